What follows belongs to an exercise in optimizing a design on an open flow for small area; a production flow would make more cautious choices. In this exercise RTL edits were held to simulation tests only and were not proved equivalent to the original. Runs are listed by start time; runs that overlapped did not see each other's results, and the first one shown may already differ from the original design. Not every run is shown, and edits may drop behaviour that the tests do not exercise. Power is estimated from default activity; no workload was simulated.

**flow/constraint.sdc**
```tcl
create_clock -name core_clock -period 10.0 [get_ports {clk}]
set_input_delay 2.0000 -clock core_clock [delete_from_list [all_inputs] [get_ports {clk}]]
set_output_delay 2.0000 -clock core_clock [all_outputs]
set_load 0.01 [all_outputs]
```
**flow/design.v**
```verilog
module dcsbios_ss #(
    parameter [7:0]  SYNC_BYTE    = 8'h55,
    parameter integer SYNC_RUN_LEN = 4,
    parameter [15:0] ESC_ADDR     = 16'h5555
) (
    input  wire        clk,
    input  wire        rst,
    input  wire        in_valid,
    input  wire [7:0]  in_byte,
    input  wire [63:0] in_ss,
    input  wire [63:0] in_es,
    output reg         ev_valid,
    output reg  [3:0]  ev_kind,
    output reg  [63:0] ev_ss,
    output reg  [63:0] ev_es,
    output reg  [15:0] ev_addr,
    output reg  [15:0] ev_data,
    output reg         ev_esc,
    output reg         dg_valid,
    output reg  [1:0]  dg_code,
    output wire [2:0]  st_state,
    output wire        st_count_neg
);
    localparam integer RUN_W = (SYNC_RUN_LEN <= 2) ? 1 : $clog2(SYNC_RUN_LEN);
    localparam [2:0] S_AWAIT_SYNC = 3'd0, S_ADDR_LOW  = 3'd1, S_ADDR_HIGH = 3'd2,
                     S_COUNT_LOW  = 3'd3, S_COUNT_HIGH = 3'd4, S_DATA_LOW = 3'd5,
                     S_DATA_HIGH  = 3'd6;
    localparam [3:0] K_NONE = 4'd0, K_SYNC = 4'd1, K_ADDR = 4'd2, K_COUNT = 4'd3, K_WRITE = 4'd4;
    localparam [1:0] DG_NONE = 2'd0, DG_ESCAPE = 2'd1, DG_COUNT_UNDERRUN = 2'd3;
    reg [2:0]       state;
    reg [RUN_W-1:0] run;
    reg [63:0]      sync_start;
    reg [15:0]      address;
    reg [15:0]      count;
    reg             count_neg;
    reg [15:0]      value;
    reg [63:0]      field_start;
    assign st_state     = state;
    assign st_count_neg = count_neg;
    wire        match = (in_byte == SYNC_BYTE);
    wire [63:0] first = (run == {RUN_W{1'b0}}) ? in_ss : sync_start;
    wire        hit   = match && ({{(32-RUN_W){1'b0}}, run} + 32'd1 == SYNC_RUN_LEN);
    wire [15:0] addr_hi  = {in_byte, address[7:0]};
    wire        esc      = (addr_hi == ESC_ADDR);
    wire [15:0] count_hi = {in_byte, count[7:0]};
    wire [15:0] value_hi = {in_byte, value[7:0]};
    wire [15:0] count_dec = count - 16'd1;
    wire        neg_dec   = count_neg | (count == 16'd0);
    wire        underrun  = (count == 16'd0) && !count_neg;
    always @(posedge clk) begin
        if (rst) begin
            state       <= S_AWAIT_SYNC;
            run         <= {RUN_W{1'b0}};
            sync_start  <= 64'd0;
            address     <= 16'd0;
            count       <= 16'd0;
            count_neg   <= 1'b0;
            value       <= 16'd0;
            field_start <= 64'd0;
            ev_valid    <= 1'b0;
            ev_kind     <= K_NONE;
            ev_ss       <= 64'd0;
            ev_es       <= 64'd0;
            ev_addr     <= 16'd0;
            ev_data     <= 16'd0;
            ev_esc      <= 1'b0;
            dg_valid    <= 1'b0;
            dg_code     <= DG_NONE;
        end else begin
            ev_valid <= 1'b0;
            ev_kind  <= K_NONE;
            ev_addr  <= 16'd0;
            ev_data  <= 16'd0;
            ev_esc   <= 1'b0;
            dg_valid <= 1'b0;
            dg_code  <= DG_NONE;
            if (in_valid) begin
                if (match) begin
                    sync_start <= first;
                    run        <= hit ? {RUN_W{1'b0}} : run + 1'b1;
                end else begin
                    run <= {RUN_W{1'b0}};
                end
                if (hit) begin
                    address   <= 16'd0;
                    count     <= 16'd0;
                    count_neg <= 1'b0;
                    value     <= 16'd0;
                    state     <= S_ADDR_LOW;
                    ev_valid  <= 1'b1;
                    ev_kind   <= K_SYNC;
                    ev_ss     <= first;
                    ev_es     <= in_es;
                end else begin
                    case (state)
                        S_AWAIT_SYNC: ;
                        S_ADDR_LOW: begin
                            address     <= {8'd0, in_byte};
                            field_start <= in_ss;
                            state       <= S_ADDR_HIGH;
                        end
                        S_ADDR_HIGH: begin
                            address  <= addr_hi;
                            ev_valid <= 1'b1;
                            ev_kind  <= K_ADDR;
                            ev_ss    <= field_start;
                            ev_es    <= in_es;
                            ev_addr  <= addr_hi;
                            ev_esc   <= esc;
                            if (esc) begin
                                state    <= S_AWAIT_SYNC;
                                dg_valid <= 1'b1;
                                dg_code  <= DG_ESCAPE;
                            end else begin
                                state <= S_COUNT_LOW;
                            end
                        end
                        S_COUNT_LOW: begin
                            count       <= {8'd0, in_byte};
                            count_neg   <= 1'b0;
                            field_start <= in_ss;
                            state       <= S_COUNT_HIGH;
                        end
                        S_COUNT_HIGH: begin
                            count    <= count_hi;
                            ev_valid <= 1'b1;
                            ev_kind  <= K_COUNT;
                            ev_ss    <= field_start;
                            ev_es    <= in_es;
                            ev_data  <= count_hi;
                            state    <= S_DATA_LOW;
                        end
                        S_DATA_LOW: begin
                            value       <= {8'd0, in_byte};
                            count       <= count_dec;
                            count_neg   <= neg_dec;
                            field_start <= in_ss;
                            state       <= S_DATA_HIGH;
                            if (underrun) begin
                                dg_valid <= 1'b1;
                                dg_code  <= DG_COUNT_UNDERRUN;
                            end
                        end
                        S_DATA_HIGH: begin
                            value     <= value_hi;
                            count     <= count_dec;
                            count_neg <= neg_dec;
                            address   <= address + 16'd2;
                            ev_valid  <= 1'b1;
                            ev_kind   <= K_WRITE;
                            ev_ss     <= field_start;
                            ev_es     <= in_es;
                            ev_addr   <= address;
                            ev_data   <= value_hi;
                            if (underrun) begin
                                dg_valid <= 1'b1;
                                dg_code  <= DG_COUNT_UNDERRUN;
                            end
                            if (count_dec == 16'd0 && !neg_dec)
                                state <= S_ADDR_LOW;
                            else
                                state <= S_DATA_LOW;
                        end
                        default: ;  
                    endcase
                end
            end
        end
    end
endmodule
module dcsbios_fb #(
    parameter [63:0] GAP_RESET_THRESHOLD = 64'd300,
    parameter [63:0] GAP_NOISE_CEILING   = 64'd5000
) (
    input  wire        clk,
    input  wire        rst,
    input  wire        in_valid,
    input  wire [7:0]  in_byte,
    input  wire [63:0] in_ss,
    input  wire [63:0] in_es,
    output reg         gap_valid,
    output reg  [63:0] gap_ss,
    output reg  [63:0] gap_es,
    output reg  [63:0] gap_dur,
    output reg         ev_valid,
    output reg  [3:0]  ev_kind,
    output reg  [63:0] ev_ss,
    output reg  [63:0] ev_es,
    output reg  [7:0]  ev_byte,
    output reg  [7:0]  fr_address,
    output reg  [7:0]  fr_msg_type,
    output reg  [7:0]  fr_data_length,
    output reg  [7:0]  fr_checksum,
    input  wire [7:0]  pl_raddr,
    output wire [7:0]  pl_rdata,
    output reg         dg_valid,
    output reg  [1:0]  dg_code,
    output wire [2:0]  st_state,
    output wire [7:0]  st_pl_count
);
    localparam [2:0] F_SYNC            = 3'd0,   
                     F_WAIT_ADDRESS    = 3'd1,   
                     F_WAIT_MSGTYPE    = 3'd2,   
                     F_WAIT_DATALENGTH = 3'd3,   
                     F_WAIT_DATA       = 3'd4,   
                     F_WAIT_CHECKSUM   = 3'd5;   
    localparam [3:0] K_NONE = 4'd0, K_GAP = 4'd8, K_ADDR = 4'd9, K_MSGTYPE = 4'd10,
                     K_DATALEN = 4'd11, K_PAYLOAD = 4'd12, K_FRAME = 4'd13;
    localparam [1:0] DG_NONE = 2'd0, DG_GAP_RESET = 2'd2;
    reg [2:0]  state;
    reg [7:0]  address;
    reg [7:0]  msg_type;
    reg [7:0]  data_length;
    reg [7:0]  checksum;
    reg [7:0]  pl_count;
    reg [63:0] pl_start;
    reg [63:0] frame_start;
    reg [63:0] last_end;
    reg        last_valid;
    reg [7:0]  pl_mem [0:255];
    assign pl_rdata    = pl_mem[pl_raddr];
    assign st_state    = state;
    assign st_pl_count = pl_count;
    wire [63:0] gap    = (in_ss >= last_end) ? (in_ss - last_end) : 64'd0;
    wire        g      = last_valid && (gap >= GAP_RESET_THRESHOLD);
    wire        report = g && (gap < GAP_NOISE_CEILING);
    wire [63:0] pl_first   = (pl_count == 8'd0) ? in_ss : pl_start;
    wire        pl_append  = (pl_count < data_length);
    wire [7:0]  pl_next    = pl_append ? pl_count + 8'd1 : pl_count;
    always @(posedge clk) begin
        if (rst) begin
            state          <= F_SYNC;
            address        <= 8'd0;
            msg_type       <= 8'd0;
            data_length    <= 8'd0;
            checksum       <= 8'd0;
            pl_count       <= 8'd0;
            pl_start       <= 64'd0;
            frame_start    <= 64'd0;
            last_end       <= 64'd0;
            last_valid     <= 1'b0;
            gap_valid      <= 1'b0;
            gap_ss         <= 64'd0;
            gap_es         <= 64'd0;
            gap_dur        <= 64'd0;
            ev_valid       <= 1'b0;
            ev_kind        <= K_NONE;
            ev_ss          <= 64'd0;
            ev_es          <= 64'd0;
            ev_byte        <= 8'd0;
            fr_address     <= 8'd0;
            fr_msg_type    <= 8'd0;
            fr_data_length <= 8'd0;
            fr_checksum    <= 8'd0;
            dg_valid       <= 1'b0;
            dg_code        <= DG_NONE;
        end else begin
            gap_valid <= 1'b0;
            ev_valid  <= 1'b0;
            ev_kind   <= K_NONE;
            dg_valid  <= 1'b0;
            dg_code   <= DG_NONE;
            if (in_valid) begin
                last_end   <= in_es;
                last_valid <= 1'b1;
                if (g) begin
                    dg_valid <= 1'b1;
                    dg_code  <= DG_GAP_RESET;
                    if (report) begin
                        gap_valid <= 1'b1;
                        gap_ss    <= last_end;
                        gap_es    <= in_ss;
                        gap_dur   <= gap;
                    end
                    pl_count    <= 8'd0;
                    address     <= in_byte;
                    frame_start <= in_ss;
                    ev_valid    <= 1'b1;
                    ev_kind     <= K_ADDR;
                    ev_ss       <= in_ss;
                    ev_es       <= in_es;
                    ev_byte     <= in_byte;
                    state       <= F_WAIT_ADDRESS;
                end else begin
                    case (state)
                        F_SYNC: begin
                            address     <= in_byte;
                            frame_start <= in_ss;
                            ev_valid    <= 1'b1;
                            ev_kind     <= K_ADDR;
                            ev_ss       <= in_ss;
                            ev_es       <= in_es;
                            ev_byte     <= in_byte;
                            state       <= F_WAIT_ADDRESS;
                        end
                        F_WAIT_ADDRESS: begin
                            msg_type <= in_byte;
                            ev_valid <= 1'b1;
                            ev_kind  <= K_MSGTYPE;
                            ev_ss    <= in_ss;
                            ev_es    <= in_es;
                            ev_byte  <= in_byte;
                            state    <= F_WAIT_MSGTYPE;
                        end
                        F_WAIT_MSGTYPE: begin
                            data_length <= in_byte;
                            ev_valid    <= 1'b1;
                            ev_kind     <= K_DATALEN;
                            ev_ss       <= in_ss;
                            ev_es       <= in_es;
                            ev_byte     <= in_byte;
                            state       <= (in_byte == 8'd0) ? F_WAIT_CHECKSUM : F_WAIT_DATALENGTH;
                        end
                        F_WAIT_DATALENGTH: begin
                            if (pl_append) begin
                                pl_mem[pl_count] <= in_byte;
                                pl_start         <= pl_first;
                                pl_count         <= pl_next;
                            end
                            if (pl_next == data_length) begin
                                ev_valid <= 1'b1;
                                ev_kind  <= K_PAYLOAD;
                                ev_ss    <= pl_first;
                                ev_es    <= in_es;
                                ev_byte  <= data_length;
                                state    <= F_WAIT_CHECKSUM;
                            end
                        end
                        F_WAIT_CHECKSUM: begin
                            checksum       <= in_byte;
                            ev_valid       <= 1'b1;
                            ev_kind        <= K_FRAME;
                            ev_ss          <= frame_start;
                            ev_es          <= in_es;
                            ev_byte        <= in_byte;
                            fr_address     <= address;
                            fr_msg_type    <= msg_type;
                            fr_data_length <= data_length;
                            fr_checksum    <= in_byte;
                            if (address == 8'd0) begin
                                state    <= F_SYNC;
                                pl_count <= 8'd0;
                            end
                        end
                        default: ;  
                    endcase
                end
            end
        end
    end
endmodule
module dcsbios_decoder (
    input  wire        clk,
    input  wire        rst,
    input  wire        ss_in_valid,
    input  wire [7:0]  ss_in_byte,
    input  wire [63:0] ss_in_ss,
    input  wire [63:0] ss_in_es,
    output wire        ss_ev_valid,
    output wire [3:0]  ss_ev_kind,
    output wire [63:0] ss_ev_ss,
    output wire [63:0] ss_ev_es,
    output wire [15:0] ss_ev_addr,
    output wire [15:0] ss_ev_data,
    output wire        ss_ev_esc,
    output wire        ss_dg_valid,
    output wire [1:0]  ss_dg_code,
    output wire [2:0]  ss_st_state,
    output wire        ss_st_count_neg,
    input  wire        fb_in_valid,
    input  wire [7:0]  fb_in_byte,
    input  wire [63:0] fb_in_ss,
    input  wire [63:0] fb_in_es,
    output wire        fb_gap_valid,
    output wire [63:0] fb_gap_ss,
    output wire [63:0] fb_gap_es,
    output wire [63:0] fb_gap_dur,
    output wire        fb_ev_valid,
    output wire [3:0]  fb_ev_kind,
    output wire [63:0] fb_ev_ss,
    output wire [63:0] fb_ev_es,
    output wire [7:0]  fb_ev_byte,
    output wire [7:0]  fb_fr_address,
    output wire [7:0]  fb_fr_msg_type,
    output wire [7:0]  fb_fr_data_length,
    output wire [7:0]  fb_fr_checksum,
    input  wire [7:0]  fb_pl_raddr,
    output wire [7:0]  fb_pl_rdata,
    output wire        fb_dg_valid,
    output wire [1:0]  fb_dg_code,
    output wire [2:0]  fb_st_state,
    output wire [7:0]  fb_st_pl_count
);
    dcsbios_ss u_ss (
        .clk(clk), .rst(rst),
        .in_valid(ss_in_valid), .in_byte(ss_in_byte), .in_ss(ss_in_ss), .in_es(ss_in_es),
        .ev_valid(ss_ev_valid), .ev_kind(ss_ev_kind), .ev_ss(ss_ev_ss), .ev_es(ss_ev_es),
        .ev_addr(ss_ev_addr), .ev_data(ss_ev_data), .ev_esc(ss_ev_esc),
        .dg_valid(ss_dg_valid), .dg_code(ss_dg_code),
        .st_state(ss_st_state), .st_count_neg(ss_st_count_neg)
    );
    dcsbios_fb u_fb (
        .clk(clk), .rst(rst),
        .in_valid(fb_in_valid), .in_byte(fb_in_byte), .in_ss(fb_in_ss), .in_es(fb_in_es),
        .gap_valid(fb_gap_valid), .gap_ss(fb_gap_ss), .gap_es(fb_gap_es), .gap_dur(fb_gap_dur),
        .ev_valid(fb_ev_valid), .ev_kind(fb_ev_kind), .ev_ss(fb_ev_ss), .ev_es(fb_ev_es),
        .ev_byte(fb_ev_byte),
        .fr_address(fb_fr_address), .fr_msg_type(fb_fr_msg_type),
        .fr_data_length(fb_fr_data_length), .fr_checksum(fb_fr_checksum),
        .pl_raddr(fb_pl_raddr), .pl_rdata(fb_pl_rdata),
        .dg_valid(fb_dg_valid), .dg_code(fb_dg_code),
        .st_state(fb_st_state), .st_pl_count(fb_st_pl_count)
    );
endmodule
```
**flow/config.mk**
```make
export PLATFORM = sky130hd
export DESIGN_NAME = dcsbios_decoder
export DESIGN_NICKNAME = dcsbios_decoder
export VERILOG_FILES = /design/flow/design.v
export SDC_FILE = /design/flow/constraint.sdc
export NUM_CORES = 4
export LEC_CHECK = 0
export CAP_MARGIN = 20
export CORE_MARGIN = 2
export CORE_UTILIZATION = 40
export SLEW_MARGIN = 20
```
**flow/run.sh**
```bash
#!/bin/bash
# synth_recipe.tcl (not shown) runs the flow's synth.tcl, then flattens the netlist and writes it again
# the make line also repeats each setting of config.mk as NAME=value (left out here)
make -C /OpenROAD-flow-scripts/flow DESIGN_CONFIG=/design/flow/config.mk WORK_HOME=/design/flow/orfs CLKGATE_MAP_FILE= SYNTH_SCRIPT=/design/flow/synth_recipe.tcl finish
```
==> results of run 1 <==
kinds of logic (layout without fill, tap and decap cells):
logic type | Yosys count | in the layout | synth area share
other cells | 1 | 12 | 0.0000307
flops | 2984 | 2984 | 0.658
compound gates | 1284 | 1284 | 0.0677
buf+inv | 853 | 1824 | 0.0278
xor+xnor | 86 | 86 | 0.00617
fa+ha+maj | 81 | 81 | 0.00837
simple gates | 2091 | 2091 | 0.0737
mux | 1081 | 1081 | 0.158
cells in the mapped netlist (all sizes together), types with 27 or more instances:
| library cell | instances | area, µm² |
|---|---|---|
| o211ai | 139 | 1050 |
| a211oi | 145 | 1090 |
| nor4 | 33 | 221 |
| nand2b | 27 | 169 |
| nand3 | 60 | 300 |
| a31o | 68 | 596 |
| dfxtp | 936 | 18700 |
| nand2 | 886 | 3330 |
| nor3 | 78 | 390 |
| edfxtp | 2048 | 61500 |
| inv | 245 | 920 |
| xnor2 | 54 | 473 |
| mux4 | 680 | 15300 |
| o21ai | 118 | 598 |
| xor2 | 32 | 280 |
| buf | 162 | 797 |
| nor2 | 727 | 2730 |
| o31ai | 76 | 571 |
| a21oi | 537 | 2690 |
| mux2i | 398 | 3980 |
| a2bb2oi | 64 | 561 |
| clkbuf | 446 | 1680 |
| ha | 80 | 1000 |
| a22oi | 32 | 240 |
| and2 | 83 | 519 |
| nand4 | 116 | 732 |
worst max-delay path by stage:
stage                         from  slack (ps)                   to
CTS                    fb_in_ss[0]        1620  u_fb.pl_mem[119][7]
global placement       fb_in_ss[1]         500  u_fb.pl_mem[213][6]
detailed placement     fb_in_ss[0]         660    u_fb.pl_mem[4][2]
finish                 fb_in_ss[0]        1480  u_fb.pl_mem[215][2]
global route           fb_in_ss[0]        1050    u_fb.pl_mem[9][6]
floorplan           fb_pl_raddr[0]        2940       fb_pl_rdata[0]
worst max-delay path, stage by stage:
cell,delay (ps)
clkdlybuf4s50_1,500
inv_1,160
ha_1,210
inv_1,70
fa_1,410
a21o_1,220
a221oi_1,570
o221a_2,400
nor3_1,110
nor4b_1,500
nor4_1,140
a2111oi_0,430
nand4_1,190
a2111o_1,450
nand2b_1,270
o21ai_4,220
buf_4,520
nand3b_1,760
nor2_1,860
per-stage QoR:
stage / hold WS [ps] / util / instance area, µm²
after floorplan: 427 / - / 122000
after global placement: 441 / 0.444 / 135000
after detailed placement: 443 / 0.444 / 135000
after CTS: 450 / 0.480 / 146000
after global routing: 469 / 0.481 / 146000
final: 450 / 0.481 / 146000
area by class of cell:
class	instances	area (µm²)	share of cell area
flip-flops and latches	2984	80200	0.551
multi-input cells	4625	38700	0.265
repair buffers	1002	9960	0.0684
clock buffers	393	8560	0.0587
well taps	3978	4980	0.0342
clock inverters	184	2330	0.0160
inverters	245	927	0.00636
diodes	10	25.0	0.000172
power by group:
part | leakage (nW) | internal [mW] | switching, mW
Sequential | 26.0 | 13.3 | 0.0724
Clock | 5.27 | 7.25 | 5.06
Combinational | 16.5 | 0.803 | 1.31
metal layers:
metal | GRT usage | vias to the layer above | wire length [µm]
met2 | 0.388 | 3794 | 181000
met5 | 0 | - | 27
met1 | 0.327 | 39900 | 156000
li1 | - | 33600 | -
met4 | 0.0787 | 4 | 13400
met3 | 0.0583 | 632 | 35500
==> flow_summary.yaml, run 1 <==
run_status:
  status: "no timing/DRC/antenna violations"
worst_hold_path:
  hold_start: "u_ss.ev_ss[44]"
  worstHoldPathType: "reg2reg"
  hold_end: "u_ss.ev_ss[44]"
  hold_depth: 2
final_layout:
  mostFrequentLayoutCells: "edfxtp_1, dfxtp_1, nand2_1"
  final_nets: 9541
  mostFrequentLayoutCell: "edfxtp_1"
  layout.cells.non_filler: 13400
  largest_reg_flops: 2048
  area_delta_synth_final_pct: 19.4
  fillers: 25700
  drive_gt1_frac: 0.158
  top_register: "u_fb.pl_mem"
logic_synthesis:
  ys_seq_area_frac: 0.658
  synth.avg_cell_area_um2: 14.4
  ys_warn_count: 2
  synth-edff-count: 2048
  synth_seq_cells: 2984
  synthFlopType: "edfxtp_1"
  syn_inst: 8461
  async_reset_ff_frac: 0
  synth_area_mm2: 0.122
  yosysUniqueCellTypes: 81
route:
  drc_errors: 0
  avgViaCountPerCell: 5.81
  firstDrtPassIters: 6
  avgRoutedWirePerCell_um: 28.7
  drt_iter0_drc: 8768
  wirelength_um: 386000
  vias: 77900
  ant_nets: 0
clock_network:
  cts_hold_buffers: 0
  cts_resized: 0
  clock-sinks: 2984
  cts.clk_slew.worst_paths_ps: 60
  cts_tree: "built"
  clkLatencyLatePin_ps: 930
  clockRootBuffer: "clkbuf_16"
  h-tree-depth: 5
  cts_setup_buffers: 0
  numCtsBuffers: 318
  cts_max_path_buffers: 4
setup_path:
  worstSetupPathType: "in2reg"
  crit_required_ps: 10530
  critPathLaunchType: "primary input"
  end_kind: "flop"
  r2r_setup_slack_ps: 2620
  r2r_end: "u_fb.pl_mem[215][2]"
  reg2reg_depth: 17
  cp.arrival_ps: 9060
  rr_startpoint: "u_fb.last_end[0]"
  cp_max_fo: 30
power_and_ir_drop:
  p_per_area_mw_per_mm2: 191
  vdd_drop_max_mv: 0.158
  power_mw: 27.8
  leakagePower_nw: 47.8
global_route:
  grt_pass1_vias: 76600
  grt_max_degree: 142
  grt_pass1_wl_um: 555000
  antenna_found_initial: 16
  overflow: 0
  grt.total_usage: 0.243
sta:
  finClkSkew_ps: 69.8
  rsz0062_at_grt: "false"
  max_freq_ghz: 0.117
  fin_crit_ps: 8520
  hold_viol: 0
  period_share: 0.852
  setup_viol: 0
  relSlewSlack: 0.239
  setup_tns_ps: 0
  tightest_slew_ps: 1130
  finalMaxSlewViolations: 0
  worst_slack_ps: 1480
job:
  maxCapViolCount: 0
die:
  die_h_um: 556
  die_area_mm2: 0.309
  num_rows: 202
  die_width_um: 556
  pin_count: 845
  core_area_mm2: 0.303
  initial_core_util: 0.403
placed_design:
  dp_cells: 12800
  gp_congestion: 0.976
  dp_slack_ps: 659
  dp_hpwl_um: 256000
  io_buffer_count: 842
==> run 2, diff against run 1 <==
==> flow/design.v (replaced) <==
module dcsbios_ss #(
    parameter [7:0]  SYNC_BYTE    = 8'h55,
    parameter integer SYNC_RUN_LEN = 4,
    parameter [15:0] ESC_ADDR     = 16'h5555
) (
    input  wire        clk,
    input  wire        rst,
    input  wire        in_valid,
    input  wire [7:0]  in_byte,
    input  wire [63:0] in_ss,
    input  wire [63:0] in_es,
    output wire        ev_valid,
    output wire [3:0]  ev_kind,
    output wire [63:0] ev_ss,
    output wire [63:0] ev_es,
    output wire [15:0] ev_addr,
    output wire [15:0] ev_data,
    output wire        ev_esc,
    output wire        dg_valid,
    output wire [1:0]  dg_code,
    output wire [2:0]  st_state,
    output wire        st_count_neg
);
    localparam [2:0] S_AWAIT_SYNC = 3'd0, S_ADDR_LOW  = 3'd1, S_ADDR_HIGH = 3'd2,
                     S_COUNT_LOW  = 3'd3, S_COUNT_HIGH = 3'd4, S_DATA_LOW = 3'd5,
                     S_DATA_HIGH  = 3'd6;
    reg [2:0]  state;
    reg [1:0]  run;
    reg [63:0] sync_start;
    reg [63:0] fs;           
    reg [63:0] es;           
    reg [15:0] address;
    reg        addr_inc;     
    reg [15:0] count;
    reg        count_neg;
    reg [15:0] data;         
    reg [2:0]  kind;
    reg [1:0]  dg;
    assign st_state     = state;
    assign st_count_neg = count_neg;
    assign ev_kind      = {1'b0, kind};
    assign ev_valid     = |kind;
    assign ev_ss        = fs;
    assign ev_es        = es;
    assign ev_addr      = address & {16{kind[2] | (kind[1] & ~kind[0])}};
    assign ev_data      = data;
    assign ev_esc       = dg[0] & ~dg[1];
    assign dg_valid     = dg[0];
    assign dg_code      = dg;
    wire match = (in_byte == SYNC_BYTE);
    wire hit   = in_valid & match & (run == 2'd3);
    wire go    = in_valid & ~hit;
    wire esc      = ({in_byte, address[7:0]} == ESC_ADDR);
    wire underrun = (count == 16'd0) & ~count_neg;
    wire is_high  = (state == S_ADDR_HIGH) | (state == S_COUNT_HIGH) | (state == S_DATA_HIGH);
    always @(posedge clk) begin
        if (run == 2'd0) sync_start <= in_ss;
        if (hit)          fs <= sync_start;
        else if (!is_high) fs <= in_ss;
        es <= in_es;
        data[15:8] <= (!hit && (state == S_COUNT_HIGH || state == S_DATA_HIGH)) ? in_byte : 8'd0;
        if (hit)                        data[7:0] <= 8'd0;
        else if (state == S_DATA_HIGH)  data[7:0] <= data[7:0];
        else if (state == S_COUNT_HIGH) data[7:0] <= count[7:0];
        else if (state == S_DATA_LOW)   data[7:0] <= in_byte;
        else                            data[7:0] <= 8'd0;
        if (go) begin
            case (state)
                S_ADDR_LOW: begin
                    address[7:0] <= in_byte;
                    addr_inc     <= 1'b0;
                end
                S_ADDR_HIGH:  address[15:8] <= in_byte;
                S_COUNT_LOW:  count[7:0]    <= in_byte;
                S_COUNT_HIGH: count[15:8]   <= in_byte;
                S_DATA_LOW:   count <= count - 16'd1;
                S_DATA_HIGH: begin
                    count    <= count - 16'd1;
                    address  <= address + {addr_inc, 1'b0};
                    addr_inc <= 1'b1;
                end
                default: ;
            endcase
        end
        if (rst) begin
            state     <= S_AWAIT_SYNC;
            run       <= 2'd0;
            count_neg <= 1'b0;
            kind      <= 3'd0;
            dg        <= 2'd0;
        end else begin
            if (in_valid) run <= match ? run + 2'd1 : 2'd0;
            kind <= 3'd0;
            dg   <= 2'd0;
            if (hit) begin
                count_neg <= 1'b0;
                state     <= S_ADDR_LOW;
                kind      <= 3'd1;
            end else if (in_valid) begin
                case (state)
                    S_ADDR_LOW: state <= S_ADDR_HIGH;
                    S_ADDR_HIGH: begin
                        kind <= 3'd2;
                        if (esc) begin
                            state <= S_AWAIT_SYNC;
                            dg    <= 2'd1;
                        end else begin
                            state <= S_COUNT_LOW;
                        end
                    end
                    S_COUNT_LOW: begin
                        count_neg <= 1'b0;
                        state     <= S_COUNT_HIGH;
                    end
                    S_COUNT_HIGH: begin
                        kind  <= 3'd3;
                        state <= S_DATA_LOW;
                    end
                    S_DATA_LOW: begin
                        count_neg <= count_neg | (count == 16'd0);
                        if (underrun) dg <= 2'd3;
                        state <= S_DATA_HIGH;
                    end
                    S_DATA_HIGH: begin
                        count_neg <= count_neg | (count == 16'd0);
                        if (underrun) dg <= 2'd3;
                        kind <= 3'd4;
                        state <= (count == 16'd1 && !count_neg) ? S_ADDR_LOW : S_DATA_LOW;
                    end
                    default: ;
                endcase
            end
        end
    end
endmodule
module dcsbios_fb #(
    parameter [63:0] GAP_RESET_THRESHOLD = 64'd300,
    parameter [63:0] GAP_NOISE_CEILING   = 64'd5000
) (
    input  wire        clk,
    input  wire        rst,
    input  wire        in_valid,
    input  wire [7:0]  in_byte,
    input  wire [63:0] in_ss,
    input  wire [63:0] in_es,
    output reg         gap_valid,
    output wire [63:0] gap_ss,
    output wire [63:0] gap_es,
    output wire [63:0] gap_dur,
    output wire        ev_valid,
    output wire [3:0]  ev_kind,
    output wire [63:0] ev_ss,
    output wire [63:0] ev_es,
    output reg  [7:0]  ev_byte,
    output wire [7:0]  fr_address,
    output wire [7:0]  fr_msg_type,
    output wire [7:0]  fr_data_length,
    output wire [7:0]  fr_checksum,
    input  wire [7:0]  pl_raddr,
    output wire [7:0]  pl_rdata,
    output wire        dg_valid,
    output wire [1:0]  dg_code,
    output wire [2:0]  st_state,
    output wire [7:0]  st_pl_count
);
    localparam [2:0] F_SYNC            = 3'd0,
                     F_WAIT_ADDRESS    = 3'd1,
                     F_WAIT_MSGTYPE    = 3'd2,
                     F_WAIT_DATALENGTH = 3'd3,
                     F_WAIT_CHECKSUM   = 3'd5;
    reg [2:0]  state;
    reg [7:0]  address;
    reg [7:0]  msg_type;
    reg [7:0]  data_length;
    reg [7:0]  pl_count;
    reg [63:0] ess;          
    reg [63:0] fstart;       
    reg [63:0] last_end;     
    reg        last_valid;
    reg [12:0] gdur;
    reg [3:0]  kind;
    reg        dg;
    reg [7:0]  pl_mem [0:254];
    wire [255:0] rsel = 256'd1 << pl_raddr;
    reg  [7:0]   rdata;
    integer ri;
    always @* begin
        rdata = 8'd0;
        for (ri = 0; ri < 255; ri = ri + 1)
            rdata = rdata | (pl_mem[ri] & {8{rsel[ri]}});
    end
    assign pl_rdata       = rdata;
    assign st_state       = state;
    assign st_pl_count    = pl_count;
    assign gap_ss         = fstart;
    assign gap_es         = ess;
    assign gap_dur        = {51'd0, gdur};
    assign ev_valid       = kind[3];
    assign ev_kind        = kind;
    assign ev_ss          = ess;
    assign ev_es          = last_end;
    assign fr_address     = address;
    assign fr_msg_type    = msg_type;
    assign fr_data_length = data_length;
    assign fr_checksum    = ev_byte;
    assign dg_valid       = dg;
    assign dg_code        = {dg, 1'b0};
    wire [64:0] diff   = {1'b0, in_ss} - {1'b0, last_end};
    wire        g      = last_valid & ~diff[64] & (diff[63:0] >= GAP_RESET_THRESHOLD);
    wire        report = (diff[63:0] < GAP_NOISE_CEILING);
    wire        pl_last = (pl_count + 8'd1 == data_length);
    always @(posedge clk) begin
        gdur    <= diff[12:0];
        ev_byte <= (state == F_WAIT_DATALENGTH && !g) ? data_length : in_byte;
        if (in_valid) begin
            last_end <= in_es;
            if (g) begin
                fstart  <= last_end;
                ess     <= in_ss;
                address <= in_byte;
            end else begin
                case (state)
                    F_SYNC: begin
                        address <= in_byte;
                        ess     <= in_ss;
                    end
                    F_WAIT_ADDRESS: begin
                        msg_type <= in_byte;
                        fstart   <= ess;
                        ess      <= in_ss;
                    end
                    F_WAIT_MSGTYPE: begin
                        data_length <= in_byte;
                        ess         <= in_ss;
                    end
                    F_WAIT_DATALENGTH: begin
                        if (!rst) pl_mem[pl_count] <= in_byte;
                        if (pl_count == 8'd0) ess <= in_ss;
                    end
                    F_WAIT_CHECKSUM: ess <= fstart;
                    default: ;
                endcase
            end
        end
        if (rst) begin
            state      <= F_SYNC;
            pl_count   <= 8'd0;
            last_valid <= 1'b0;
            gap_valid  <= 1'b0;
            kind       <= 4'd0;
            dg         <= 1'b0;
        end else begin
            gap_valid <= 1'b0;
            kind      <= 4'd0;
            dg        <= 1'b0;
            if (in_valid) begin
                last_valid <= 1'b1;
                if (g) begin
                    dg        <= 1'b1;
                    gap_valid <= report;
                    pl_count  <= 8'd0;
                    kind      <= 4'd9;
                    state     <= F_WAIT_ADDRESS;
                end else begin
                    case (state)
                        F_SYNC: begin
                            kind  <= 4'd9;
                            state <= F_WAIT_ADDRESS;
                        end
                        F_WAIT_ADDRESS: begin
                            kind  <= 4'd10;
                            state <= F_WAIT_MSGTYPE;
                        end
                        F_WAIT_MSGTYPE: begin
                            kind  <= 4'd11;
                            state <= (in_byte == 8'd0) ? F_WAIT_CHECKSUM : F_WAIT_DATALENGTH;
                        end
                        F_WAIT_DATALENGTH: begin
                            pl_count <= pl_count + 8'd1;
                            if (pl_last) begin
                                kind  <= 4'd12;
                                state <= F_WAIT_CHECKSUM;
                            end
                        end
                        F_WAIT_CHECKSUM: begin
                            kind <= 4'd13;
                            if (address == 8'd0) begin
                                state    <= F_SYNC;
                                pl_count <= 8'd0;
                            end
                        end
                        default: ;
                    endcase
                end
            end
        end
    end
endmodule
module dcsbios_decoder (
    input  wire        clk,
    input  wire        rst,
    input  wire        ss_in_valid,
    input  wire [7:0]  ss_in_byte,
    input  wire [63:0] ss_in_ss,
    input  wire [63:0] ss_in_es,
    output wire        ss_ev_valid,
    output wire [3:0]  ss_ev_kind,
    output wire [63:0] ss_ev_ss,
    output wire [63:0] ss_ev_es,
    output wire [15:0] ss_ev_addr,
    output wire [15:0] ss_ev_data,
    output wire        ss_ev_esc,
    output wire        ss_dg_valid,
    output wire [1:0]  ss_dg_code,
    output wire [2:0]  ss_st_state,
    output wire        ss_st_count_neg,
    input  wire        fb_in_valid,
    input  wire [7:0]  fb_in_byte,
    input  wire [63:0] fb_in_ss,
    input  wire [63:0] fb_in_es,
    output wire        fb_gap_valid,
    output wire [63:0] fb_gap_ss,
    output wire [63:0] fb_gap_es,
    output wire [63:0] fb_gap_dur,
    output wire        fb_ev_valid,
    output wire [3:0]  fb_ev_kind,
    output wire [63:0] fb_ev_ss,
    output wire [63:0] fb_ev_es,
    output wire [7:0]  fb_ev_byte,
    output wire [7:0]  fb_fr_address,
    output wire [7:0]  fb_fr_msg_type,
    output wire [7:0]  fb_fr_data_length,
    output wire [7:0]  fb_fr_checksum,
    input  wire [7:0]  fb_pl_raddr,
    output wire [7:0]  fb_pl_rdata,
    output wire        fb_dg_valid,
    output wire [1:0]  fb_dg_code,
    output wire [2:0]  fb_st_state,
    output wire [7:0]  fb_st_pl_count
);
    dcsbios_ss u_ss (
        .clk(clk), .rst(rst),
        .in_valid(ss_in_valid), .in_byte(ss_in_byte), .in_ss(ss_in_ss), .in_es(ss_in_es),
        .ev_valid(ss_ev_valid), .ev_kind(ss_ev_kind), .ev_ss(ss_ev_ss), .ev_es(ss_ev_es),
        .ev_addr(ss_ev_addr), .ev_data(ss_ev_data), .ev_esc(ss_ev_esc),
        .dg_valid(ss_dg_valid), .dg_code(ss_dg_code),
        .st_state(ss_st_state), .st_count_neg(ss_st_count_neg)
    );
    dcsbios_fb u_fb (
        .clk(clk), .rst(rst),
        .in_valid(fb_in_valid), .in_byte(fb_in_byte), .in_ss(fb_in_ss), .in_es(fb_in_es),
        .gap_valid(fb_gap_valid), .gap_ss(fb_gap_ss), .gap_es(fb_gap_es), .gap_dur(fb_gap_dur),
        .ev_valid(fb_ev_valid), .ev_kind(fb_ev_kind), .ev_ss(fb_ev_ss), .ev_es(fb_ev_es),
        .ev_byte(fb_ev_byte),
        .fr_address(fb_fr_address), .fr_msg_type(fb_fr_msg_type),
        .fr_data_length(fb_fr_data_length), .fr_checksum(fb_fr_checksum),
        .pl_raddr(fb_pl_raddr), .pl_rdata(fb_pl_rdata),
        .dg_valid(fb_dg_valid), .dg_code(fb_dg_code),
        .st_state(fb_st_state), .st_pl_count(fb_st_pl_count)
    );
endmodule
==> flow/flow/run.sh (new file) <==
#!/bin/bash
# Own layout flow: the standard flow (standard synthesis unchanged), with
# the port buffers made of the smallest buffer cell and CTS without dummy loads.
set -euo pipefail
bash standard.sh \
  "BUFFER_PORTS_ARGS=-buffer_cell sky130_fd_sc_hd__buf_1" \
  "CTS_ARGS=-sink_clustering_enable -repair_clock_nets -dont_use_dummy_load" \
  finish > flow_make.log 2>&1
==> flow/standard.sh (new file) <==
#!/bin/bash
# synth_recipe.tcl (not shown) runs the flow's synth.tcl, then flattens the netlist and writes it again
# the make line also repeats each setting of config.mk as NAME=value (left out here)
make -C /OpenROAD-flow-scripts/flow DESIGN_CONFIG=/design/flow/config.mk WORK_HOME=/design/flow/orfs CLKGATE_MAP_FILE= SYNTH_SCRIPT=/design/flow/synth_recipe.tcl "${@:-finish}"
removed: flow/run.sh
==> run 2 against run 1 <==
Compared with the run above: maximum frequency decreased by 19%; worst hold slack improved by 31 ps; global-route usage grew 30 points; critical path depth fell by 3; now fails the layout checks on capacitance limit, slew limit, setup timing; largest power group unchanged; wire length increased by 80%; sequential power decreased by 11%; flip-flop and latch count decreased by 437; largest cell class unchanged; area after synthesis shrank 19%; critical path type is now in2out; sequential share of layout area is 8.1 points higher.
==> flow_summary.yaml, run 2 <==
run_status:
  status: "complete, but fails checks"
  failed_checks: "capacitance limit, slew limit, setup timing"
die:
  die_h_um: 501
  die_width_um: 501
  pin_count: 845
  initial_core_util: 0.402
  num_rows: 182
  core_area_mm2: 0.246
  die_area_mm2: 0.251
setup_path:
  critPathLaunchType: "primary input"
  reg2reg_depth: 14
  path_cells: "buf_1 -> nand2b_1 -> nor2_1 -> nand2_1 -> nor2_1 -> buf_4 -> a22o_1 -> a221oi_1 -> nand4_1 -> nor4_1 -> buf_4 -> nand4_1 -> nor4_2 -> nand4_1 -> buf_4 -> buf_1"
  worstSetupPathType: "in2out"
  critPathMaxStageDelay_ps: 950
  worst-path-stages: 16
  r2r_end: "u_fb.pl_mem[172][3]"
  critical_path_buf_inv_count: 5
  slowest_stage: "nand2_1"
  cp.arrival_ps: 8490
  rr_startpoint: "u_fb.last_end[0]"
  crit_required_ps: 8000
  end_kind: "output pin"
  cp_max_fo: 9
  r2r_setup_slack_ps: 2440
  cpLargestDelayFamily: "simple AND/OR/NAND/NOR gates"
final_layout:
  area_delta_synth_final_pct: 20.4
  final-seq-area_mm2: 0.0752
  mostFrequentLayoutCells: "edfxtp_1, buf_1, buf_4"
  drive_gt1_frac: 0.184
  final_nets: 8206
  layout.cells.non_filler: 11200
  fillers: 21100
  top_register: "u_fb.pl_mem"
  multi_input_area_mm2: 0.0228
  mostFrequentLayoutCell: "edfxtp_1"
  largest_reg_flops: 2040
logic_synthesis:
  ys_warn_count: 2
  ys_seq_area_frac: 0.761
  synth.most_common_cell: "edfxtp_1"
  synth_seq_cells: 2547
  synthFlopType: "edfxtp_1"
  netlist.area_leader.share: 0.734
  synth_area_mm2: 0.0988
  ys_top_cells_by_count: "edfxtp_1, nor2_1, nand2_1"
  yosys.area.top_type: "edfxtp_1"
  async_reset_ff_frac: 0
  syn_inst: 6270
  yosys-top-cells-area: "edfxtp_1, a22o_1, a221oi_1"
  yosysUniqueCellTypes: 88
  synth-edff-count: 2417
  synth.avg_cell_area_um2: 15.8
route:
  wirelength_um: 696000
  avgViaCountPerCell: 7.67
  firstDrtPassIters: 10
  ant_nets: 0
  drt_iter0_drc: 19100
  avgRoutedWirePerCell_um: 62.1
  vias: 85900
  drc_errors: 0
sta:
  finalMaxSlewViolations: 5
  tightest_slew_ps: 1520
  setup_tns_ps: -493
  whs_ps: 481
  setup_viol: 1
  worst_slack_ps: -493
  relSlewSlack: -0.0180
  finClkSkew_ps: 113
  period_share: 1.05
  hold_viol: 0
  max_freq_ghz: 0.0953
  fin_crit_ps: 10490
  rsz0062_at_grt: "false"
power_and_ir_drop:
  vdd_drop_max_mv: 0.174
  power_mw: 22.8
  p_per_area_mw_per_mm2: 192
  leakagePower_nw: 39.0
global_route:
  grt.total_usage: 0.541
  antenna_found_initial: 136
  grt_pass1_vias: 73000
  overflow: 0
  grt_max_degree: 115
  grt_pass1_wl_um: 850000
worst_hold_path:
  worstHoldPathType: "reg2reg"
  hold_end: "u_ss.fs[45]"
  hold_start: "u_ss.sync_start[45]"
  hold_depth: 2
placed_design:
  dp_hpwl_um: 509000
  io_buffer_count: 791
  dp_slack_ps: -62.9
  dp_cells: 10800
  gp_congestion: 1.21
clock_network:
  cts_tree: "built"
  clkLatencyLatePin_ps: 1030
  numCtsBuffers: 297
  clock-sinks: 2547
  cts_max_path_buffers: 4
  h-tree-depth: 5
  clockRootBuffer: "clkbuf_16"
  cts.clk_slew.worst_paths_ps: 60
job:
  maxCapViolCount: 1
## run 2: timing repair
item,in CTS,in global routing
setup buffers,0,0
hold buffers,0,0
resized for setup,1,0
setup endpoints to repair,1,0
## run 2: cell families (layout without fill, tap and decap cells)
| family | count (synthesis) | in the layout | synth area share |
|---|---|---|---|
| flops | 2547 | 2547 | 0.761 |
| compound gates | 1393 | 1393 | 0.110 |
| other cells | 1 | 191 | 0.0000379 |
| fa+ha+maj | 75 | 75 | 0.00957 |
| xor+xnor | 65 | 65 | 0.00576 |
| buf+inv | 381 | 1904 | 0.0201 |
| mux | 158 | 158 | 0.0177 |
| simple gates | 1650 | 1650 | 0.0761 |
## run 2: final cells by class
cell class / count / area share
flip-flops and latches: 2547 / 0.632
multi-input cells: 3394 / 0.192
repair buffers: 1512 / 0.0746
clock buffers: 297 / 0.0624
well taps: 3220 / 0.0338
inverters: 95 / 0.00300
diodes: 138 / 0.00290
## run 2: worst max-delay path by stage
stage                   startpoint             end  slack, ps
finish              fb_pl_raddr[5]  fb_pl_rdata[4]       -490
global route        fb_pl_raddr[5]  fb_pl_rdata[4]         20
CTS                 fb_pl_raddr[5]  fb_pl_rdata[4]        330
detailed placement  fb_pl_raddr[5]  fb_pl_rdata[4]        -60
global placement    fb_pl_raddr[5]  fb_pl_rdata[0]       -450
floorplan              fb_in_ss[0]     u_fb.ess[0]       1440
## run 2: worst reg2reg max path, cell delays in order (launching register included)
cell and delay, ps:
edfxtp_1 550, ha_1 400, fa_1 480, nand2b_1 240
a21oi_2 310, nor2_1 160, xnor2_1 200, a211o_1 300
a2111oi_0 810, o21ai_0 270, or4_1 530, o31a_2 430
or4_1 880, nor2_1 1260, buf_4 430
## run 2: report_power, final
group	internal [mW]	switching [mW]	total, mW	leakage (nW)
combinational	0.353	1.10	1.45	12.3
clock	5.20	4.23	9.43	3.66
sequential	11.8	0.133	11.9	23.1
total	17.4	5.46	22.8	39.0
## run 2: per-layer routing
metal	global-route usage	vias to the layer above	routed length, µm
met5	0.0145	-	932
met4	0.472	50	80400
met3	0.332	3308	121000
met2	0.699	11100	264000
met1	0.616	43100	230000
li1	-	28300	-
## run 2: metrics by stage
stage,utilization,area [µm²]
after global routing,0.483,119000
after CTS,0.482,119000
after global placement,0.449,110000
final,0.485,119000
after detailed placement,0.452,111000
after floorplan,-,99000
==> run 3, diff against run 2 <==
--- a/flow/design.v
+++ b/flow/design.v
@@ -182,13 +182,16 @@
     reg        dg;
     reg [7:0]  pl_mem [0:254];
-    wire [255:0] rsel = 256'd1 << pl_raddr;
-    reg  [7:0]   rdata;
-    integer ri;
+    wire [15:0] rlo = 16'd1 << pl_raddr[3:0];
+    reg  [7:0]  rgrp [0:15];
+    integer rh, rl;
     always @* begin
-        rdata = 8'd0;
-        for (ri = 0; ri < 255; ri = ri + 1)
-            rdata = rdata | (pl_mem[ri] & {8{rsel[ri]}});
+        for (rh = 0; rh < 16; rh = rh + 1) begin
+            rgrp[rh] = 8'd0;
+            for (rl = 0; rl < 16; rl = rl + 1)
+                if (rh * 16 + rl < 255)
+                    rgrp[rh] = rgrp[rh] | (pl_mem[rh * 16 + rl] & {8{rlo[rl]}});
+        end
     end
-    assign pl_rdata       = rdata;
+    assign pl_rdata       = rgrp[pl_raddr[7:4]];
     assign st_state       = state;
     assign st_pl_count    = pl_count;
==> flow/run.sh (new file) <==
#!/bin/bash
# synth_recipe.tcl (not shown) runs the flow's synth.tcl, then flattens the netlist and writes it again
# the make line also repeats each setting of config.mk as NAME=value (left out here)
make -C /OpenROAD-flow-scripts/flow DESIGN_CONFIG=/design/flow/config.mk WORK_HOME=/design/flow/orfs CLKGATE_MAP_FILE= SYNTH_SCRIPT=/design/flow/synth_recipe.tcl finish
--- a/flow/config.mk
+++ b/flow/config.mk
@@ -9,3 +9,7 @@
 export CORE_MARGIN = 2
 export CORE_UTILIZATION = 40
+export CTS_BUF_LIST = sky130_fd_sc_hd__clkbuf_8
+export CTS_CLUSTER_DIAMETER = 60
+export CTS_CLUSTER_SIZE = 15
+export SETUP_SLACK_MARGIN = 0.4
 export SLEW_MARGIN = 20
removed: flow/flow/run.sh
removed: flow/standard.sh
==> run 3 against run 2 <==
Compared with the run above: the run now finishes clean; utilization shrank 1.6 points; sequential power barely moved; worst setup slack gained 1400 ps; wire length shrank 47%; flip-flop and latch count stayed put; largest cell class unchanged; die area increased by 0.47%; clock-buffer cell count fell by 81; sequential share of layout area up 1.9 points; clock power is 39% lower; register-to-register slack better by 500 ps.
==> flow_summary.yaml, run 3 <==
run_status:
  status: "no timing/DRC/antenna violations"
clock_network:
  cts_resized: 0
  cts.clk_slew.worst_paths_ps: 90
  cts_hold_buffers: 0
  numCtsBuffers: 211
  clock-sinks: 2547
  cts_tree: "built"
  cts_setup_buffers: 0
  cts_max_path_buffers: 3
  clkLatencyLatePin_ps: 1050
  clockRootBuffer: "clkbuf_8"
  h-tree-depth: 4
setup_path:
  cpLargestDelayFamily: "simple AND/OR/NAND/NOR gates"
  critPathMaxStageDelay_ps: 760
  cp_common_cell: "clkdlybuf4s50_1"
  cp.arrival_ps: 7110
  crit_required_ps: 8000
  worstSetupPathType: "in2out"
  end_kind: "output pin"
  path_cells: "clkdlybuf4s50_1 -> nand2b_1 -> nor3_2 -> buf_12 -> a22o_1 -> a221oi_1 -> a31oi_1 -> or4_1 -> nor4_1 -> a21oi_1 -> clkdlybuf4s50_1"
  slowest_stage: "nor4_1"
  cp_max_fo: 49
  worst-path-stages: 11
  critical_path_buf_inv_count: 3
  reg2reg_depth: 16
  critPathLaunchType: "primary input"
sta:
  worst_slack_ps: 888
  rsz0062_at_grt: "false"
  period_share: 0.911
  setup_viol: 0
  finClkSkew_ps: 70.0
  tightest_slew_ps: 1160
  finalMaxSlewViolations: 0
  max_freq_ghz: 0.110
  hold_viol: 0
  setup_tns_ps: 0
  relSlewSlack: 0.222
  fin_crit_ps: 9110
logic_synthesis:
  synth.avg_cell_area_um2: 15.6
  ys_warn_count: 3
  synth-edff-count: 2417
  yosysUniqueCellTypes: 87
  yosys.area.top_type: "edfxtp_1"
  ys_seq_area_frac: 0.757
  synth_area_mm2: 0.0993
  async_reset_ff_frac: 0
  syn_inst: 6350
  synth_seq_cells: 2547
  synth.most_common_cell: "edfxtp_1"
  netlist.area_leader.share: 0.731
  yosys-top-cells-area: "edfxtp_1, a22oi_1, a221oi_1"
  ys_top_cells_by_count: "edfxtp_1, nand2_1, a22oi_1"
  synthFlopType: "edfxtp_1"
route:
  vias: 66000
  avgViaCountPerCell: 6.27
  wirelength_um: 366000
  firstDrtPassIters: 6
  drc_errors: 0
  ant_nets: 0
  drt_iter0_drc: 10200
  avgRoutedWirePerCell_um: 34.8
global_route:
  grt.total_usage: 0.283
  overflow: 0
  antenna_found_initial: 16
  grt_max_degree: 126
  grt_pass1_vias: 63800
  met3_usage: 0.0635
  top_usage_layer: "met2"
  met2_usage: 0.457
  gr-usage-met1: 0.364
  grt_pass1_wl_um: 506000
power_and_ir_drop:
  vdd_drop_max_mv: 0.145
  leakagePower_nw: 36.5
  p_per_area_mw_per_mm2: 168
die:
  num_rows: 182
  initial_core_util: 0.403
  die_area_mm2: 0.252
  die_width_um: 502
  die_h_um: 502
  core_area_mm2: 0.246
  pin_count: 845
final_layout:
  largest_reg_flops: 2040
  mostFrequentLayoutCells: "edfxtp_1, clkdlybuf4s50_1, nand2_1"
  final_nets: 7468
  mostFrequentLayoutCell: "edfxtp_1"
  drive_gt1_frac: 0.0982
  top_register: "u_fb.pl_mem"
  area_delta_synth_final_pct: 16.3
job:
  maxCapViolCount: 0
placed_design:
  dp_slack_ps: 895
  dp_hpwl_um: 243000
  gp_congestion: 0.968
  io_buffer_count: 791
worst_hold_path:
  worstHoldPathType: "reg2reg"
  hold_depth: 2
==> run 3: power by group <==
part	switching (mW)	internal [mW]
Clock	3.60	2.12
Sequential	0.105	11.8
Combinational	1.13	0.645
Total	4.84	14.6
==> run 3: worst min-delay path: cells and delay by family, from the launching register on <==
kind | cells | cell delay [ps]
simple gates | 2 | 90
flops | 1 | 330
==> run 3: final cells by class <==
type	count	area, µm²
antenna	10	25.0
fill	21400	131000
inverter	102	383
sequential	2547	75200
clock inverter	88	752
timing repair buffer	1018	10100
multi-input combinational	3229	22000
tap	3312	4140
clock buffer	216	2970
==> run 3: worst paths after layout <==
check	startpoint	to	slack, ps
max	fb_pl_raddr[3]	fb_pl_rdata[6]	890
min	u_ss.sync_start[63]	u_ss.fs[63]	490
max reg2reg	u_fb.last_end[30]	u_fb.pl_mem[224][1]	2940
min reg2reg	u_ss.sync_start[63]	u_ss.fs[63]	490
==> run 3: through the flow <==
step / cell area (µm²) / utilization / std cells / hold WS [ps] / total power [mW]
final: 116000 / 0.469 / 10500 / 492 / 19.4
after global routing: 116000 / 0.469 / 10500 / 518 / 19.9
after CTS: 115000 / 0.467 / 10500 / 498 / 19.5
after detailed placement: 111000 / 0.452 / 10200 / 486 / 13.9
after global placement: 111000 / 0.452 / 10200 / 475 / 13.9
after floorplan: 99500 / - / 6402 / 463 / 12.8
==> run 3: kinds of logic after synthesis <==
kind of cell | share of synthesized area
compound gates | 0.120
xor+xnor | 0.00564
fa+ha+maj | 0.00953
buf+inv | 0.0298
flops | 0.757
mux | 0.0100
other cells | 0.0000378
simple gates | 0.0680
==> run 3: per-layer routing <==
layer / wire, µm / share of wire
met3: 41100 / 0.11
met1: 133000 / 0.36
met5: 27 / 0.000074
met2: 173000 / 0.47
met4: 19100 / 0.052
==> run 4, diff against run 3 <==
==> flow/flow/run.sh (new file) <==
#!/bin/bash
# Own layout flow: the standard flow (standard synthesis unchanged), with
# the port buffers made of the smallest buffer cell and CTS without dummy loads.
set -euo pipefail
bash standard.sh \
  "BUFFER_PORTS_ARGS=-buffer_cell sky130_fd_sc_hd__buf_1" \
  "CTS_ARGS=-sink_clustering_enable -repair_clock_nets -dont_use_dummy_load -buf_list sky130_fd_sc_hd__clkbuf_8 -sink_clustering_size 15 -sink_clustering_max_diameter 60" \
  finish > flow_make.log 2>&1
==> flow/standard.sh (new file) <==
#!/bin/bash
# synth_recipe.tcl (not shown) runs the flow's synth.tcl, then flattens the netlist and writes it again
# the make line also repeats each setting of config.mk as NAME=value (left out here)
make -C /OpenROAD-flow-scripts/flow DESIGN_CONFIG=/design/flow/config.mk WORK_HOME=/design/flow/orfs CLKGATE_MAP_FILE= SYNTH_SCRIPT=/design/flow/synth_recipe.tcl "${@:-finish}"
removed: flow/run.sh
==> run 4 against run 3 <==
Compared with the run above: largest power group unchanged; worst setup slack better by 690 ps; worst hold slack got worse by 7.4 ps; largest cell class unchanged; sequential share of layout area rose by 3.5 points; clock-buffer cell count down 7; non-clock buffer count shrank 18; combinational power down 13%; utilization down 2.4 points; first-iteration DRC count decreased by 6.5%; maximum frequency up 8.2%; final cell count shrank 1.0%; critical path depth rose by 1.
==> flow_summary.yaml, run 4 <==
run_status:
  status: "no timing/DRC/antenna violations"
clock_network:
  cts_setup_buffers: 0
  numCtsBuffers: 209
  cts_tree: "built"
  cts_hold_buffers: 0
  h-tree-depth: 4
  cts_resized: 0
  cts.clk_slew.worst_paths_ps: 80
  cts_max_path_buffers: 3
  clockRootBuffer: "clkbuf_8"
  clkLatencyLatePin_ps: 1050
  clock-sinks: 2547
final_layout:
  drive_gt1_frac: 0.0875
  final_nets: 7448
  mostFrequentLayoutCells: "edfxtp_1, buf_1, nand2_1"
  area_delta_synth_final_pct: 10.3
  fin_util: 0.445
  mostFrequentLayoutCell: "edfxtp_1"
  largest_reg_flops: 2040
  top_register: "u_fb.pl_mem"
die:
  num_rows: 182
  pin_count: 845
  die_area_mm2: 0.252
  die_width_um: 502
  core_area_mm2: 0.246
  die_h_um: 502
  initial_core_util: 0.403
sta:
  setup_viol: 0
  worst_slack_ps: 1580
  rsz0062_at_grt: "false"
  relSlewSlack: 0.158
  tightest_slew_ps: 1250
  period_share: 0.842
  fin_crit_ps: 8420
  finalMaxSlewViolations: 0
  finClkSkew_ps: 146
  setup_tns_ps: 0
  max_freq_ghz: 0.119
  hold_viol: 0
logic_synthesis:
  synth-edff-count: 2417
  yosys.area.top_type: "edfxtp_1"
  synth_seq_cells: 2547
  ys_top_cells_by_count: "edfxtp_1, nand2_1, a22oi_1"
  synth.avg_cell_area_um2: 15.6
  syn_inst: 6350
  async_reset_ff_frac: 0
  synth_area_mm2: 0.0993
  yosysUniqueCellTypes: 87
  ys_seq_area_frac: 0.757
  synth.most_common_cell: "edfxtp_1"
  netlist.area_leader.share: 0.731
  ys_warn_count: 3
  synthFlopType: "edfxtp_1"
  yosys-top-cells-area: "edfxtp_1, a22oi_1, a221oi_1"
setup_path:
  critical_path_buf_inv_count: 3
  cpLargestDelayFamily: "simple AND/OR/NAND/NOR gates"
  worstSetupPathType: "in2out"
  cp_max_fo: 42
  cp.arrival_ps: 6420
  critPathMaxStageDelay_ps: 1080
  critPathLaunchType: "primary input"
  cp_common_cell: "buf_1"
  slowest_stage: "nor4_1"
  end_kind: "output pin"
  crit_required_ps: 8000
  path_cells: "buf_1 -> nand2b_1 -> nor2_4 -> buf_12 -> a22o_1 -> a221oi_1 -> and3_1 -> a31oi_1 -> nor4_1 -> nand4_1 -> o21a_1 -> buf_1"
route:
  ant_nets: 0
  avgRoutedWirePerCell_um: 34.3
  drt_iter0_drc: 9507
  drc_errors: 0
  firstDrtPassIters: 8
  vias: 65100
  avgViaCountPerCell: 6.25
  wirelength_um: 357000
power_and_ir_drop:
  vdd_drop_max_mv: 0.152
  p_per_area_mw_per_mm2: 170
  leakagePower_nw: 33.9
  power_mw: 18.6
global_route:
  grt_pass1_wl_um: 491000
  antenna_found_initial: 31
  grt_max_degree: 147
  grt.total_usage: 0.275
  overflow: 0
  grt_pass1_vias: 62200
placed_design:
  dp_slack_ps: 1040
  dp_hpwl_um: 235000
  io_buffer_count: 791
  gp_congestion: 0.987
worst_hold_path:
  worstHoldPathType: "reg2reg"
job:
  maxCapViolCount: 0
-- run 4: cell types whose count changed in the layout (fill, tap and decap cells not counted), moves of 13 or more --
cell,delta
clkdlybuf4s50_1,-782
buf_1,+781
inv_1,-20
clkbuf_8,-14
clkinvlp_4,-13
-- run 4: cell families (layout without fill, tap and decap cells) --
family                     count (synthesis)  in the layout  synth area share
DFF                                     2547           2547             0.757
muxes                                     90             90            0.0100
buffers and inverters                    626           1311            0.0298
and+or+nand+nor                         1365           1365            0.0680
adders and majority gates                 75             75           0.00953
xor gates and xnor gates                  64             64           0.00564
other                                      1             67         0.0000378
AOI/OAI and AO/OA                       1582           1582             0.120
-- run 4: path summary, 6_finish.rpt --
kind | slack (ps) | endpoint | start | depth (start not counted)
max | 1580 | fb_pl_rdata[2] | fb_pl_raddr[1] | 12
min | 480 | u_ss.fs[0] | u_ss.sync_start[0] | 2
max reg2reg | 2840 | u_fb.pl_mem[31][2] | u_fb.last_end[0] | 16
min reg2reg | 480 | u_ss.fs[0] | u_ss.sync_start[0] | 2
-- run 4: layout make-up --
type,instances,area [µm²]
inverters,102,383
well taps,3312,4140
repair buffers,1000,5010
clock buffers,209,2880
fillers,22100,137000
flip-flops and latches,2547,75200
diodes,14,35.0
multi-input cells,3229,21900
-- run 4: power by group --
group          switching [mW]  total, mW  internal, mW
Clock                    3.29       5.14          1.85
Sequential              0.108       11.9          11.8
Combinational            1.13       1.54         0.411
-- run 4: through the flow --
stage                     std cells  area [µm²]  hold WS [ps]
after floorplan                6402       99500           463
after global placement        10200      106000           474
after detailed placement      10200      106000           488
after CTS                     10400      109000           495
after global routing          10400      110000           520
final                         10400      110000           484
-- run 4: worst min-delay path: stages, from the launching register on --
cell	delay (ps)
edfxtp_1	320
nand2_1	50
nand2_1	40
-- run 4: routing by layer --
| metal | vias up | routed length (µm) | track usage |
|---|---|---|---|
| li1 | 26600 | - | - |
| met1 | 33000 | 130000 | 0.354 |
| met2 | 4715 | 169000 | 0.444 |
| met3 | 704 | 40200 | 0.0620 |
| met4 | 12 | 17700 | 0.123 |
| met5 | - | 88 | 0 |
==> run 5, diff against run 4 <==
--- a/flow/design.v
+++ b/flow/design.v
@@ -182,16 +182,16 @@
     reg        dg;
     reg [7:0]  pl_mem [0:254];
-    wire [15:0] rlo = 16'd1 << pl_raddr[3:0];
-    reg  [7:0]  rgrp [0:15];
+    wire [31:0] rlo = 32'd1 << pl_raddr[4:0];
+    reg  [7:0]  rgrp [0:7];
     integer rh, rl;
     always @* begin
-        for (rh = 0; rh < 16; rh = rh + 1) begin
+        for (rh = 0; rh < 8; rh = rh + 1) begin
             rgrp[rh] = 8'd0;
-            for (rl = 0; rl < 16; rl = rl + 1)
-                if (rh * 16 + rl < 255)
-                    rgrp[rh] = rgrp[rh] | (pl_mem[rh * 16 + rl] & {8{rlo[rl]}});
+            for (rl = 0; rl < 32; rl = rl + 1)
+                if (rh * 32 + rl < 255)
+                    rgrp[rh] = rgrp[rh] | (pl_mem[rh * 32 + rl] & {8{rlo[rl]}});
         end
     end
-    assign pl_rdata       = rgrp[pl_raddr[7:4]];
+    assign pl_rdata       = rgrp[pl_raddr[7:5]];
     assign st_state       = state;
     assign st_pl_count    = pl_count;
==> run 5 against run 4 <==
Compared with the run above: maximum frequency is 2.0% lower; worst setup slack worse by 170 ps; clock power hardly changed; sequential power hardly changed; combinational power is 5% lower; critical path depth is 1 higher; clock-buffer cell count is 5 lower; die area is 0.83% lower; critical endpoint unchanged.
==> flow_summary.yaml, run 5 <==
run_status:
  status: "no timing/DRC/antenna violations"
setup_path:
  crit_start: "fb_pl_raddr[1]"
  worstSetupPathType: "in2out"
  cp.arrival_ps: 6590
  cp_max_fo: 31
  critPathLaunchType: "primary input"
  end_kind: "output pin"
  crit_required_ps: 8000
  rr_startpoint: "u_fb.last_end[16]"
sta:
  finalMaxSlewViolations: 0
  setup_tns_ps: 0
  max_freq_ghz: 0.116
  relSlewSlack: 0.159
  setup_viol: 0
  rsz0062_at_grt: "false"
  hold_viol: 0
  tightest_slew_ps: 1260
  period_share: 0.859
  fin_crit_ps: 8590
  finClkSkew_ps: 117
power_and_ir_drop:
  leakagePower_nw: 33.7
  power_mw: 18.5
  p_per_area_mw_per_mm2: 171
  vdd_drop_max_mv: 0.117
final_layout:
  fin_area_mm2: 0.108
  final-seq-area_mm2: 0.0752
  mostFrequentLayoutCell: "edfxtp_1"
  top_register: "u_fb.pl_mem"
  mostFrequentLayoutCells: "edfxtp_1, buf_1, nand2_1"
  final_nets: 7423
  fillers: 21700
  area_delta_synth_final_pct: 9.70
  multi_input_area_mm2: 0.0211
  drive_gt1_frac: 0.0667
  largest_reg_flops: 2040
logic_synthesis:
  synth-compound-area-share: 0.114
  ys_top_cells_by_count: "edfxtp_1, nand2_1, a22oi_1"
  synthMuxAreaShare: 0.00989
  ys_seq_area_frac: 0.764
  syn_inst: 6311
  ys_warn_count: 3
  synth_area_mm2: 0.0985
  synth.avg_cell_area_um2: 15.6
  synth-edff-count: 2417
  yosys.area.top_type: "edfxtp_1"
  synth_seq_cells: 2547
  netlist.area_leader.share: 0.737
  yosys-top-cells-area: "edfxtp_1, a22oi_1, dfxtp_1"
  synth_fa_ha_area_frac: 0.00961
  synth-xor-area-share: 0.00676
  yosysUniqueCellTypes: 77
  async_reset_ff_frac: 0
  synth-simple-area-share: 0.0686
  synth_comb_area_leader: "compound AO/OA/AOI/OAI gates"
  synthFlopType: "edfxtp_1"
  synth.most_common_cell: "edfxtp_1"
placed_design:
  dpl-instance-area_mm2: 0.105
  dp_hpwl_um: 251000
  gp_congestion: 0.983
  io_buffer_count: 791
die:
  die_width_um: 500
  die_h_um: 500
  die_area_mm2: 0.250
  initial_core_util: 0.402
  core_area_mm2: 0.245
  num_rows: 182
  pin_count: 845
clock_network:
  cts_setup_buffers: 0
  cts_max_path_buffers: 3
  h-tree-depth: 4
  cts_resized: 0
  cts_hold_buffers: 0
  cts_tree: "built"
  clockRootBuffer: "clkbuf_8"
  clock-sinks: 2547
  clkLatencyLatePin_ps: 1060
  numCtsBuffers: 204
  cts.clk_slew.worst_paths_ps: 90
route:
  avgRoutedWirePerCell_um: 36.2
  wirelength_um: 373000
  vias: 66600
  firstDrtPassIters: 22
  drc_errors: 0
  avgViaCountPerCell: 6.46
  ant_nets: 0
  drt_iter0_drc: 11400
global_route:
  grt_pass1_vias: 62200
  antenna_found_initial: 45
  grt_max_degree: 124
  grt.total_usage: 0.289
  overflow: 0
  grt_pass1_wl_um: 509000
worst_hold_path:
  hold_start: "u_ss.sync_start[27]"
  worstHoldPathType: "reg2reg"
job:
  maxCapViolCount: 0
## run 5: cell count changes in the layout (fill, tap and decap cells not counted), moves of 29 or more
cell     before  now
nand2_1     414  469
nor2_1      167  409
a31oi_1      91   16
and3_1       96   19
a22oi_1     400  450
mux2_2       43   14
nor3_2       94    5
nor3_1      200   91
nand4_1      93  175
## run 5: per-layer routing
metal  up-vias  routed length [µm]  global-route usage
met2      5667              167000               0.437
met1     33800              141000               0.400
met5         -                 119                   0
met4        14               18300               0.129
li1      26300                   -                   -
met3       896               45800              0.0623
## run 5: stage by stage
step	hold WS, ps	instances	worst slack, ps	util
final	452	10300	1410	0.440
after global routing	495	10300	1320	0.440
after CTS	453	10300	1610	0.440
after detailed placement	495	10100	1630	0.429
after global placement	474	10100	1700	0.428
after floorplan	463	6363	1220	-
## run 5: worst paths after layout
path	to	cells past startpoint	slack (ps)
setup / recovery	fb_pl_rdata[2]	13	1410
hold / removal	u_ss.fs[27]	2	450
setup reg to reg	u_fb.pl_mem[127][5]	16	3350
hold reg to reg	u_ss.fs[27]	2	450
## run 5: layout make-up
class	instances	area share
Timing Repair Buffer	957	0.0410
Antenna cell	24	0.000556
Clock buffer	204	0.0260
Multi-Input combinational cell	3252	0.196
Sequential cell	2547	0.696
Tap cell	3220	0.0373
Inverter	102	0.00354
## run 5: cell families after synthesis
family	Yosys count
flip-flops	2547
AO/OA/AOI/OAI	1489
AND/OR/NAND/NOR	1471
buffers and inverters	564
multiplexers	88
XOR/XNOR	76
adder cells (fa/ha/maj)	75
other	1
## run 5: worst max-delay path: stages
cell	delay, ps
buf_1	130
nand2b_1	670
nor2_4	340
buf_4	420
a222oi_1	730
nand3_1	160
nor4_1	740
o22ai_1	190
or3_1	410
nor3_1	280
buf_4	210
a21oi_1	50
buf_1	210
## run 5: where the power goes
part	switching [mW]	leakage, nW	internal (mW)
sequential	0.0866	23.1	11.8
combinational	1.10	9.08	0.375
clock	3.32	1.47	1.81
==> run 6, diff against run 5 <==
--- a/flow/design.v
+++ b/flow/design.v
@@ -182,16 +182,16 @@
     reg        dg;
     reg [7:0]  pl_mem [0:254];
-    wire [31:0] rlo = 32'd1 << pl_raddr[4:0];
-    reg  [7:0]  rgrp [0:7];
+    wire [15:0] rlo = 16'd1 << pl_raddr[3:0];
+    reg  [7:0]  rgrp [0:15];
     integer rh, rl;
     always @* begin
-        for (rh = 0; rh < 8; rh = rh + 1) begin
+        for (rh = 0; rh < 16; rh = rh + 1) begin
             rgrp[rh] = 8'd0;
-            for (rl = 0; rl < 32; rl = rl + 1)
-                if (rh * 32 + rl < 255)
-                    rgrp[rh] = rgrp[rh] | (pl_mem[rh * 32 + rl] & {8{rlo[rl]}});
+            for (rl = 0; rl < 16; rl = rl + 1)
+                if (rh * 16 + rl < 255)
+                    rgrp[rh] = rgrp[rh] | (pl_mem[rh * 16 + rl] & {8{rlo[rl]}});
         end
     end
-    assign pl_rdata       = rgrp[pl_raddr[7:5]];
+    assign pl_rdata       = rgrp[pl_raddr[7:4]];
     assign st_state       = state;
     assign st_pl_count    = pl_count;
--- a/flow/flow/run.sh
+++ b/flow/flow/run.sh
@@ -6,3 +6,4 @@
   "BUFFER_PORTS_ARGS=-buffer_cell sky130_fd_sc_hd__buf_1" \
   "CTS_ARGS=-sink_clustering_enable -repair_clock_nets -dont_use_dummy_load -buf_list sky130_fd_sc_hd__clkbuf_8 -sink_clustering_size 15 -sink_clustering_max_diameter 60" \
+  "RECOVER_POWER=100" \
   finish > flow_make.log 2>&1
==> run 6 against run 5 <==
Compared with the run above: now fails the layout checks on capacitance limit, slew limit; flip-flop and latch count did not move; maximum frequency fell by 6.1%; worst hold slack improved by 31 ps; clock-buffer cell count rose by 5; power rose by 0.60%; critical path depth fell by 1; largest cell class unchanged; largest power group unchanged; highest routed layer unchanged.
==> flow_summary.yaml, run 6 <==
logic_synthesis:
  synth.most_common_cell: "edfxtp_1"
  synth_fa_ha_area_frac: 0.00953
  synth.avg_cell_area_um2: 15.6
  ys_warn_count: 3
  synth_comb_area_leader: "compound AO/OA/AOI/OAI gates"
  synth-simple-area-share: 0.0680
  synth-compound-area-share: 0.120
  yosys-top-cells-area: "edfxtp_1, a22oi_1, a221oi_1"
  netlist.area_leader.share: 0.731
  synth_seq_cells: 2547
  synth_area_mm2: 0.0993
  yosys.area.top_type: "edfxtp_1"
  yosysUniqueCellTypes: 87
  synthFlopType: "edfxtp_1"
  async_reset_ff_frac: 0
  ys_seq_area_frac: 0.757
  synth-xor-area-share: 0.00564
  synthMuxAreaShare: 0.0100
  synth-edff-count: 2417
  syn_inst: 6350
  ys_top_cells_by_count: "edfxtp_1, nand2_1, a22oi_1"
die:
  initial_core_util: 0.403
  num_rows: 182
  die_width_um: 502
  die_area_mm2: 0.252
  pin_count: 845
  die_h_um: 502
  core_area_mm2: 0.246
route:
  wirelength_um: 358000
  avgRoutedWirePerCell_um: 34.3
  vias: 65000
  firstDrtPassIters: 6
  ant_nets: 0
  drt_iter0_drc: 9959
  drc_errors: 0
  avgViaCountPerCell: 6.24
setup_path:
  r2r_end: "u_fb.pl_mem[220][1]"
  rr_startpoint: "u_fb.last_end[0]"
  path_cells: "clkbuf_1 -> nand2b_1 -> nor2_1 -> buf_4 -> buf_4 -> a22o_1 -> a221oi_1 -> a31oi_1 -> or4_1 -> nor4_1 -> a21oi_1 -> buf_1"
  r2r_setup_slack_ps: 1990
  slowest_stage: "nor2_1"
  cp.arrival_ps: 7150
  worstSetupPathType: "in2out"
  reg2reg_depth: 16
  crit_end: "fb_pl_rdata[0]"
  crit_start: "fb_pl_raddr[1]"
  critPathMaxStageDelay_ps: 1530
  crit_required_ps: 8000
  cp_max_fo: 20
  end_kind: "output pin"
  critPathLaunchType: "primary input"
  cp_common_cell: "buf_4"
clock_network:
  numCtsBuffers: 209
  cts_tree: "built"
  cts_hold_buffers: 0
  h-tree-depth: 4
  cts.clk_slew.worst_paths_ps: 80
  clockRootBuffer: "clkbuf_8"
  clkLatencyLatePin_ps: 1090
  clock-sinks: 2547
  cts_resized: 0
  cts_setup_buffers: 0
  cts_max_path_buffers: 3
sta:
  tightest_slew_ps: 8370
  setup_viol: 0
  fin_crit_ps: 9150
  rsz0062_at_grt: "false"
  max_freq_ghz: 0.109
  finalMaxSlewViolations: 2525
  finClkSkew_ps: 145
  hold_viol: 0
  period_share: 0.915
  setup_tns_ps: 0
  relSlewSlack: -4.58
final_layout:
  mostFrequentLayoutCell: "edfxtp_1"
  layout.cells.non_filler: 10400
  mostFrequentLayoutCells: "edfxtp_1, buf_1, nand2_1"
  drive_gt1_frac: 0.0560
  top_register: "u_fb.pl_mem"
  fin_util: 0.440
  fin_area_mm2: 0.109
  area_delta_synth_final_pct: 9.29
  largest_reg_flops: 2040
  final_nets: 7448
placed_design:
  gp_congestion: 0.987
  dp_cells: 10200
  io_buffer_count: 791
  dp_hpwl_um: 235000
  dpl-instance-area_mm2: 0.106
global_route:
  grt_pass1_vias: 62200
  antenna_found_initial: 32
  grt_pass1_wl_um: 491000
  overflow: 0
  grt.total_usage: 0.275
  grt_max_degree: 147
power_and_ir_drop:
  leakagePower_nw: 33.4
  vdd_drop_max_mv: 0.154
  p_per_area_mw_per_mm2: 171
  power_mw: 18.6
job:
  maxCapViolCount: 43
worst_hold_path:
  worstHoldPathType: "reg2reg"
  hold_depth: 2
run_status:
  status: "complete, but fails checks"
  failed_checks: "capacitance limit, slew limit"
run 6: cell count changes in the layout (fill, tap and decap cells not counted), moves of 25 or more:
cell / before / now
nor3_1: 91 / 288
a22oi_1: 450 / 400
buf_4: 152 / 68
nand2_1: 469 / 414
nor2_1: 409 / 169
buf_1: 782 / 732
a221oi_1: 275 / 301
a31oi_1: 16 / 91
mux2_2: 14 / 43
mux2_1: 60 / 34
a22o_1: 272 / 297
and3_1: 19 / 96
clkbuf_1: 0 / 170
nand4_1: 175 / 93
run 6: cells by family (layout without fill, tap and decap cells):
kind of cell / after synthesis / after routing
AO/OA/AOI/OAI: 1582 / 1582
XOR/XNOR: 64 / 64
adder cells (fa/ha/maj): 75 / 75
buffers and inverters: 626 / 1311
flip-flops: 2547 / 2547
multiplexers: 90 / 90
other: 1 / 71
AND/OR/NAND/NOR: 1365 / 1365
run 6: metal layers:
layer  wire length [µm]  GRT usage  vias to the layer above
li1                   -          -                    26600
met1             130000      0.354                    32900
met2             169000      0.444                     4736
met3              39900     0.0620                      720
met4              18000      0.123                       10
met5                 69          0                        -
run 6: worst max-delay path, delay by kind of cell:
| family | cells | cell delay, ps |
|---|---|---|
| AOI/OAI and AO/OA | 4 | 1660 |
| buffers and inverters | 4 | 1380 |
| and+or+nand+nor | 4 | 2070 |
run 6: worst min-delay path by stage:
stage                       start          end  slack (ps)
6_report       u_ss.sync_start[0]   u_ss.fs[0]         480
3_3_place_gp          u_ss.run[1]  u_ss.run[1]         470
5_1_grt               u_ss.run[1]  u_ss.run[1]         520
3_5_place_dp          u_ss.run[1]  u_ss.run[1]         490
4_1_cts               u_ss.run[1]  u_ss.run[1]         500
2_1_floorplan         u_ss.run[1]  u_ss.run[1]         460
run 6: area by class of cell:
type / instances / area (µm²)
Fill cell: 22200 / 138000
Sequential cell: 2547 / 75200
Multi-Input combinational cell: 3229 / 21400
Timing Repair Buffer: 1000 / 4470
Tap cell: 3312 / 4140
Clock buffer: 209 / 2880
Inverter: 102 / 383
Antenna cell: 18 / 45.0
run 6: power breakdown:
group | switching [mW] | leakage [nW] | internal, mW | total, mW
clock network | 3.29 | 1.50 | 1.85 | 5.14
registers | 0.107 | 23.1 | 11.8 | 11.9
logic | 1.12 | 8.72 | 0.399 | 1.52
total | 4.52 | 33.4 | 14.1 | 18.6
run 6: metrics by stage:
step / setup WS [ps] / hold slack [ps]
2_1_floorplan: 3200 / 463
3_3_place_gp: 1150 / 474
3_5_place_dp: 1040 / 488
4_1_cts: 1840 / 495
5_1_grt: 821 / 520
6_report: 851 / 483
==> run 7, diff against run 6 <==
--- a/flow/design.v
+++ b/flow/design.v
@@ -182,16 +182,16 @@
     reg        dg;
     reg [7:0]  pl_mem [0:254];
-    wire [15:0] rlo = 16'd1 << pl_raddr[3:0];
-    reg  [7:0]  rgrp [0:15];
+    wire [31:0] rlo = 32'd1 << pl_raddr[4:0];
+    reg  [7:0]  rgrp [0:7];
     integer rh, rl;
     always @* begin
-        for (rh = 0; rh < 16; rh = rh + 1) begin
+        for (rh = 0; rh < 8; rh = rh + 1) begin
             rgrp[rh] = 8'd0;
-            for (rl = 0; rl < 16; rl = rl + 1)
-                if (rh * 16 + rl < 255)
-                    rgrp[rh] = rgrp[rh] | (pl_mem[rh * 16 + rl] & {8{rlo[rl]}});
+            for (rl = 0; rl < 32; rl = rl + 1)
+                if (rh * 32 + rl < 255)
+                    rgrp[rh] = rgrp[rh] | (pl_mem[rh * 32 + rl] & {8{rlo[rl]}});
         end
     end
-    assign pl_rdata       = rgrp[pl_raddr[7:4]];
+    assign pl_rdata       = rgrp[pl_raddr[7:5]];
     assign st_state       = state;
     assign st_pl_count    = pl_count;
--- a/flow/flow/run.sh
+++ b/flow/flow/run.sh
@@ -6,4 +6,3 @@
   "BUFFER_PORTS_ARGS=-buffer_cell sky130_fd_sc_hd__buf_1" \
   "CTS_ARGS=-sink_clustering_enable -repair_clock_nets -dont_use_dummy_load -buf_list sky130_fd_sc_hd__clkbuf_8 -sink_clustering_size 15 -sink_clustering_max_diameter 60" \
-  "RECOVER_POWER=100" \
   finish > flow_make.log 2>&1
--- a/flow/config.mk
+++ b/flow/config.mk
@@ -8,5 +8,5 @@
 export CAP_MARGIN = 20
 export CORE_MARGIN = 2
-export CORE_UTILIZATION = 40
+export CORE_UTILIZATION = 55
 export CTS_BUF_LIST = sky130_fd_sc_hd__clkbuf_8
 export CTS_CLUSTER_DIAMETER = 60
==> run 7 against run 6 <==
Compared with the run above: now clean on timing, DRC and antenna; area after synthesis is 0.84% lower; register-to-register slack better by 730 ps; critical path depth is 1 lower; flip-flop and latch count stayed put; combinational power is 4% lower; clock skew is 51 ps lower; synthesized cell count is 0.61% lower; worst setup slack better by 490 ps; clock power is 2% lower; sequential share of layout area is 0.85 points higher; worst hold slack better by 13 ps; sequential power hardly changed.
==> flow_summary.yaml, run 7 <==
sta:
  finalMaxSlewViolations: 0
  rsz0062_at_grt: "false"
  max_freq_ghz: 0.115
  worst_slack_ps: 1340
  tightest_slew_ps: 1270
  hold_viol: 0
  setup_viol: 0
  finClkSkew_ps: 93.6
  fin_crit_ps: 8660
  setup_tns_ps: 0
  relSlewSlack: 0.152
  period_share: 0.866
  whs_ps: 496
placed_design:
  dpl-instance-area_mm2: 0.104
  io_buffer_count: 791
  dp_cells: 9239
  gp_congestion: 1.02
  dp_hpwl_um: 236000
  dp_slack_ps: 1500
setup_path:
  end_kind: "output pin"
  cp_max_fo: 15
  r2r_end: "u_fb.pl_mem[116][5]"
  reg2reg_depth: 16
  rr_startpoint: "u_fb.last_end[18]"
  cp.arrival_ps: 6660
  r2r_setup_slack_ps: 2720
  crit_required_ps: 8000
  critPathLaunchType: "primary input"
  worstSetupPathType: "in2out"
run_status:
  status: "no timing/DRC/antenna violations"
global_route:
  grt_max_degree: 123
  grt_pass1_vias: 61000
  grt_pass1_wl_um: 484000
  overflow: 0
  antenna_found_initial: 30
  grt.total_usage: 0.382
die:
  num_rows: 155
  core_area_mm2: 0.178
  die_h_um: 427
  initial_core_util: 0.552
  die_width_um: 427
  die_area_mm2: 0.182
  pin_count: 845
clock_network:
  cts_max_path_buffers: 3
  clockRootBuffer: "clkbuf_8"
  clkLatencyLatePin_ps: 1000
  h-tree-depth: 4
  cts.clk_slew.worst_paths_ps: 90
  clock-sinks: 2547
  cts_tree: "built"
  cts_resized: 0
  numCtsBuffers: 199
  cts_hold_buffers: 0
  cts_setup_buffers: 0
power_and_ir_drop:
  swShare: 0.241
  p_clk_frac: 0.274
  p_switching_mw: 4.42
  p_int_mw: 13.9
  leakagePower_nw: 33.8
  comb_power_share: 0.080
  vdd_drop_max_mv: 0.147
  pwr-share-seq: 0.646
  p_per_area_mw_per_mm2: 171
  power_mw: 18.4
final_layout:
  top_register: "u_fb.pl_mem"
  fin_area_mm2: 0.107
  fillers: 13700
  fin_util: 0.602
  drive_gt1_frac: 0.0702
  layout.cells.non_filler: 9454
  mostFrequentLayoutCells: "edfxtp_1, buf_1, nand2_1"
  area_delta_synth_final_pct: 8.88
  largest_reg_flops: 2040
  final_nets: 7445
  mostFrequentLayoutCell: "edfxtp_1"
route:
  avgRoutedWirePerCell_um: 37.5
  firstDrtPassIters: 7
  vias: 65500
  drt_iter0_drc: 11000
  ant_nets: 0
  drc_errors: 0
  avgViaCountPerCell: 6.92
  wirelength_um: 355000
worst_hold_path:
  hold_depth: 2
  hold_start: "u_ss.run[1]"
  worstHoldPathType: "reg2reg"
  hold_end: "u_ss.run[1]"
logic_synthesis:
  synth-edff-count: 2417
  netlist.area_leader.share: 0.737
  synthFlopType: "edfxtp_1"
  syn_inst: 6311
  synth_seq_cells: 2547
  async_reset_ff_frac: 0
  synth.most_common_cell: "edfxtp_1"
  yosys-top-cells-area: "edfxtp_1, a22oi_1, dfxtp_1"
  synth.avg_cell_area_um2: 15.6
  ys_seq_area_frac: 0.764
  synth_area_mm2: 0.0985
  yosys.area.top_type: "edfxtp_1"
  ys_top_cells_by_count: "edfxtp_1, nand2_1, a22oi_1"
  ys_warn_count: 3
  yosysUniqueCellTypes: 77
job:
  maxCapViolCount: 0
run 7: cell types whose count changed after synthesis, moves of 36 or more:
cell	delta
nor2_1	+273
nand4_1	+82
buf_2	-36
nor3_1	-188
a31oi_1	-75
a22oi_1	+50
nand2_1	+51
and3_1	-77
run 7: power by group through the flow:
stage / combinational [mW] / sequential (mW) / clock (mW)
floorplan: 0.636 / 12.1 / 0
global placement: 1.42 / 12.1 / 0
detailed placement: 1.42 / 12.1 / 0
CTS: 1.43 / 11.9 / 5.04
global route: 1.53 / 11.9 / 5.38
finish: 1.46 / 11.9 / 5.03
run 7: layout make-up:
| cell class | count | area, µm² | share of cell area |
|---|---|---|---|
| Multi-Input combinational cell | 3252 | 21200 | 0.197 |
| Clock buffer | 199 | 2740 | 0.0255 |
| Tap cell | 2355 | 2950 | 0.0275 |
| Timing Repair Buffer | 984 | 4770 | 0.0445 |
| Inverter | 102 | 383 | 0.00357 |
| Antenna cell | 15 | 37.5 | 0.000350 |
| Sequential cell | 2547 | 75200 | 0.701 |
run 7: worst max-delay path by stage:
| stage | cells after the start | slack (ps) | to | start |
|---|---|---|---|---|
| 2_1_floorplan | 17 | 1220 | u_fb.fstart[0] | fb_in_ss[0] |
| 3_3_place_gp | 16 | 1640 | u_fb.pl_mem[116][6] | fb_in_ss[18] |
| 3_5_place_dp | 16 | 1500 | u_fb.pl_mem[116][6] | fb_in_ss[18] |
| 4_1_cts | 12 | 1580 | fb_pl_rdata[2] | fb_pl_raddr[1] |
| 5_1_grt | 12 | 1370 | fb_pl_rdata[2] | fb_pl_raddr[1] |
| 6_report | 11 | 1340 | fb_pl_rdata[2] | fb_pl_raddr[1] |
run 7: critical path, cell delays in order:
cell and delay (ps):
buf_1 130, nand2b_1 680, nor2_4 390, a22o_1 370, a221oi_1 640, nand4_1 290, nor3_1 790, o22ai_1 200
nor3_1 730, a21oi_1 220, buf_1 200
run 7: logic make-up (layout without fill, tap and decap cells):
kind of cell             count (synthesis)  in the layout  synth area share
AND/OR/NAND/NOR                       1471           1471            0.0686
AO/OA/AOI/OAI                         1489           1489             0.114
buffers and inverters                  564           1285            0.0277
XOR/XNOR                                76             76           0.00676
multiplexers                            88             88           0.00989
other                                    1             68         0.0000381
flip-flops                            2547           2547             0.764
adder cells (fa/ha/maj)                 75             75           0.00961
run 7: layer usage:
metal	up-vias	share of wire	global-route usage
met2	5142	0.44	0.563
met5	-	0.00023	0
met3	879	0.13	0.0949
li1	26300	-	-
met4	12	0.045	0.147
met1	33200	0.39	0.551

==> separate check: timing with driven ports <==
The results above use ideal ports. As a check the final layouts listed here were re-extracted and re-timed, cells and wires unchanged.
Step 1 sets driving cells, clkbuf_16 on the clock port and buf_2 on the other inputs (assumed; they add their load-dependent delay and slew).
Step 2 also shifts input and output timing later by t, the mid clock arrival at the registers, as if the neighbouring blocks saw the same clock.
Three values: no drivers, after step 1, after step 2; two values: the first two.
run	shift t [ns]	setup WS [ns]	worst setup path at the end	cell pins on the clock port's net
run 1	1.004	1.476 / 1.559 / 0.554	input to register	1
run 2	1.077	-0.493 / -0.568 / -0.568	input to output	1
run 3	1.137	0.888 / 0.801 / 0.751	input to register	1
run 4	1.086	1.581 / 1.470 / 0.960	input to register	1
run 5	1.067	1.406 / 1.314 / 1.314	input to output	1
run 6	1.099	0.851 / 0.737 / -0.120	input to register	1
run 7	1.058	1.339 / 1.186 / 0.999	input to register	1
The setup slack of run 6, which loses most, moves by -0.114 ns with the drivers and by -0.971 ns with both steps.
